Background: an optimization exercise with open tools, aiming at small area, a short achievable clock period and few clock cycles per item. Do not read the settings as production practice. At most, simulation tests tie the RTL to the original design; equivalence was not proved. Runs are listed by start time; runs that overlapped did not see each other's results, and the first one shown may already differ from the original design. Not every run is shown, and edits may drop behaviour that the tests do not exercise. The RTL of runs 1 and 2 was laid out without a check of its function.

==> flow/design.v <==
module perm_table_builder (
    input  wire        clk,
    input  wire        rst,       
    input  wire        start,     
    input  wire [63:0] seed,      
    input  wire [7:0]  rd_addr,
    output wire [7:0]  rd_data,   
    output reg         busy,
    output reg         valid
);
    localparam [63:0] GAMMA = 64'h9E3779B97F4A7C15;
    localparam [63:0] MUL1  = 64'hBF58476D1CE4E5B9;
    localparam [63:0] MUL2  = 64'h94D049BB133111EB;
    localparam [2:0] S_IDLE = 3'd0,
                     S_MIX1 = 3'd1,
                     S_MIX2 = 3'd2,
                     S_MOD  = 3'd3,
                     S_SWAP = 3'd4;
    reg [2:0]  state;
    reg [63:0] s;         
    reg [63:0] z;         
    reg [7:0]  i;         
    reg [8:0]  rem;       
    reg [6:0]  bitcnt;    
    wire [2047:0] tbl;
    wire [8:0]  divisor = {1'b0, i} + 9'd1;
    wire [63:0] s_next  = s + GAMMA;
    wire [63:0] mix1    = (s_next ^ (s_next >> 30)) * MUL1;
    wire [63:0] mix2    = (z ^ (z >> 27)) * MUL2;
    wire [63:0] r_out   = mix2 ^ (mix2 >> 31);
    wire [9:0]  rem_sh  = {rem, z[63]};
    wire [9:0]  rem_sub = rem_sh - {1'b0, divisor};
    wire [8:0]  rem_nxt = rem_sub[9] ? rem_sh[8:0] : rem_sub[8:0];
    wire [7:0]  j   = rem[7:0];
    wire [7:0]  p_i = tbl[8*i +: 8];
    wire [7:0]  p_j = tbl[8*j +: 8];
    assign rd_data = tbl[8*rd_addr +: 8];
    wire init = (state == S_IDLE) && start && !rst;
    wire swap = (state == S_SWAP) && !rst;
    genvar k;
    generate
        for (k = 0; k < 256; k = k + 1) begin : g_entry
            reg [7:0] q;
            always @(posedge clk) begin
                if (init)
                    q <= k[7:0];
                else if (swap && i == k[7:0])
                    q <= p_j;
                else if (swap && j == k[7:0])
                    q <= p_i;
            end
            assign tbl[8*k +: 8] = q;
        end
    endgenerate
    always @(posedge clk) begin
        if (rst) begin
            state  <= S_IDLE;
            busy   <= 1'b0;
            valid  <= 1'b0;
            s      <= 64'd0;
            z      <= 64'd0;
            i      <= 8'd0;
            rem    <= 9'd0;
            bitcnt <= 7'd0;
        end else begin
            case (state)
                S_IDLE: begin
                    if (start) begin
                        s     <= seed;
                        i     <= 8'd255;
                        busy  <= 1'b1;
                        valid <= 1'b0;
                        state <= S_MIX1;
                    end
                end
                S_MIX1: begin
                    s     <= s_next;
                    z     <= mix1;
                    state <= S_MIX2;
                end
                S_MIX2: begin
                    z      <= r_out;
                    rem    <= 9'd0;
                    bitcnt <= 7'd64;
                    state  <= S_MOD;
                end
                S_MOD: begin
                    rem    <= rem_nxt;
                    z      <= {z[62:0], 1'b0};
                    bitcnt <= bitcnt - 7'd1;
                    if (bitcnt == 7'd1)
                        state <= S_SWAP;
                end
                S_SWAP: begin
                    if (i == 8'd1) begin
                        busy  <= 1'b0;
                        valid <= 1'b1;
                        state <= S_IDLE;
                    end else begin
                        i     <= i - 8'd1;
                        state <= S_MIX1;
                    end
                end
                default: state <= S_IDLE;
            endcase
        end
    end
endmodule
==> flow/run.sh <==
#!/bin/bash
# synth_recipe.tcl (not shown) runs the flow's synth.tcl, then flattens the netlist and writes it again
# the make line also repeats each setting of config.mk as NAME=value (left out here)
make -C /OpenROAD-flow-scripts/flow DESIGN_CONFIG=/design/flow/config.mk WORK_HOME=/design/flow/orfs CLKGATE_MAP_FILE= SYNTH_SCRIPT=/design/flow/synth_recipe.tcl finish
==> flow/config.mk <==
export PLATFORM = sky130hd
export DESIGN_NAME = perm_table_builder
export DESIGN_NICKNAME = perm_table_builder
export VERILOG_FILES = /design/flow/design.v
export SDC_FILE = /design/flow/constraint.sdc
export NUM_CORES = 8
export LEC_CHECK = 0
export CAP_MARGIN = 20
export CORE_MARGIN = 2
export CORE_UTILIZATION = 30
export PLACE_DENSITY = 0.4
export SLEW_MARGIN = 20
==> flow/constraint.sdc <==
create_clock -name core_clock -period 13.5 [get_ports {clk}]
set_input_delay 2.7000 -clock core_clock [delete_from_list [all_inputs] [get_ports {clk}]]
set_output_delay 2.7000 -clock core_clock [all_outputs]
set_load 0.01 [all_outputs]
==> flow_summary_export.csv, run 1 <==
group,metric,value,unit
detailed_routing,vias_per_cell,5.80,
grt,grt.busiest_layer,"met2",
grt,grt.total_usage,0.296,
placement,io_buffers,84,
sta,slew_headroom,0.102,
setup_path,worstPathArrival,13.60,ns
finish,nFillCells,73032,
setup_path,cp_common_cell,"fa_1",
sta,finalClockSkew,0.129,ns
clock_network,path_clk_slew,0.06,ns
logic_synthesis,ys_warn_count,1,
die,initial_core_util,0.301,
detailed_routing,wl_per_cell,34.3,µm
finish,drive_gt1_frac,0.139,
setup_path,crit_slowest_cell,"fa_1",
sta,finalCritPeriodShare,0.945,
finish,final_util,0.329,
detailed_routing,drt_iter0_markers,20674,
grt,grt_max_degree,168,
setup_path,crit_type,"flop to flop",
finish,area_growth,9.27,%
sta,hold_violations,0,
die,die_y,847,µm
min_path,hp-class,"flop to flop",
grt,overflow,0,
placement,gp_congestion,0.973,
run,maxCapViolCount,0,
clock_network,cts_setup_buffers,0,
sta,min_period,12.76,ns
grt,globalRouteMet3Util,0.0633,
grt,grt_pass1_wl,1500000,µm
setup_path,max_stage_delay,0.64,ns
sta,fin_setup_tns,0,ns
logic_synthesis,synth_top_area_frac,0.210,
clock_network,clk-insertion-delay-late,1.05,ns
clock_network,cts_buffers,307,
logic_synthesis,synth_async_sr_flop_share,0,
logic_synthesis,ys_ff_latch,2205,
logic_synthesis,ys_seq_area_frac,0.207,
outcome,status,"timing/DRC/antenna clean",
sta,slew_violations,0,
sta,tightest_slew,1.35,ns
logic_synthesis,synth-edff-count,0,
clock_network,clock-root-buffer,"clkbuf_16",
die,num_io_pins,85,
sta,clock.fmax,78.4,MHz
die,core_area,708000,µm²
clock_network,clk_path_buf_depth,4,
detailed_routing,drt-pass1-iter-count,8,
detailed_routing,num_vias,184022,
logic_synthesis,avgSynthCellArea,9.28,µm²
logic_synthesis,synth_flop_cell,"dfxtp_1",
logic_synthesis,synth_cells,22981,
sta,rsz0062_at_grt,"false",
logic_synthesis,yosysTopAreaCell,"mux4_2",
clock_network,cts.sinks,2205,
setup_path,crit_required,14.34,ns
grt,grt.met1_usage,0.392,
grt,antenna_found_initial,100,
setup_path,cp-start-kind,"flop",
finish,fin_nets,24799,
die,dieArea,718000,µm²
logic_synthesis,syn_area,213000,µm²
die,rows,309,
finish,multi_input_area,153000,µm²
placement,dp_hpwl,790000,µm
die,die_x,847,µm
clock_network,cts_tree,"built",
grt,grt_pass1_vias,176217,
setup_path,crit_fanout,7,
clock_network,htreeDepth,5,
setup_path,end_kind,"flop",
logic_synthesis,ys_types,88,
sta,setup_viol,0,
detailed_routing,final_antenna_net_count,0,
detailed_routing,drc_errors,0,
detailed_routing,routed_wl,1090000,µm
finish,seq_area,44200,µm²
logic_synthesis,synth_area_leaders,"mux4_2 (21%), dfxtp_1 (21%), fa_1 (16%)",
grt,met2_usage,0.465,
-- kinds of logic after synthesis --
family / after synthesis / synth area share
multiplexers: 2026 / 0.212
XOR/XNOR: 429 / 0.0184
flip-flops: 2205 / 0.207
buffers and inverters: 4380 / 0.0813
AO/OA/AOI/OAI: 4874 / 0.143
AND/OR/NAND/NOR: 6276 / 0.116
adder cells (fa/ha/maj): 2791 / 0.223
-- registers in the layout, indices dropped and copies added (netlist names) --
register	flops
i	8
state	3
s	64
g_entry.q	2048
bitcnt	7
busy	1
valid	1
z	64
rem	9
-- repair_timing --
action	in CTS	in global routing
endpoints found under the setup margin	0	1
gates resized for setup	0	1
hold buffers	0	0
-- area by class of cell --
class / instances / share of cell area
Antenna cell: 73 / 0.000784
Tap cell: 9485 / 0.0509
Inverter: 2500 / 0.0403
Multi-Input combinational cell: 16396 / 0.655
Clock buffer: 478 / 0.0397
Sequential cell: 2205 / 0.190
Timing Repair Buffer: 523 / 0.0210
Clock inverter: 60 / 0.00258
-- per-layer routing --
layer  vias to the layer above  share of wire
met2                      8670           0.45
met4                        52          0.055
met3                      1633          0.085
met1                     95334           0.41
li1                      78333              -
met5                         -        0.00033
-- cell usage after synthesis, drive strengths merged, types with 563 or more instances --
| library cell | count |
|---|---|
| inv | 2498 |
| nor2 | 2046 |
| a211oi | 666 |
| mux4 | 1987 |
| fa | 1682 |
| ha | 1109 |
| o21ai | 1878 |
| dfxtp | 2205 |
| clkbuf | 1317 |
| buf | 563 |
| a21oi | 722 |
| o211ai | 1172 |
| nand2 | 3570 |
-- worst max-delay path, delay by kind of cell (launching register included) --
family / cells / cell delay [ns]
adders and majority gates: 11 / 5.10
buffers and inverters: 6 / 0.83
xor gates and xnor gates: 14 / 3.93
and+or+nand+nor: 7 / 1.17
DFF: 1 / 0.38
AOI/OAI and AO/OA: 4 / 1.20
-- stage by stage --
stage	cells	hold WS (ns)	worst slack (ns)	cell area, µm²
global placement	31108	0.454	0.845	223000
CTS	31646	0.476	0.786	233000
floorplan	22981	0.441	2.34	213000
finish	31720	0.474	0.745	233000
global route	31662	0.507	0.153	233000
detailed placement	31108	0.468	0.807	223000
-- final timing paths --
path	start	to	slack (ns)	cells past startpoint
setup reg to reg	s[0]$_SDFFE_PP0P_	z[63]$_SDFFE_PP0P_	0.74	42
hold / removal	bitcnt[1]$_SDFFE_PP0N_	bitcnt[1]$_SDFFE_PP0N_	0.47	2
hold reg to reg	bitcnt[1]$_SDFFE_PP0N_	bitcnt[1]$_SDFFE_PP0N_	0.47	2
setup / recovery	s[0]$_SDFFE_PP0P_	z[63]$_SDFFE_PP0P_	0.74	42
-- placed cells by master (no fill, tap or decap), types with 25 or more instances in the layout --
cell type        netlist  layout
xor2_1               135     110
xnor2_1              281     264
nor2_1              2045    2005
nand2_1             3570    3558
a211oi_1             666     666
a21o_1                96      96
nand3_1              178     172
o211ai_1            1172    1172
a21oi_1              722     721
clkbuf_1            1316      91
a31oi_1               25      25
o21ai_0             1860    1859
buf_12                 0      60
buf_4                 56     380
dfxtp_1             2205    2190
clkdlybuf4s50_1        0      77
o21bai_1              34      34
diode_2                0      73
a221oi_1              48      48
mux2i_1               35      35
nand2b_1              37      37
fa_1                1682    1682
ha_1                1109    1109
nand4_1               40      40
inv_1               2490    2487
clkinv_2               0      40
nor3_1               244     234
a222oi_1              31      31
clkbuf_16              0     319
nor2b_1               27      27
mux4_2              1987    1987
clkbuf_8               0      69
a22oi_1               59      59
Power of run 1 is left out: the tool's default activity adds up to more than one toggle a clock period on the data nets, which glitch-free logic cannot reach.
==> inputs of run 2 (changes only) <==
==> flow/design.v (replaced) <==
module perm_table_builder (
    input  wire        clk,
    input  wire        rst,
    input  wire        start,
    input  wire [63:0] seed,
    input  wire [7:0]  rd_addr,
    output wire [7:0]  rd_data,
    output reg         busy,
    output reg         valid
);
    localparam [63:0] GAMMA = 64'h9E3779B97F4A7C15;
    localparam [63:0] MUL1  = 64'hBF58476D1CE4E5B9;
    localparam [63:0] MUL2  = 64'h94D049BB133111EB;
    wire init = start && !busy && !rst;
    reg [8:0] n;      
    reg [7:0] o;      
    always @(posedge clk) begin
        if (rst) begin
            busy  <= 1'b0;
            valid <= 1'b0;
        end else if (init) begin
            busy  <= 1'b1;
            valid <= 1'b0;
        end else if (busy && n == 9'd264) begin
            busy  <= 1'b0;
            valid <= 1'b1;
        end
        if (init) begin
            n <= 9'd0;
            o <= 8'd0;
        end else begin
            n <= n + 9'd1;
            o <= o + 8'd1;
        end
    end
    reg  [63:0] s, z1, r;
    wire [63:0] x1 = s ^ (s >> 30);
    wire [63:0] m1 = x1 * MUL1;
    wire [63:0] x2 = z1 ^ (z1 >> 27);
    wire [63:0] m2 = x2 * MUL2;
    always @(posedge clk) begin
        s  <= (init ? seed : s) + GAMMA;
        z1 <= m1;
        r  <= m2 ^ (m2 >> 31);
    end
    wire [8:0] d1 = 9'd258 - n;
    reg  [7:0] rm1;
    wire [8:0] rs1_0 = {8'd0, r[63]};
    wire [9:0] df1_0 = {1'b0, rs1_0} - {1'b0, d1};
    wire [7:0] rn1_0 = df1_0[9] ? rs1_0[7:0] : df1_0[7:0];
    wire [8:0] rs1_1 = {rn1_0, r[62]};
    wire [9:0] df1_1 = {1'b0, rs1_1} - {1'b0, d1};
    wire [7:0] rn1_1 = df1_1[9] ? rs1_1[7:0] : df1_1[7:0];
    wire [8:0] rs1_2 = {rn1_1, r[61]};
    wire [9:0] df1_2 = {1'b0, rs1_2} - {1'b0, d1};
    wire [7:0] rn1_2 = df1_2[9] ? rs1_2[7:0] : df1_2[7:0];
    wire [8:0] rs1_3 = {rn1_2, r[60]};
    wire [9:0] df1_3 = {1'b0, rs1_3} - {1'b0, d1};
    wire [7:0] rn1_3 = df1_3[9] ? rs1_3[7:0] : df1_3[7:0];
    wire [8:0] rs1_4 = {rn1_3, r[59]};
    wire [9:0] df1_4 = {1'b0, rs1_4} - {1'b0, d1};
    wire [7:0] rn1_4 = df1_4[9] ? rs1_4[7:0] : df1_4[7:0];
    wire [8:0] rs1_5 = {rn1_4, r[58]};
    wire [9:0] df1_5 = {1'b0, rs1_5} - {1'b0, d1};
    wire [7:0] rn1_5 = df1_5[9] ? rs1_5[7:0] : df1_5[7:0];
    wire [8:0] rs1_6 = {rn1_5, r[57]};
    wire [9:0] df1_6 = {1'b0, rs1_6} - {1'b0, d1};
    wire [7:0] rn1_6 = df1_6[9] ? rs1_6[7:0] : df1_6[7:0];
    wire [8:0] rs1_7 = {rn1_6, r[56]};
    wire [9:0] df1_7 = {1'b0, rs1_7} - {1'b0, d1};
    wire [7:0] rn1_7 = df1_7[9] ? rs1_7[7:0] : df1_7[7:0];
    reg  [55:0] q1;
    always @(posedge clk) begin rm1 <= rn1_7; q1 <= r[55:0]; end
    wire [8:0] d2 = 9'd259 - n;
    reg  [7:0] rm2;
    wire [8:0] rs2_0 = {rm1, q1[55]};
    wire [9:0] df2_0 = {1'b0, rs2_0} - {1'b0, d2};
    wire [7:0] rn2_0 = df2_0[9] ? rs2_0[7:0] : df2_0[7:0];
    wire [8:0] rs2_1 = {rn2_0, q1[54]};
    wire [9:0] df2_1 = {1'b0, rs2_1} - {1'b0, d2};
    wire [7:0] rn2_1 = df2_1[9] ? rs2_1[7:0] : df2_1[7:0];
    wire [8:0] rs2_2 = {rn2_1, q1[53]};
    wire [9:0] df2_2 = {1'b0, rs2_2} - {1'b0, d2};
    wire [7:0] rn2_2 = df2_2[9] ? rs2_2[7:0] : df2_2[7:0];
    wire [8:0] rs2_3 = {rn2_2, q1[52]};
    wire [9:0] df2_3 = {1'b0, rs2_3} - {1'b0, d2};
    wire [7:0] rn2_3 = df2_3[9] ? rs2_3[7:0] : df2_3[7:0];
    wire [8:0] rs2_4 = {rn2_3, q1[51]};
    wire [9:0] df2_4 = {1'b0, rs2_4} - {1'b0, d2};
    wire [7:0] rn2_4 = df2_4[9] ? rs2_4[7:0] : df2_4[7:0];
    wire [8:0] rs2_5 = {rn2_4, q1[50]};
    wire [9:0] df2_5 = {1'b0, rs2_5} - {1'b0, d2};
    wire [7:0] rn2_5 = df2_5[9] ? rs2_5[7:0] : df2_5[7:0];
    wire [8:0] rs2_6 = {rn2_5, q1[49]};
    wire [9:0] df2_6 = {1'b0, rs2_6} - {1'b0, d2};
    wire [7:0] rn2_6 = df2_6[9] ? rs2_6[7:0] : df2_6[7:0];
    wire [8:0] rs2_7 = {rn2_6, q1[48]};
    wire [9:0] df2_7 = {1'b0, rs2_7} - {1'b0, d2};
    wire [7:0] rn2_7 = df2_7[9] ? rs2_7[7:0] : df2_7[7:0];
    reg  [47:0] q2;
    always @(posedge clk) begin rm2 <= rn2_7; q2 <= q1[47:0]; end
    wire [8:0] d3 = 9'd260 - n;
    reg  [7:0] rm3;
    wire [8:0] rs3_0 = {rm2, q2[47]};
    wire [9:0] df3_0 = {1'b0, rs3_0} - {1'b0, d3};
    wire [7:0] rn3_0 = df3_0[9] ? rs3_0[7:0] : df3_0[7:0];
    wire [8:0] rs3_1 = {rn3_0, q2[46]};
    wire [9:0] df3_1 = {1'b0, rs3_1} - {1'b0, d3};
    wire [7:0] rn3_1 = df3_1[9] ? rs3_1[7:0] : df3_1[7:0];
    wire [8:0] rs3_2 = {rn3_1, q2[45]};
    wire [9:0] df3_2 = {1'b0, rs3_2} - {1'b0, d3};
    wire [7:0] rn3_2 = df3_2[9] ? rs3_2[7:0] : df3_2[7:0];
    wire [8:0] rs3_3 = {rn3_2, q2[44]};
    wire [9:0] df3_3 = {1'b0, rs3_3} - {1'b0, d3};
    wire [7:0] rn3_3 = df3_3[9] ? rs3_3[7:0] : df3_3[7:0];
    wire [8:0] rs3_4 = {rn3_3, q2[43]};
    wire [9:0] df3_4 = {1'b0, rs3_4} - {1'b0, d3};
    wire [7:0] rn3_4 = df3_4[9] ? rs3_4[7:0] : df3_4[7:0];
    wire [8:0] rs3_5 = {rn3_4, q2[42]};
    wire [9:0] df3_5 = {1'b0, rs3_5} - {1'b0, d3};
    wire [7:0] rn3_5 = df3_5[9] ? rs3_5[7:0] : df3_5[7:0];
    wire [8:0] rs3_6 = {rn3_5, q2[41]};
    wire [9:0] df3_6 = {1'b0, rs3_6} - {1'b0, d3};
    wire [7:0] rn3_6 = df3_6[9] ? rs3_6[7:0] : df3_6[7:0];
    wire [8:0] rs3_7 = {rn3_6, q2[40]};
    wire [9:0] df3_7 = {1'b0, rs3_7} - {1'b0, d3};
    wire [7:0] rn3_7 = df3_7[9] ? rs3_7[7:0] : df3_7[7:0];
    reg  [39:0] q3;
    always @(posedge clk) begin rm3 <= rn3_7; q3 <= q2[39:0]; end
    wire [8:0] d4 = 9'd261 - n;
    reg  [7:0] rm4;
    wire [8:0] rs4_0 = {rm3, q3[39]};
    wire [9:0] df4_0 = {1'b0, rs4_0} - {1'b0, d4};
    wire [7:0] rn4_0 = df4_0[9] ? rs4_0[7:0] : df4_0[7:0];
    wire [8:0] rs4_1 = {rn4_0, q3[38]};
    wire [9:0] df4_1 = {1'b0, rs4_1} - {1'b0, d4};
    wire [7:0] rn4_1 = df4_1[9] ? rs4_1[7:0] : df4_1[7:0];
    wire [8:0] rs4_2 = {rn4_1, q3[37]};
    wire [9:0] df4_2 = {1'b0, rs4_2} - {1'b0, d4};
    wire [7:0] rn4_2 = df4_2[9] ? rs4_2[7:0] : df4_2[7:0];
    wire [8:0] rs4_3 = {rn4_2, q3[36]};
    wire [9:0] df4_3 = {1'b0, rs4_3} - {1'b0, d4};
    wire [7:0] rn4_3 = df4_3[9] ? rs4_3[7:0] : df4_3[7:0];
    wire [8:0] rs4_4 = {rn4_3, q3[35]};
    wire [9:0] df4_4 = {1'b0, rs4_4} - {1'b0, d4};
    wire [7:0] rn4_4 = df4_4[9] ? rs4_4[7:0] : df4_4[7:0];
    wire [8:0] rs4_5 = {rn4_4, q3[34]};
    wire [9:0] df4_5 = {1'b0, rs4_5} - {1'b0, d4};
    wire [7:0] rn4_5 = df4_5[9] ? rs4_5[7:0] : df4_5[7:0];
    wire [8:0] rs4_6 = {rn4_5, q3[33]};
    wire [9:0] df4_6 = {1'b0, rs4_6} - {1'b0, d4};
    wire [7:0] rn4_6 = df4_6[9] ? rs4_6[7:0] : df4_6[7:0];
    wire [8:0] rs4_7 = {rn4_6, q3[32]};
    wire [9:0] df4_7 = {1'b0, rs4_7} - {1'b0, d4};
    wire [7:0] rn4_7 = df4_7[9] ? rs4_7[7:0] : df4_7[7:0];
    reg  [31:0] q4;
    always @(posedge clk) begin rm4 <= rn4_7; q4 <= q3[31:0]; end
    wire [8:0] d5 = 9'd262 - n;
    reg  [7:0] rm5;
    wire [8:0] rs5_0 = {rm4, q4[31]};
    wire [9:0] df5_0 = {1'b0, rs5_0} - {1'b0, d5};
    wire [7:0] rn5_0 = df5_0[9] ? rs5_0[7:0] : df5_0[7:0];
    wire [8:0] rs5_1 = {rn5_0, q4[30]};
    wire [9:0] df5_1 = {1'b0, rs5_1} - {1'b0, d5};
    wire [7:0] rn5_1 = df5_1[9] ? rs5_1[7:0] : df5_1[7:0];
    wire [8:0] rs5_2 = {rn5_1, q4[29]};
    wire [9:0] df5_2 = {1'b0, rs5_2} - {1'b0, d5};
    wire [7:0] rn5_2 = df5_2[9] ? rs5_2[7:0] : df5_2[7:0];
    wire [8:0] rs5_3 = {rn5_2, q4[28]};
    wire [9:0] df5_3 = {1'b0, rs5_3} - {1'b0, d5};
    wire [7:0] rn5_3 = df5_3[9] ? rs5_3[7:0] : df5_3[7:0];
    wire [8:0] rs5_4 = {rn5_3, q4[27]};
    wire [9:0] df5_4 = {1'b0, rs5_4} - {1'b0, d5};
    wire [7:0] rn5_4 = df5_4[9] ? rs5_4[7:0] : df5_4[7:0];
    wire [8:0] rs5_5 = {rn5_4, q4[26]};
    wire [9:0] df5_5 = {1'b0, rs5_5} - {1'b0, d5};
    wire [7:0] rn5_5 = df5_5[9] ? rs5_5[7:0] : df5_5[7:0];
    wire [8:0] rs5_6 = {rn5_5, q4[25]};
    wire [9:0] df5_6 = {1'b0, rs5_6} - {1'b0, d5};
    wire [7:0] rn5_6 = df5_6[9] ? rs5_6[7:0] : df5_6[7:0];
    wire [8:0] rs5_7 = {rn5_6, q4[24]};
    wire [9:0] df5_7 = {1'b0, rs5_7} - {1'b0, d5};
    wire [7:0] rn5_7 = df5_7[9] ? rs5_7[7:0] : df5_7[7:0];
    reg  [23:0] q5;
    always @(posedge clk) begin rm5 <= rn5_7; q5 <= q4[23:0]; end
    wire [8:0] d6 = 9'd263 - n;
    reg  [7:0] rm6;
    wire [8:0] rs6_0 = {rm5, q5[23]};
    wire [9:0] df6_0 = {1'b0, rs6_0} - {1'b0, d6};
    wire [7:0] rn6_0 = df6_0[9] ? rs6_0[7:0] : df6_0[7:0];
    wire [8:0] rs6_1 = {rn6_0, q5[22]};
    wire [9:0] df6_1 = {1'b0, rs6_1} - {1'b0, d6};
    wire [7:0] rn6_1 = df6_1[9] ? rs6_1[7:0] : df6_1[7:0];
    wire [8:0] rs6_2 = {rn6_1, q5[21]};
    wire [9:0] df6_2 = {1'b0, rs6_2} - {1'b0, d6};
    wire [7:0] rn6_2 = df6_2[9] ? rs6_2[7:0] : df6_2[7:0];
    wire [8:0] rs6_3 = {rn6_2, q5[20]};
    wire [9:0] df6_3 = {1'b0, rs6_3} - {1'b0, d6};
    wire [7:0] rn6_3 = df6_3[9] ? rs6_3[7:0] : df6_3[7:0];
    wire [8:0] rs6_4 = {rn6_3, q5[19]};
    wire [9:0] df6_4 = {1'b0, rs6_4} - {1'b0, d6};
    wire [7:0] rn6_4 = df6_4[9] ? rs6_4[7:0] : df6_4[7:0];
    wire [8:0] rs6_5 = {rn6_4, q5[18]};
    wire [9:0] df6_5 = {1'b0, rs6_5} - {1'b0, d6};
    wire [7:0] rn6_5 = df6_5[9] ? rs6_5[7:0] : df6_5[7:0];
    wire [8:0] rs6_6 = {rn6_5, q5[17]};
    wire [9:0] df6_6 = {1'b0, rs6_6} - {1'b0, d6};
    wire [7:0] rn6_6 = df6_6[9] ? rs6_6[7:0] : df6_6[7:0];
    wire [8:0] rs6_7 = {rn6_6, q5[16]};
    wire [9:0] df6_7 = {1'b0, rs6_7} - {1'b0, d6};
    wire [7:0] rn6_7 = df6_7[9] ? rs6_7[7:0] : df6_7[7:0];
    reg  [15:0] q6;
    always @(posedge clk) begin rm6 <= rn6_7; q6 <= q5[15:0]; end
    wire [8:0] d7 = 9'd264 - n;
    reg  [7:0] rm7;
    wire [8:0] rs7_0 = {rm6, q6[15]};
    wire [9:0] df7_0 = {1'b0, rs7_0} - {1'b0, d7};
    wire [7:0] rn7_0 = df7_0[9] ? rs7_0[7:0] : df7_0[7:0];
    wire [8:0] rs7_1 = {rn7_0, q6[14]};
    wire [9:0] df7_1 = {1'b0, rs7_1} - {1'b0, d7};
    wire [7:0] rn7_1 = df7_1[9] ? rs7_1[7:0] : df7_1[7:0];
    wire [8:0] rs7_2 = {rn7_1, q6[13]};
    wire [9:0] df7_2 = {1'b0, rs7_2} - {1'b0, d7};
    wire [7:0] rn7_2 = df7_2[9] ? rs7_2[7:0] : df7_2[7:0];
    wire [8:0] rs7_3 = {rn7_2, q6[12]};
    wire [9:0] df7_3 = {1'b0, rs7_3} - {1'b0, d7};
    wire [7:0] rn7_3 = df7_3[9] ? rs7_3[7:0] : df7_3[7:0];
    wire [8:0] rs7_4 = {rn7_3, q6[11]};
    wire [9:0] df7_4 = {1'b0, rs7_4} - {1'b0, d7};
    wire [7:0] rn7_4 = df7_4[9] ? rs7_4[7:0] : df7_4[7:0];
    wire [8:0] rs7_5 = {rn7_4, q6[10]};
    wire [9:0] df7_5 = {1'b0, rs7_5} - {1'b0, d7};
    wire [7:0] rn7_5 = df7_5[9] ? rs7_5[7:0] : df7_5[7:0];
    wire [8:0] rs7_6 = {rn7_5, q6[9]};
    wire [9:0] df7_6 = {1'b0, rs7_6} - {1'b0, d7};
    wire [7:0] rn7_6 = df7_6[9] ? rs7_6[7:0] : df7_6[7:0];
    wire [8:0] rs7_7 = {rn7_6, q6[8]};
    wire [9:0] df7_7 = {1'b0, rs7_7} - {1'b0, d7};
    wire [7:0] rn7_7 = df7_7[9] ? rs7_7[7:0] : df7_7[7:0];
    reg  [7:0] q7;
    always @(posedge clk) begin rm7 <= rn7_7; q7 <= q6[7:0]; end
    wire [8:0] d8 = 9'd265 - n;
    reg  [7:0] rm8;
    wire [8:0] rs8_0 = {rm7, q7[7]};
    wire [9:0] df8_0 = {1'b0, rs8_0} - {1'b0, d8};
    wire [7:0] rn8_0 = df8_0[9] ? rs8_0[7:0] : df8_0[7:0];
    wire [8:0] rs8_1 = {rn8_0, q7[6]};
    wire [9:0] df8_1 = {1'b0, rs8_1} - {1'b0, d8};
    wire [7:0] rn8_1 = df8_1[9] ? rs8_1[7:0] : df8_1[7:0];
    wire [8:0] rs8_2 = {rn8_1, q7[5]};
    wire [9:0] df8_2 = {1'b0, rs8_2} - {1'b0, d8};
    wire [7:0] rn8_2 = df8_2[9] ? rs8_2[7:0] : df8_2[7:0];
    wire [8:0] rs8_3 = {rn8_2, q7[4]};
    wire [9:0] df8_3 = {1'b0, rs8_3} - {1'b0, d8};
    wire [7:0] rn8_3 = df8_3[9] ? rs8_3[7:0] : df8_3[7:0];
    wire [8:0] rs8_4 = {rn8_3, q7[3]};
    wire [9:0] df8_4 = {1'b0, rs8_4} - {1'b0, d8};
    wire [7:0] rn8_4 = df8_4[9] ? rs8_4[7:0] : df8_4[7:0];
    wire [8:0] rs8_5 = {rn8_4, q7[2]};
    wire [9:0] df8_5 = {1'b0, rs8_5} - {1'b0, d8};
    wire [7:0] rn8_5 = df8_5[9] ? rs8_5[7:0] : df8_5[7:0];
    wire [8:0] rs8_6 = {rn8_5, q7[1]};
    wire [9:0] df8_6 = {1'b0, rs8_6} - {1'b0, d8};
    wire [7:0] rn8_6 = df8_6[9] ? rs8_6[7:0] : df8_6[7:0];
    wire [8:0] rs8_7 = {rn8_6, q7[0]};
    wire [9:0] df8_7 = {1'b0, rs8_7} - {1'b0, d8};
    wire [7:0] rn8_7 = df8_7[9] ? rs8_7[7:0] : df8_7[7:0];
    always @(posedge clk) rm8 <= rn8_7;
    wire [7:0] jp = rm8 + o;              
    wire       swp = busy && n >= 9'd10;
    wire [7:0] addr = valid ? rd_addr + o : jp;
    wire [2047:0] tbl;                   
    wire [7:0] pa = tbl[8*addr +: 8] ^ {8{addr[0]}};
    assign rd_data = pa;
    wire [7:0] pi = tbl[8*9 +: 8] ^ {8{1'b1}};
    wire [7:0] jq = jp + 8'd1;
    genvar q;
    generate
        for (q = 0; q < 256; q = q + 1) begin : g_slot
            localparam [7:0] QQ = q;
            localparam [7:0] PAR = {8{QQ[0]}};
            reg  [7:0] v;
            wire [7:0] prv = tbl[8*((q+255)%256) +: 8];
            always @(posedge clk) begin
                if (init)
                    v <= QQ ^ PAR;
                else if (q == 10)
                    v <= swp ? pa ^ PAR : ~prv;
                else if (swp && jq == QQ)
                    v <= pi ^ PAR;
                else
                    v <= ~prv;
            end
            assign tbl[8*q +: 8] = v;
        end
    endgenerate
endmodule
==> flow_summary_export.csv, run 2 <==
group,metric,value,unit
outcome,status,"failed layout checks",
outcome,violations,"negative setup slack",
finish,fin_nets,26297,
finish,area_growth,18.9,%
setup_path,crit_type,"flop to flop",
logic_synthesis,synth_area_leaders,"dfxtp_1 (26%), fa_1 (18%), ha_1 (11%)",
clock_network,clk-insertion-delay-late,1.08,ns
finish,top_register,"g_slot.v",
clock_network,clock-root-buffer,"clkbuf_16",
clock_network,cts.sinks,2547,
logic_synthesis,synth-edff-count,0,
setup_path,crit_slowest_cell,"o41ai_2",
detailed_routing,drt-pass1-iter-count,5,
finish,final_util,0.358,
logic_synthesis,yosysMostFrequentCell,"nand2_1",
die,die_y,807,µm
setup_path,cp-start-kind,"flop",
detailed_routing,wl_per_cell,23.0,µm
sta,tightest_slew,1.12,ns
logic_synthesis,syn_area,193000,µm²
die,initial_core_util,0.301,
clock_network,path_clk_slew,0.06,ns
die,core_area,642000,µm²
detailed_routing,drc_errors,0,
finish,largest_register_ffs,2048,
logic_synthesis,synth_async_sr_flop_share,0,
sta,slew_violations,0,
grt,grt_pass1_vias,157412,
finish,final_cell_area,230000,µm²
finish,mostFrequentLayoutCell,"nand2_1",
detailed_routing,vias_per_cell,4.88,
detailed_routing,drt_iter0_markers,9171,
sta,min_period,15.91,ns
placement,dp_hpwl,550000,µm
die,rows,294,
sta,finalClockSkew,0.175,ns
clock_network,hold_buffers,0,
placement,placed_cell_area,215000,µm²
grt,grt_pass1_wl,1080000,µm
clock_network,clk_path_buf_depth,4,
grt,grt.total_usage,0.220,
run,maxCapViolCount,0,
clock_network,cts_tree,"built",
setup_path,max_stage_delay,0.38,ns
sta,setup_ws,-2.41,ns
logic_synthesis,ys_seq_area_frac,0.264,
clock_network,cts_buffers,319,
die,num_io_pins,85,
sta,clock.fmax,62.9,MHz
finish,layout_common_cells,"nand2_1 (3051), inv_1 (2539), dfxtp_1 (2533)",
grt,antenna_found_initial,25,
logic_synthesis,ys_ff_latch,2547,
logic_synthesis,synth_top_area_frac,0.264,
sta,finalCritPeriodShare,1.18,
setup_path,cp_common_cell,"a21o_1",
setup_path,crit_required,14.32,ns
logic_synthesis,ys_warn_count,1,
finish,seq_area,51000,µm²
finish,multi_input_area,131000,µm²
clock_network,htreeDepth,5,
detailed_routing,final_antenna_net_count,0,
grt,overflow,0,
min_path,hp-class,"flop to flop",
setup_path,worstPathArrival,16.73,ns
placement,gp_congestion,0.934,
sta,slew_headroom,0.253,
sta,setup_viol,64,
logic_synthesis,yosysTopAreaCell,"dfxtp_1",
logic_synthesis,synth_cells,21748,
finish,nFillCells,66352,
sta,fin_setup_tns,-122.59,ns
finish,drive_gt1_frac,0.158,
die,die_x,807,µm
logic_synthesis,synthTopCellsByCount,"nand2_1 (3070), inv_1 (2565), dfxtp_1 (2547)",
logic_synthesis,synth_flop_cell,"dfxtp_1",
detailed_routing,routed_wl,729000,µm
detailed_routing,num_vias,154481,
sta,rsz0062_at_grt,"true",
sta,hold_violations,0,
logic_synthesis,avgSynthCellArea,8.89,µm²
logic_synthesis,ys_types,117,
placement,io_buffers,84,
setup_path,end_kind,"flop",
die,dieArea,651000,µm²
setup_path,crit_fanout,8,
sta,whs,0.308,ns
grt,grt_max_degree,164,
run 2: changes by cell type in the layout (fill, tap and decap cells not counted), moves of 261 or more:
cell | before | now
mux4_2 | 1987 | 0
buf_4 | 380 | 1808
o21ai_0 | 1859 | 629
o211ai_1 | 1172 | 19
a211oi_1 | 666 | 1772
nor2_1 | 2005 | 1189
mux2_2 | 4 | 607
and2_1 | 19 | 561
nand2_1 | 3558 | 3051
nor2b_1 | 27 | 497
ha_1 | 1109 | 1577
dfxtp_1 | 2190 | 2533
xnor2_1 | 264 | 587
a31oi_1 | 25 | 286
run 2: path summary, 6_finish.rpt:
check        slack (ns)            start        endpoint  cells past startpoint
min reg2reg        0.31    r[37]$_DFF_P_  q1[37]$_DFF_P_                      0
max reg2reg       -2.41  n[1]$_SDFF_PP0_  rm7[1]$_DFF_P_                     95
min                0.31    r[37]$_DFF_P_  q1[37]$_DFF_P_                      0
max               -2.41  n[1]$_SDFF_PP0_  rm7[1]$_DFF_P_                     95
run 2: cell families after synthesis:
kind of cell	after synthesis	synth area share
and+or+nand+nor	5914	0.135
AOI/OAI and AO/OA	4400	0.153
buffers and inverters	3828	0.0747
adders and majority gates	3426	0.291
DFF	2547	0.264
xor gates and xnor gates	889	0.0405
muxes	743	0.0429
other	1	0.0000194
run 2: metal layers:
metal | track usage | up-vias | part of all wire
met5 | 0 | - | 0.000080
met1 | 0.307 | 76495 | 0.47
li1 | - | 74491 | -
met4 | 0.0585 | 10 | 0.031
met3 | 0.0211 | 779 | 0.037
met2 | 0.364 | 2706 | 0.46
run 2: metrics by stage:
step	instances	setup WS (ns)
2_1_floorplan	21750	-4.66
4_1_cts	31568	-2.67
3_3_place_gp	30823	-3.92
3_5_place_dp	30825	-3.92
5_1_grt	31632	-3.26
6_report	31637	-2.41
run 2: final cells by class:
class	count	share of cell area
flip-flops and latches	2547	0.222
clock inverters	89	0.00635
clock buffers	466	0.0400
repair buffers	2001	0.0709
multi-input cells	15376	0.572
well taps	8584	0.0467
diodes	7	0.0000762
inverters	2567	0.0421
run 2: timing repair:
| item | in CTS | in global routing |
|---|---|---|
| gates cloned | 2 | 2 |
| setup buffers | 187 | 61 |
| pin swaps | 212 | 276 |
| setup endpoints to repair | 64 | 64 |
| resized for setup | 259 | 297 |
run 2: worst max-delay path: cells and delay by family, from the launching register on:
kind            cells  cell delay, ns
buf+inv            10            1.06
flops               1            0.36
compound gates     51            8.55
mux                 5            1.31
simple gates       20            2.23
fa+ha+maj           9            2.23
Power of run 2 is left out for the same reason.
## Run 3: large edit since run 2, in outline
flow/design.v: 297 -> 4998 lines; modules unchanged: 0
  perm_table_builder: edited, 297 -> 4987 lines, shown in part
  oai22: new, 3 lines
  fa3: new, 4 lines
  ha2: new, 4 lines
==> module perm_table_builder, changes in run 3, first 58 of 5208 lines <==
@@ -1,18 +1,16 @@
 module perm_table_builder (
     input  wire        clk,
-    input  wire        rst,
-    input  wire        start,
-    input  wire [63:0] seed,
+    input  wire        rst,       
+    input  wire        start,     
+    input  wire [63:0] seed,      
     input  wire [7:0]  rd_addr,
-    output wire [7:0]  rd_data,
+    output wire [7:0]  rd_data,   
     output reg         busy,
     output reg         valid
 );
     localparam [63:0] GAMMA = 64'h9E3779B97F4A7C15;
-    localparam [63:0] MUL1  = 64'hBF58476D1CE4E5B9;
-    localparam [63:0] MUL2  = 64'h94D049BB133111EB;
     wire init = start && !busy && !rst;
-    reg [8:0] n;      
-    reg [7:0] o;      
+    reg  [8:0] n;                        
+    wire [7:0] o = n[7:0];               
     always @(posedge clk) begin
         if (rst) begin
@@ -22,274 +20,4966 @@
             busy  <= 1'b1;
             valid <= 1'b0;
-        end else if (busy && n == 9'd264) begin
+        end else if (busy && n == 9'd263) begin
             busy  <= 1'b0;
             valid <= 1'b1;
         end
-        if (init) begin
-            n <= 9'd0;
-            o <= 8'd0;
-        end else begin
-            n <= n + 9'd1;
-            o <= o + 8'd1;
-        end
+        n <= init ? 9'd0 : n + 9'd1;
     end
     reg  [63:0] s, z1, r;
-    wire [63:0] x1 = s ^ (s >> 30);
-    wire [63:0] m1 = x1 * MUL1;
-    wire [63:0] x2 = z1 ^ (z1 >> 27);
-    wire [63:0] m2 = x2 * MUL2;
+    wire [63:0] x1  = s ^ (s >> 30);
+    wire [63:0] nx1 = ~x1;
+    wire [63:0] x2  = z1 ^ (z1 >> 27);
+    wire [63:0] nx2 = ~x2;
+    wire ma_854 = ~nx1[0];
+    wire ma_855 = ~nx1[0];
+    wire ma_856 = ~nx1[0];
+    wire ma_857 = ~nx1[0];
+    wire ma_858 = ~nx1[0];
+    wire ma_859 = ~nx1[0];
+    wire ma_860 = ~nx1[0];
==> module oai22 as of run 3 <==
module oai22 (input wire a1, input wire a2, input wire b1, input wire b2, output wire y);
    assign y = ~((a1 | a2) & (b1 | b2));
endmodule
==> module fa3 as of run 3 <==
module fa3 (input wire a, input wire b, input wire c, output wire s, output wire co);
    assign s  = a ^ b ^ c;
    assign co = (a & b) | (a & c) | (b & c);
endmodule
==> module ha2 as of run 3 <==
module ha2 (input wire a, input wire b, output wire s, output wire co);
    assign s  = a ^ b;
    assign co = a & b;
endmodule
--- a/flow/config.mk
+++ b/flow/config.mk
@@ -11,2 +11,4 @@
 export PLACE_DENSITY = 0.4
 export SLEW_MARGIN = 20
+export SYNTH_HIERARCHICAL = 1
+export SYNTH_MINIMUM_KEEP_SIZE = 0
==> flow_summary_export.csv, run 3 <==
group,metric,value,unit
outcome,status,"timing/DRC/antenna clean",
detailed_routing,drc_errors,0,
setup_path,crit_type,"input pin to output port",
logic_synthesis,synth_async_sr_flop_share,0,
clock_network,hold_buffers,0,
sta,tightest_slew,1.32,ns
logic_synthesis,avgSynthCellArea,10.5,µm²
clock_network,clock-root-buffer,"clkbuf_16",
grt,grt.total_usage,0.274,
logic_synthesis,synth_cells,13099,
detailed_routing,vias_per_cell,5.99,
die,die_x,680,µm
finish,final_cell_area,157000,µm²
finish,top_register,"g_slot.v",
sta,clock.fmax,76.6,MHz
clock_network,cts_setup_buffers,0,
sta,finalCritPeriodShare,0.966,
finish,layout_common_cells,"o22ai_1 (3097), dfxtp_1 (2378), fa_1 (1675)",
logic_synthesis,ys_types,106,
finish,mostFrequentLayoutCell,"o22ai_1",
setup_path,crit_slowest_cell,"nor4_1",
logic_synthesis,synth_top_area_frac,0.348,
die,core_area,456000,µm²
detailed_routing,num_vias,117793,
detailed_routing,routed_wl,653000,µm
clock_network,cts.sinks,2386,
die,die_y,680,µm
finish,drive_gt1_frac,0.0740,
logic_synthesis,synth-edff-count,0,
finish,area_growth,14.6,%
finish,instances_no_fill,19663,
setup_path,crit_fanout,20,
die,rows,248,
detailed_routing,final_antenna_net_count,0,
placement,dp_hpwl,477000,µm
logic_synthesis,ys_ff_latch,2386,
grt,antenna_found_initial,43,
placement,gp_congestion,0.972,
sta,slew_headroom,0.114,
detailed_routing,drt_iter0_markers,13547,
finish,fin_nets,15608,
min_path,hp-class,"flop to flop",
sta,fin_setup_tns,0,ns
clock_network,clk-insertion-delay-late,0.91,ns
die,num_io_pins,85,
run,maxCapViolCount,0,
setup_path,max_stage_delay,0.92,ns
logic_synthesis,ys_warn_count,7,
placement,io_buffers,84,
setup_path,worstPathArrival,10.35,ns
setup_path,end_kind,"output port",
die,dieArea,463000,µm²
sta,finalClockSkew,0.0745,ns
logic_synthesis,yosysMostFrequentCell,"o22ai_1",
finish,nFillCells,45453,
logic_synthesis,yosysTopAreaCell,"dfxtp_1",
clock_network,htreeDepth,5,
logic_synthesis,syn_area,137000,µm²
grt,grt_pass1_vias,120093,
finish,seq_area,47800,µm²
logic_synthesis,synth_flop_cell,"dfxtp_1",
grt,overflow,0,
setup_path,critical_path.cell_chain,"clkdlybuf4s50_1, mux2_2, ha_1, a21o_1, a21oi_1, o21bai_1, a21oi_1, o21bai_1, a21oi_1, xnor2_1, nand2_1, nor2_2, buf_4, nand2_1, o22ai_1, nor4_1, buf_4, nand4_1, nor4_1, buf_4, nand2_1, xnor2_1, clkdlybuf4s50_1",
grt,grt_max_degree,142,
clock_network,cts-resized-gates,0,
detailed_routing,wl_per_cell,33.2,µm
sta,whs,0.325,ns
setup_path,cp-start-kind,"input pin",
sta,setup_viol,0,
logic_synthesis,ys_seq_area_frac,0.348,
clock_network,cts_tree,"built",
clock_network,clk_path_buf_depth,4,
grt,grt_pass1_wl,920000,µm
setup_path,crit_required,10.80,ns
logic_synthesis,synth_area_leaders,"dfxtp_1 (35%), fa_1 (24%), o22ai_1 (14%)",
clock_network,path_clk_slew,0.05,ns
die,initial_core_util,0.301,
detailed_routing,drt-pass1-iter-count,9,
finish,largest_register_ffs,2048,
finish,multi_input_area,87700,µm²
sta,min_period,13.05,ns
logic_synthesis,synthTopCellsByCount,"o22ai_1 (3097), dfxtp_1 (2386), fa_1 (1675)",
placement,placed_cell_area,148000,µm²
sta,slew_violations,0,
sta,rsz0062_at_grt,"false",
sta,hold_violations,0,
placement,dp_cells,19147,
clock_network,cts_buffers,281,
[run 3: changes by cell type in the layout (fill, tap and decap cells not counted), moves of 274 or more]
cell      before   now
ha_1        1577   427
buf_4       1808   315
nor2b_1      497    57
nand2_1     3051  1160
mux2_2       607    48
xnor2_1      587   273
nor2_1      1189   351
inv_1       2539   302
o22ai_1        7  3097
a211oi_1    1772    55
nor4_1         9   283
o21ai_0      629   304
[run 3: final timing paths]
check | startpoint | end | slack [ns] | cells after the start
max | rd_addr[1] | rd_data[6] | 0.45 | 23
min | q4[1]$_DFF_P_ | q5[1]$_DFF_P_ | 0.32 | 0
max reg2reg | cr[4]$_DFF_P_ | f0[14]$_DFF_P_ | 1.46 | 29
min reg2reg | q4[1]$_DFF_P_ | q5[1]$_DFF_P_ | 0.32 | 0
[run 3: critical path: cells and delay by family]
kind                     cells  cell delay (ns)
XOR/XNOR                     2             0.43
multiplexers                 1             0.37
buffers and inverters        5             1.93
AND/OR/NAND/NOR              7             3.08
AO/OA/AOI/OAI                7             1.50
adder cells (fa/ha/maj)      1             0.28
[run 3: kinds of logic (layout without fill, tap and decap cells)]
logic type | Yosys count | count (layout) | share of synthesized area
compound gates | 4479 | 4479 | 0.206
xor+xnor | 495 | 495 | 0.0317
fa+ha+maj | 2112 | 2112 | 0.284
buf+inv | 670 | 1219 | 0.0187
flops | 2386 | 2386 | 0.348
mux | 135 | 135 | 0.0116
other cells | 1 | 16 | 0.0000273
simple gates | 2821 | 2821 | 0.100
[run 3: per-layer routing]
metal  global-route usage  wire (µm)  vias to the layer above
met4                0.106      29600                       26
met2                0.427     289000                     6341
met1                0.371     281000                    60124
li1                     -          -                    49904
met3               0.0570      54500                     1398
met5                    0        184                        -
[run 3: final cells by class]
cell class	count	share of cell area
inverters	307	0.00733
clock buffers	405	0.0529
diodes	13	0.000207
clock inverters	97	0.00829
multi-input cells	10045	0.558
flip-flops and latches	2386	0.304
repair buffers	410	0.0218
well taps	6000	0.0477
[run 3: per-module statistics from Yosys, one instance, submodules excluded]
module              copies in the design  cell area [µm²]
fa3                                 1653             20.0
ha2                                   83             12.5
oai22                               3072             6.26
perm_table_builder                     1            83900
[run 3: stage by stage]
step,utilization,worst slack [ns]
2_1_floorplan,-,0.517
3_3_place_gp,0.324,0.0979
3_5_place_dp,0.324,0.766
4_1_cts,0.345,0.753
5_1_grt,0.345,0.351
6_report,0.345,0.452
Testbench counts for the RTL of run 3, summed over its fixed seeds: cycles 8,480, builds 32.
Power of run 3 is left out for the same reason.
==> inputs of run 4 (changes only) <==
--- a/flow/design.v
+++ b/flow/design.v
@@ -20,5 +20,5 @@
             busy  <= 1'b1;
             valid <= 1'b0;
-        end else if (busy && n == 9'd263) begin
+        end else if (busy && n == 9'd262) begin
             busy  <= 1'b0;
             valid <= 1'b1;
@@ -4639,6 +4639,7 @@
     wire [25:0] sa_b = {1'b0, 1'b0, sa_4589, sa_4587, sa_4585, sa_4583, sa_4581, sa_4579, sa_4577, sa_4575, sa_4573, sa_4571, sa_4569, sa_4567, sa_4565, sa_4563, sa_4561, sa_4559, sa_4557, sa_4555, sa_4553, sa_4551, sa_4549, sa_4547, sa_4545, pp_3736};
     wire [25:0] sa_y = sa_a + sa_b;
-    wire [25:0] s1  = sa_y;
-    wire [7:0]  c1f = cr[7:0];
+    reg  [25:0] s1;
+    reg  [7:0]  c1f;
+    always @(posedge clk) begin s1 <= sa_y; c1f <= cr[7:0]; end
     wire pq_4592 = s1[16] & c1f[0];
     wire pq_4593 = s1[16] & c1f[1];
@@ -4864,115 +4865,171 @@
     wire [17:0] sb_b = {1'b0, sb_4809, sb_4807, sb_4805, sb_4803, sb_4801, sb_4799, sb_4797, sb_4795, sb_4793, sb_4791, sb_4789, sb_4787, sb_4785, sb_4783, sb_4781, pq_4600, pq_4592};
     wire [17:0] sb_y = sb_a + sb_b;
-    reg  [17:0] f0;                      
-    always @(posedge clk) f0 <= sb_y;
-    wire [8:0] d1 = 9'd259 - n;
+    wire [17:0] f0 = sb_y;                 
+    reg  [8:0] dd1;
+    always @(posedge clk) dd1 <= init ? 9'd259 : dd1 - 9'd1;
     reg  [7:0] rm1;
     wire [8:0] rs1_0 = {8'd0, f0[17]};
-    wire [9:0] df1_0 = {1'b0, rs1_0} - {1'b0, d1};
-    wire [7:0] rn1_0 = df1_0[9] ? rs1_0[7:0] : df1_0[7:0];
+    wire       ge1_0 = rs1_0 >= dd1;
+    wire [8:0] df1_0 = rs1_0 - dd1;
+    wire [7:0] rn1_0 = ge1_0 ? df1_0[7:0] : rs1_0[7:0];
     wire [8:0] rs1_1 = {rn1_0, f0[16]};
-    wire [9:0] df1_1 = {1'b0, rs1_1} - {1'b0, d1};
-    wire [7:0] rn1_1 = df1_1[9] ? rs1_1[7:0] : df1_1[7:0];
-    wire [8:0] rs1_2 = {rn1_1, f0[15]};
-    wire [9:0] df1_2 = {1'b0, rs1_2} - {1'b0, d1};
-    wire [7:0] rn1_2 = df1_2[9] ? rs1_2[7:0] : df1_2[7:0];
-    reg  [14:0] q1;
-    always @(posedge clk) begin rm1 <= rn1_2; q1 <= f0[14:0]; end
-    wire [8:0] d2 = 9'd260 - n;
+    wire       ge1_1 = rs1_1 >= dd1;
+    wire [8:0] df1_1 = rs1_1 - dd1;
+    wire [7:0] rn1_1 = ge1_1 ? df1_1[7:0] : rs1_1[7:0];
+    reg  [15:0] q1;
+    always @(posedge clk) begin rm1 <= rn1_1; q1 <= f0[15:0]; end
+    reg  [8:0] dd2;
+    always @(posedge clk) dd2 <= dd1;
     reg  [7:0] rm2;
-    wire [8:0] rs2_0 = {rm1, q1[14]};
-    wire [9:0] df2_0 = {1'b0, rs2_0} - {1'b0, d2};
-    wire [7:0] rn2_0 = df2_0[9] ? rs2_0[7:0] : df2_0[7:0];
-    wire [8:0] rs2_1 = {rn2_0, q1[13]};
-    wire [9:0] df2_1 = {1'b0, rs2_1} - {1'b0, d2};
-    wire [7:0] rn2_1 = df2_1[9] ? rs2_1[7:0] : df2_1[7:0];
-    wire [8:0] rs2_2 = {rn2_1, q1[12]};
-    wire [9:0] df2_2 = {1'b0, rs2_2} - {1'b0, d2};
-    wire [7:0] rn2_2 = df2_2[9] ? rs2_2[7:0] : df2_2[7:0];
+    wire [8:0] rs2_0 = {rm1, q1[15]};
+    wire       ge2_0 = rs2_0 >= dd2;
+    wire [8:0] df2_0 = rs2_0 - dd2;
+    wire [7:0] rn2_0 = ge2_0 ? df2_0[7:0] : rs2_0[7:0];
+    wire [8:0] rs2_1 = {rn2_0, q1[14]};
+    wire       ge2_1 = rs2_1 >= dd2;
+    wire [8:0] df2_1 = rs2_1 - dd2;
+    wire [7:0] rn2_1 = ge2_1 ? df2_1[7:0] : rs2_1[7:0];
+    wire [8:0] rs2_2 = {rn2_1, q1[13]};
+    wire       ge2_2 = rs2_2 >= dd2;
+    wire [8:0] df2_2 = rs2_2 - dd2;
+    wire [7:0] rn2_2 = ge2_2 ? df2_2[7:0] : rs2_2[7:0];
+    wire [8:0] rs2_3 = {rn2_2, q1[12]};
+    wire       ge2_3 = rs2_3 >= dd2;
+    wire [8:0] df2_3 = rs2_3 - dd2;
+    wire [7:0] rn2_3 = ge2_3 ? df2_3[7:0] : rs2_3[7:0];
     reg  [11:0] q2;
-    always @(posedge clk) begin rm2 <= rn2_2; q2 <= q1[11:0]; end
-    wire [8:0] d3 = 9'd261 - n;
+    always @(posedge clk) begin rm2 <= rn2_3; q2 <= q1[11:0]; end
+    reg  [8:0] dd3;
+    always @(posedge clk) dd3 <= dd2;
     reg  [7:0] rm3;
     wire [8:0] rs3_0 = {rm2, q2[11]};
-    wire [9:0] df3_0 = {1'b0, rs3_0} - {1'b0, d3};
-    wire [7:0] rn3_0 = df3_0[9] ? rs3_0[7:0] : df3_0[7:0];
+    wire       ge3_0 = rs3_0 >= dd3;
+    wire [8:0] df3_0 = rs3_0 - dd3;
+    wire [7:0] rn3_0 = ge3_0 ? df3_0[7:0] : rs3_0[7:0];
     wire [8:0] rs3_1 = {rn3_0, q2[10]};
-    wire [9:0] df3_1 = {1'b0, rs3_1} - {1'b0, d3};
-    wire [7:0] rn3_1 = df3_1[9] ? rs3_1[7:0] : df3_1[7:0];
+    wire       ge3_1 = rs3_1 >= dd3;
+    wire [8:0] df3_1 = rs3_1 - dd3;
+    wire [7:0] rn3_1 = ge3_1 ? df3_1[7:0] : rs3_1[7:0];
     wire [8:0] rs3_2 = {rn3_1, q2[9]};
-    wire [9:0] df3_2 = {1'b0, rs3_2} - {1'b0, d3};
-    wire [7:0] rn3_2 = df3_2[9] ? rs3_2[7:0] : df3_2[7:0];
-    reg  [8:0] q3;
-    always @(posedge clk) begin rm3 <= rn3_2; q3 <= q2[8:0]; end
-    wire [8:0] d4 = 9'd262 - n;
+    wire       ge3_2 = rs3_2 >= dd3;
+    wire [8:0] df3_2 = rs3_2 - dd3;
+    wire [7:0] rn3_2 = ge3_2 ? df3_2[7:0] : rs3_2[7:0];
+    wire [8:0] rs3_3 = {rn3_2, q2[8]};
+    wire       ge3_3 = rs3_3 >= dd3;
+    wire [8:0] df3_3 = rs3_3 - dd3;
+    wire [7:0] rn3_3 = ge3_3 ? df3_3[7:0] : rs3_3[7:0];
+    reg  [7:0] q3;
+    always @(posedge clk) begin rm3 <= rn3_3; q3 <= q2[7:0]; end
+    reg  [8:0] dd4;
+    always @(posedge clk) dd4 <= dd3;
     reg  [7:0] rm4;
-    wire [8:0] rs4_0 = {rm3, q3[8]};
-    wire [9:0] df4_0 = {1'b0, rs4_0} - {1'b0, d4};
-    wire [7:0] rn4_0 = df4_0[9] ? rs4_0[7:0] : df4_0[7:0];
-    wire [8:0] rs4_1 = {rn4_0, q3[7]};
-    wire [9:0] df4_1 = {1'b0, rs4_1} - {1'b0, d4};
-    wire [7:0] rn4_1 = df4_1[9] ? rs4_1[7:0] : df4_1[7:0];
-    wire [8:0] rs4_2 = {rn4_1, q3[6]};
-    wire [9:0] df4_2 = {1'b0, rs4_2} - {1'b0, d4};
-    wire [7:0] rn4_2 = df4_2[9] ? rs4_2[7:0] : df4_2[7:0];
-    reg  [5:0] q4;
-    always @(posedge clk) begin rm4 <= rn4_2; q4 <= q3[5:0]; end
-    wire [8:0] d5 = 9'd263 - n;
+    wire [8:0] rs4_0 = {rm3, q3[7]};
+    wire       ge4_0 = rs4_0 >= dd4;
+    wire [8:0] df4_0 = rs4_0 - dd4;
+    wire [7:0] rn4_0 = ge4_0 ? df4_0[7:0] : rs4_0[7:0];
+    wire [8:0] rs4_1 = {rn4_0, q3[6]};
+    wire       ge4_1 = rs4_1 >= dd4;
+    wire [8:0] df4_1 = rs4_1 - dd4;
+    wire [7:0] rn4_1 = ge4_1 ? df4_1[7:0] : rs4_1[7:0];
+    wire [8:0] rs4_2 = {rn4_1, q3[5]};
+    wire       ge4_2 = rs4_2 >= dd4;
+    wire [8:0] df4_2 = rs4_2 - dd4;
+    wire [7:0] rn4_2 = ge4_2 ? df4_2[7:0] : rs4_2[7:0];
+    wire [8:0] rs4_3 = {rn4_2, q3[4]};
+    wire       ge4_3 = rs4_3 >= dd4;
+    wire [8:0] df4_3 = rs4_3 - dd4;
+    wire [7:0] rn4_3 = ge4_3 ? df4_3[7:0] : rs4_3[7:0];
+    reg  [3:0] q4;
+    always @(posedge clk) begin rm4 <= rn4_3; q4 <= q3[3:0]; end
+    reg  [8:0] dd5;
+    always @(posedge clk) dd5 <= dd4;
     reg  [7:0] rm5;
-    wire [8:0] rs5_0 = {rm4, q4[5]};
-    wire [9:0] df5_0 = {1'b0, rs5_0} - {1'b0, d5};
-    wire [7:0] rn5_0 = df5_0[9] ? rs5_0[7:0] : df5_0[7:0];
-    wire [8:0] rs5_1 = {rn5_0, q4[4]};
-    wire [9:0] df5_1 = {1'b0, rs5_1} - {1'b0, d5};
-    wire [7:0] rn5_1 = df5_1[9] ? rs5_1[7:0] : df5_1[7:0];
-    wire [8:0] rs5_2 = {rn5_1, q4[3]};
-    wire [9:0] df5_2 = {1'b0, rs5_2} - {1'b0, d5};
-    wire [7:0] rn5_2 = df5_2[9] ? rs5_2[7:0] : df5_2[7:0];
-    reg  [2:0] q5;
-    always @(posedge clk) begin rm5 <= rn5_2; q5 <= q4[2:0]; end
-    wire [8:0] d6 = 9'd264 - n;
-    reg  [7:0] rm6;
-    wire [8:0] rs6_0 = {rm5, q5[2]};
-    wire [9:0] df6_0 = {1'b0, rs6_0} - {1'b0, d6};
-    wire [7:0] rn6_0 = df6_0[9] ? rs6_0[7:0] : df6_0[7:0];
-    wire [8:0] rs6_1 = {rn6_0, q5[1]};
-    wire [9:0] df6_1 = {1'b0, rs6_1} - {1'b0, d6};
-    wire [7:0] rn6_1 = df6_1[9] ? rs6_1[7:0] : df6_1[7:0];
-    wire [8:0] rs6_2 = {rn6_1, q5[0]};
-    wire [9:0] df6_2 = {1'b0, rs6_2} - {1'b0, d6};
-    wire [7:0] rn6_2 = df6_2[9] ? rs6_2[7:0] : df6_2[7:0];
-    always @(posedge clk) rm6 <= rn6_2;
-    wire [7:0] j    = rm6;
-    wire [7:0] i    = 8'd8 - o;
+    wire [8:0] rs5_0 = {rm4, q4[3]};
+    wire       ge5_0 = rs5_0 >= dd5;
+    wire [8:0] df5_0 = rs5_0 - dd5;
+    wire [7:0] rn5_0 = ge5_0 ? df5_0[7:0] : rs5_0[7:0];
+    wire [8:0] rs5_1 = {rn5_0, q4[2]};
+    wire       ge5_1 = rs5_1 >= dd5;
+    wire [8:0] df5_1 = rs5_1 - dd5;
+    wire [7:0] rn5_1 = ge5_1 ? df5_1[7:0] : rs5_1[7:0];
+    wire [8:0] rs5_2 = {rn5_1, q4[1]};
+    wire       ge5_2 = rs5_2 >= dd5;
+    wire [8:0] df5_2 = rs5_2 - dd5;
+    wire [7:0] rn5_2 = ge5_2 ? df5_2[7:0] : rs5_2[7:0];
+    wire [8:0] rs5_3 = {rn5_2, q4[0]};
+    wire       ge5_3 = rs5_3 >= dd5;
+    wire [8:0] df5_3 = rs5_3 - dd5;
+    wire [7:0] rn5_3 = ge5_3 ? df5_3[7:0] : rs5_3[7:0];
+    always @(posedge clk) rm5 <= rn5_3;
+    wire [7:0] j    = rm5;
+    wire [7:0] i    = 8'd7 - o;
     wire [7:0] ij   = i ^ j;
-    wire       swp  = busy && n >= 9'd9;
-    wire [7:0] addr = (valid ? rd_addr : j) + o;     
-    wire [2047:0] tbl;                               
+    wire       swp  = busy && n >= 9'd8;
+    wire [7:0] av = rd_addr & {8{valid}};
+    wire [7:0] bx = valid ? o : j ^ o;               
+    wire [7:0] gj = valid ? 8'd0 : j & o;            
+    wire [7:0] bp = valid ? o : j | o;               
+    wire [7:0] x  = av ^ bx;
+    wire [7:0] g  = (av & o) | gj;
+    wire [7:0] p  = av | bp;
+    wire [1:0] e0 = {x[0], ~x[0]};
+    wire [3:0] e [1:7];
+    genvar q, b, t2;
+    generate
+        for (b = 1; b < 8; b = b + 1) begin : g_e
+            assign e[b][0] = ~(x[b] ^ p[b-1]);
+            assign e[b][1] = ~(x[b] ^ g[b-1]);
+            assign e[b][2] = x[b] ^ p[b-1];
+            assign e[b][3] = x[b] ^ g[b-1];
+        end
+    endgenerate
+    wire [15:0] lo;
+    wire [31:0] hi;                                  
+    generate
+        for (q = 0; q < 16; q = q + 1) begin : g_lo
+            assign lo[q] = e0[q & 1] & e[1][q & 3] & e[2][(q >> 1) & 3] & e[3][(q >> 2) & 3];
+        end
+        for (q = 0; q < 32; q = q + 1) begin : g_hi
+            assign hi[q] = e[4][q & 3] & e[5][(q >> 1) & 3] & e[6][(q >> 2) & 3] & e[7][(q >> 3) & 3];
+        end
+    endgenerate
     wire [255:0] ohn;                                
-    genvar q, b;
     generate
         for (q = 0; q < 256; q = q + 1) begin : g_oh
-            assign ohn[q] = addr != q;
+            assign ohn[q] = ~(lo[q & 15] & hi[((q >> 4) << 1) | ((q >> 3) & 1)]);
         end
     endgenerate
+    wire [2047:0] tbl;                               
     wire [7:0] rdsn;                                 
     generate
         for (b = 0; b < 8; b = b + 1) begin : g_rd
             wire [127:0] t;
+            wire [31:0]  u;
+            wire [7:0]   v;
+            wire [1:0]   w;
             for (q = 0; q < 128; q = q + 1) begin : g_pair
-                oai22 u (.a1(ohn[2*q]), .a2(tbl[16*q + b]), .b1(ohn[2*q+1]), .b2(tbl[16*q + 8 + b]), .y(t[q]));
+                oai22 l (.a1(ohn[2*q]), .a2(tbl[16*q + b]), .b1(ohn[2*q+1]), .b2(tbl[16*q + 8 + b]), .y(t[q]));
+            end
+            for (q = 0; q < 32; q = q + 1) begin : g_u
+                nor4 l (.a(t[4*q]), .b(t[4*q+1]), .c(t[4*q+2]), .d(t[4*q+3]), .y(u[q]));
+            end
+            for (q = 0; q < 8; q = q + 1) begin : g_v
+                nand4 l (.a(u[4*q]), .b(u[4*q+1]), .c(u[4*q+2]), .d(u[4*q+3]), .y(v[q]));
+            end
+            for (q = 0; q < 2; q = q + 1) begin : g_w
+                nor4 l (.a(v[4*q]), .b(v[4*q+1]), .c(v[4*q+2]), .d(v[4*q+3]), .y(w[q]));
             end
-            assign rdsn[b] = |t;
+            nand2 l (.a(w[0]), .b(w[1]), .y(rdsn[b]));
         end
     endgenerate
     assign rd_data = ~rdsn ^ rd_addr ^ {8{n[0]}};
     wire [7:0] nxe = ~rdsn ^ ij;                     
-    wire [7:0] nxj = tbl[8*8 +: 8] ^ ij;             
+    wire [7:0] nxj = tbl[8*7 +: 8] ^ ij;             
     generate
         for (q = 0; q < 256; q = q + 1) begin : g_slot
             reg  [7:0] v;
             wire [7:0] prv = tbl[8*((q + 255) % 256) +: 8];
-            wire       sel = (q == 9) ? swp : swp & ~ohn[(q + 255) % 256];
-            wire [7:0] nx  = (q == 9) ? nxe : nxj;
+            wire       sel = (q == 8) ? swp : swp & ~ohn[(q + 255) % 256];
+            wire [7:0] nx  = (q == 8) ? nxe : nxj;
             wire       ua  = ~sel | init;
             wire       ub  = sel | init;
@@ -4989,4 +5046,13 @@
     assign y = ~((a1 | a2) & (b1 | b2));
 endmodule
+module nor4 (input wire a, input wire b, input wire c, input wire d, output wire y);
+    assign y = ~(a | b | c | d);
+endmodule
+module nand4 (input wire a, input wire b, input wire c, input wire d, output wire y);
+    assign y = ~(a & b & c & d);
+endmodule
+module nand2 (input wire a, input wire b, output wire y);
+    assign y = ~(a & b);
+endmodule
 module fa3 (input wire a, input wire b, input wire c, output wire s, output wire co);
     assign s  = a ^ b ^ c;
--- a/flow/config.mk
+++ b/flow/config.mk
@@ -6,8 +6,10 @@
 export NUM_CORES = 8
 export LEC_CHECK = 0
+export ABC_CLOCK_PERIOD_IN_PS = 7000
 export CAP_MARGIN = 20
 export CORE_MARGIN = 2
-export CORE_UTILIZATION = 30
-export PLACE_DENSITY = 0.4
+export CORE_UTILIZATION = 45
+export PLACE_DENSITY = 0.55
+export SETUP_SLACK_MARGIN = 5
 export SLEW_MARGIN = 20
 export SYNTH_HIERARCHICAL = 1
==> flow_summary_export.csv, run 4 <==
group,metric,value,unit
logic_synthesis,synthSimpleGateAreaFrac,0.115,
logic_synthesis,synth_area_leaders,"dfxtp_1 (35%), fa_1 (24%), o22ai_1 (14%)",
run,maxCapViolCount,0,
logic_synthesis,synth_top_area_frac,0.347,
sta,rsz0062_at_grt,"true",
sta,finalCritPeriodShare,0.716,
grt,grt_pass1_wl,831000,µm
setup_path,end_kind,"output port",
setup_path,crit_required,10.80,ns
sta,fin_setup_tns,0,ns
logic_synthesis,ys_ff_latch,2434,
finish,drive_gt1_frac,0.123,
finish,mostFrequentLayoutCell,"o22ai_1",
sta,clock.fmax,104,MHz
clock_network,htreeDepth,5,
logic_synthesis,ys_warn_count,7,
sta,hold_violations,0,
logic_synthesis,ys_seq_area_frac,0.347,
placement,placed_cell_area,148000,µm²
logic_synthesis,yosysMostFrequentCell,"o22ai_1",
setup_path,worstPathArrival,6.96,ns
logic_synthesis,synth_comb_area_leader,"adder cells",
logic_synthesis,synthTopCellsByCount,"o22ai_1 (3094), dfxtp_1 (2434), fa_1 (1674)",
clock_network,hold_buffers,0,
setup_path,crit_type,"input pin to output port",
die,rows,205,
sta,setup_viol,0,
logic_synthesis,ys_types,95,
clock_network,clk_path_buf_depth,4,
setup_path,critical_path.cell_chain,"buf_12, xnor2_4, nand2_2, o21ai_4, inv_2, buf_4, o21ai_2, a22oi_2, buf_12, buf_6, nor3_4, buf_4, buf_12, nand2_8, o22ai_1, nor4_2, nand4_1, nor4_4, nand2_2, buf_6, xnor2_4, xnor2_1, buf_2",
detailed_routing,drt_iter0_markers,14005,
logic_synthesis,synth-edff-count,0,
sta,slew_violations,0,
outcome,status,"timing/DRC/antenna clean",
logic_synthesis,yosysTopAreaCell,"dfxtp_1",
grt,antenna_found_initial,15,
finish,final_cell_area,162000,µm²
clock_network,cts_buffers,274,
logic_synthesis,synth_flop_cell,"dfxtp_1",
detailed_routing,num_vias,119897,
detailed_routing,vias_per_cell,6.61,
detailed_routing,drt-pass1-iter-count,7,
grt,overflow,0,
placement,io_buffers,84,
sta,slew_headroom,0.207,
die,die_y,563,µm
logic_synthesis,synth_xor_xnor_area_share,0.0298,
clock_network,clk-insertion-delay-late,0.93,ns
finish,top_register,"g_slot.v",
sta,min_period,9.66,ns
setup_path,crit_slowest_cell,"nor4_4",
finish,layout_common_cells,"o22ai_1 (3078), dfxtp_1 (2417), fa_1 (1674)",
setup_path,cp-start-kind,"input pin",
finish,nFillCells,27817,
clock_network,clock-root-buffer,"clkbuf_16",
grt,grt.total_usage,0.352,
setup_path,rrSetupSlack,5.17,ns
logic_synthesis,synth_cells,13333,
logic_synthesis,syn_area,140000,µm²
setup_path,cp_common_cell,"buf_12",
logic_synthesis,synth_compound_area_frac,0.200,
clock_network,path_clk_slew,0.07,ns
sta,tightest_slew,1.19,ns
die,initial_core_util,0.451,
logic_synthesis,synth_async_sr_flop_share,0,
grt,grt_pass1_vias,121078,
die,num_io_pins,85,
logic_synthesis,avgSynthCellArea,10.5,µm²
placement,dp_hpwl,405000,µm
setup_path,max_stage_delay,0.77,ns
logic_synthesis,synth_mux_area_frac,0.0105,
clock_network,cts.sinks,2434,
sta,finalClockSkew,0.108,ns
grt,grt_max_degree,152,
die,die_x,563,µm
finish,area_growth,15.0,%
placement,gp_congestion,1.01,
detailed_routing,routed_wl,570000,µm
finish,fin_nets,15975,
detailed_routing,wl_per_cell,31.4,µm
detailed_routing,final_antenna_net_count,0,
setup_path,crit_fanout,8,
logic_synthesis,synth-adder-area-share,0.279,
finish,largest_register_ffs,2048,
die,dieArea,317000,µm²
min_path,hp-class,"flop to flop",
detailed_routing,drc_errors,0,
die,core_area,311000,µm²
clock_network,cts_tree,"built",
run 4: cell count changes in the layout (fill, tap and decap cells not counted), moves of 33 or more:
cell     change
buf_4       +64
dfxtp_1     +39
nand2_1    -151
nand2_2    +100
nand2_4     +57
nor2_1      +70
nor4_1     -266
nor4_2     +231
nor4_4      +38
o21ai_0     -33
run 4: modules after synthesis, one instance, submodules excluded:
module              area [µm²]  copies in the design
nand4                     6.26                    64
ha2                       12.5                    83
perm_table_builder       83300                     1
nand2                     3.75                     8
oai22                     6.26                  3072
fa3                       20.0                  1653
nor4                      12.5                   272
run 4: path summary, 6_finish.rpt:
kind	from	end	cells after the start
setup / recovery	rd_addr[1]	rd_data[2]	23
hold / removal	q2[5]$_DFF_P_	q3[5]$_DFF_P_	0
setup reg to reg	s[45]$_DFF_P_	z1[60]$_DFF_P_	21
hold reg to reg	q2[5]$_DFF_P_	q3[5]$_DFF_P_	0
run 4: kinds of logic after synthesis:
family | count (synthesis)
AO/OA/AOI/OAI | 4489
multiplexers | 128
XOR/XNOR | 478
adder cells (fa/ha/maj) | 2126
buffers and inverters | 700
AND/OR/NAND/NOR | 2978
flip-flops | 2434
run 4: routing by layer:
metal / part of all wire / global-route usage / vias up
li1: - / - / 50880
met3: 0.10 / 0.0841 / 1612
met2: 0.45 / 0.550 / 7327
met4: 0.059 / 0.178 / 6
met1: 0.39 / 0.455 / 60072
met5: 0.000060 / 0 / -
run 4: critical path: cells and delay by family:
kind,cells,cell delay (ns)
compound gates,4,0.56
xor+xnor,3,0.48
buf+inv,9,1.22
simple gates,7,1.93
run 4: what timing repair did:
| action | in CTS | in global routing |
|---|---|---|
| gates resized for setup | 420 | 281 |
| setup endpoints to repair | 54 | 67 |
| pin swaps | 164 | 93 |
| cloned | 3 | 3 |
| setup buffers | 91 | 81 |
run 4: layout make-up:
| type | instances | area [µm²] | share of cell area |
|---|---|---|---|
| diodes | 16 | 40.0 | 0.000248 |
| clock buffers | 363 | 7710 | 0.0477 |
| clock inverters | 129 | 1920 | 0.0119 |
| inverters | 342 | 1330 | 0.00825 |
| multi-input cells | 10200 | 92000 | 0.569 |
| flip-flops and latches | 2434 | 48800 | 0.302 |
| well taps | 4140 | 5180 | 0.0321 |
| repair buffers | 522 | 4630 | 0.0287 |
run 4: through the flow:
step / cells / hold WS [ns] / worst slack [ns] / utilization
after floorplan: 13333 / 0.310 / 5.03 / -
after global placement: 17458 / 0.312 / 1.31 / 0.475
after detailed placement: 17460 / 0.312 / 1.41 / 0.475
after CTS: 18046 / 0.317 / 3.86 / 0.513
after global routing: 18132 / 0.326 / 3.86 / 0.519
final: 18146 / 0.314 / 3.84 / 0.519
Testbench counts for the RTL of run 4, summed over its fixed seeds: cycles 8,448, builds 32.
Power of run 4 is left out for the same reason.
## Run 5: large edit since run 4, in outline
flow/design.v: 5064 -> 9321 lines; modules unchanged: 6
  perm_table_builder: edited, 5044 -> 9214 lines, shown in part
  rdmux: new, 24 lines
  rdmux_fast: new, 36 lines
  aoi22: new, 3 lines
  aoi222: new, 3 lines
  nor2: new, 3 lines
  nor3: new, 3 lines
  nand3: new, 3 lines
  or2: new, 3 lines
  ao21: new, 3 lines
  xor2: new, 3 lines
  xnor2: new, 3 lines
==> module perm_table_builder, changes in run 5, first 50 of 14183 lines <==
@@ -9,8 +9,9 @@
     output reg         valid
 );
-    localparam [63:0] GAMMA = 64'h9E3779B97F4A7C15;
+    localparam [63:0] GAMMA  = 64'h9E3779B97F4A7C15;
+    localparam [63:0] GAMMA2 = 64'h3C6EF372FE94F82A;    
     wire init = start && !busy && !rst;
     reg  [8:0] n;                        
-    wire [7:0] o = n[7:0];               
+    wire [7:0] o = {n[6:0], 1'b0};       
     always @(posedge clk) begin
         if (rst) begin
@@ -20,5 +21,5 @@
             busy  <= 1'b1;
             valid <= 1'b0;
-        end else if (busy && n == 9'd262) begin
+        end else if (busy && n == 9'd135) begin
             busy  <= 1'b0;
             valid <= 1'b1;
@@ -26,5015 +27,9184 @@
         n <= init ? 9'd0 : n + 9'd1;
     end
-    reg  [63:0] s, z1, r;
-    wire [63:0] x1  = s ^ (s >> 30);
-    wire [63:0] nx1 = ~x1;
-    wire [63:0] x2  = z1 ^ (z1 >> 27);
-    wire [63:0] nx2 = ~x2;
-    wire ma_854 = ~nx1[0];
-    wire ma_855 = ~nx1[0];
-    wire ma_856 = ~nx1[0];
-    wire ma_857 = ~nx1[0];
-    wire ma_858 = ~nx1[0];
-    wire ma_859 = ~nx1[0];
-    wire ma_860 = ~nx1[0];
-    wire ma_861 = ~nx1[0];
-    wire ma_862 = ~nx1[0];
-    wire ma_863 = ~nx1[0];
-    wire ma_864 = ~nx1[0];
-    wire ma_865 = ~nx1[0];
-    wire ma_866 = ~nx1[0];
-    wire ma_867, ma_868;
-    ha2 uma_867 (.a(x1[52]), .b(nx1[49]), .s(ma_867), .co(ma_868));
-    wire ma_869, ma_870;
-    fa3 uma_869 (.a(x1[53]), .b(nx1[50]), .c(nx1[47]), .s(ma_869), .co(ma_870));
-    wire ma_871, ma_872;
-    fa3 uma_871 (.a(x1[54]), .b(nx1[51]), .c(nx1[48]), .s(ma_871), .co(ma_872));
-    wire ma_873, ma_874;
-    ha2 uma_873 (.a(nx1[45]), .b(x1[43]), .s(ma_873), .co(ma_874));
-    wire ma_875, ma_876;
-    fa3 uma_875 (.a(x1[55]), .b(nx1[52]), .c(nx1[49]), .s(ma_875), .co(ma_876));
==> module rdmux as of run 5 <==
module rdmux (input wire [255:0] ohn, input wire [2047:0] tbl, output wire [7:0] rdsn);
    genvar q, b;
    generate
        for (b = 0; b < 8; b = b + 1) begin : g_rd
            wire [127:0] t;
            wire [31:0]  u;
            wire [7:0]   v;
            wire [1:0]   w;
            for (q = 0; q < 128; q = q + 1) begin : g_pair
                oai22 l (.a1(ohn[2*q]), .a2(tbl[16*q + b]), .b1(ohn[2*q+1]), .b2(tbl[16*q + 8 + b]), .y(t[q]));
            end
            for (q = 0; q < 32; q = q + 1) begin : g_u
                nor4 l (.a(t[4*q]), .b(t[4*q+1]), .c(t[4*q+2]), .d(t[4*q+3]), .y(u[q]));
            end
            for (q = 0; q < 8; q = q + 1) begin : g_v
                nand4 l (.a(u[4*q]), .b(u[4*q+1]), .c(u[4*q+2]), .d(u[4*q+3]), .y(v[q]));
            end
            for (q = 0; q < 2; q = q + 1) begin : g_w
                nor4 l (.a(v[4*q]), .b(v[4*q+1]), .c(v[4*q+2]), .d(v[4*q+3]), .y(w[q]));
            end
            nand2 l (.a(w[0]), .b(w[1]), .y(rdsn[b]));
        end
    endgenerate
endmodule
==> module rdmux_fast as of run 5 <==
module rdmux_fast (input wire [255:0] ohn, input wire [2047:0] tbl, output wire [7:0] rds);
    genvar q, b;
    generate
        for (b = 0; b < 8; b = b + 1) begin : g_rd
            wire [127:0] t;
            wire [63:0]  t1;
            wire [31:0]  t2;
            wire [15:0]  t3;
            wire [7:0]   t4;
            wire [3:0]   t5;
            wire [1:0]   t6;
            for (q = 0; q < 128; q = q + 1) begin : g_pair
                oai22 l (.a1(ohn[2*q]), .a2(tbl[16*q + b]), .b1(ohn[2*q+1]), .b2(tbl[16*q + 8 + b]), .y(t[q]));
            end
            for (q = 0; q < 64; q = q + 1) begin : g_1
                nor2 l (.a(t[2*q]), .b(t[2*q+1]), .y(t1[q]));
            end
            for (q = 0; q < 32; q = q + 1) begin : g_2
                nand2 l (.a(t1[2*q]), .b(t1[2*q+1]), .y(t2[q]));
            end
            for (q = 0; q < 16; q = q + 1) begin : g_3
                nor2 l (.a(t2[2*q]), .b(t2[2*q+1]), .y(t3[q]));
            end
            for (q = 0; q < 8; q = q + 1) begin : g_4
                nand2 l (.a(t3[2*q]), .b(t3[2*q+1]), .y(t4[q]));
            end
            for (q = 0; q < 4; q = q + 1) begin : g_5
                nor2 l (.a(t4[2*q]), .b(t4[2*q+1]), .y(t5[q]));
            end
            for (q = 0; q < 2; q = q + 1) begin : g_6
                nand2 l (.a(t5[2*q]), .b(t5[2*q+1]), .y(t6[q]));
            end
            nor2 l (.a(t6[0]), .b(t6[1]), .y(rds[b]));
        end
    endgenerate
endmodule
==> module aoi22 as of run 5 <==
module aoi22 (input wire a1, input wire a2, input wire b1, input wire b2, output wire y);
    assign y = ~((a1 & a2) | (b1 & b2));
endmodule
==> module aoi222 as of run 5 <==
module aoi222 (input wire a1, input wire a2, input wire b1, input wire b2, input wire c1, input wire c2, output wire y);
    assign y = ~((a1 & a2) | (b1 & b2) | (c1 & c2));
endmodule
==> module nor2 as of run 5 <==
module nor2 (input wire a, input wire b, output wire y);
    assign y = ~(a | b);
endmodule
==> module nor3 as of run 5 <==
module nor3 (input wire a, input wire b, input wire c, output wire y);
    assign y = ~(a | b | c);
endmodule
==> module nand3 as of run 5 <==
module nand3 (input wire a, input wire b, input wire c, output wire y);
    assign y = ~(a & b & c);
endmodule
==> module or2 as of run 5 <==
module or2 (input wire a, input wire b, output wire y);
    assign y = a | b;
endmodule
==> module ao21 as of run 5 <==
module ao21 (input wire a1, input wire a2, input wire b, output wire y);
    assign y = (a1 & a2) | b;
endmodule
==> module xor2 as of run 5 <==
module xor2 (input wire a, input wire b, output wire y);
    assign y = a ^ b;
endmodule
==> module xnor2 as of run 5 <==
module xnor2 (input wire a, input wire b, output wire y);
    assign y = ~(a ^ b);
endmodule
--- a/flow/config.mk
+++ b/flow/config.mk
@@ -6,9 +6,10 @@
 export NUM_CORES = 8
 export LEC_CHECK = 0
-export ABC_CLOCK_PERIOD_IN_PS = 7000
 export CAP_MARGIN = 20
 export CORE_MARGIN = 2
-export CORE_UTILIZATION = 45
-export PLACE_DENSITY = 0.55
+export CORE_UTILIZATION = 38
+export CTS_CLUSTER_DIAMETER = 100
+export CTS_CLUSTER_SIZE = 30
+export PLACE_DENSITY = 0.5
 export SETUP_SLACK_MARGIN = 5
 export SLEW_MARGIN = 20
==> flow_summary_export.csv, run 5 <==
group,metric,value,unit
setup_path,crit_buf_inv,7,
die,dieArea,600000,µm²
sta,tightest_slew,1.31,ns
logic_synthesis,yosysMostFrequentCell,"fa_1",
setup_path,max_stage_delay,0.31,ns
sta,finalClockSkew,0.142,ns
detailed_routing,final_antenna_net_count,0,
finish,fin_nets,26221,
sta,slew_headroom,0.124,
sta,finalCritPeriodShare,0.649,
clock_network,cts_tree,"built",
clock_network,clock-root-buffer,"clkbuf_16",
logic_synthesis,avgSynthCellArea,10.6,µm²
setup_path,critical_path.cell_chain,"buf_4, and2_4, xor2_4, buf_12, xor2_4, buf_6, buf_12, nor2_4, buf_8, buf_4, nand3_4, o22ai_1, nor2_1, nand2_1, nor2_2, nand2_2, nor2_4, nand2_2, nor2_4, xor2_1, buf_2",
detailed_routing,drc_errors,0,
finish,top_register,"g_slot.v",
finish,mostFrequentLayoutCell,"fa_1",
logic_synthesis,synth_cells,21337,
outcome,status,"timing/DRC/antenna clean",
detailed_routing,routed_wl,1120000,µm
logic_synthesis,synthTopCellsByCount,"fa_1 (3349), dfxtp_1 (2753), o22ai_1 (2080)",
min_path,hp-class,"flop to flop",
placement,dp_cells,29273,
logic_synthesis,ys_ff_latch,2755,
grt,grt_max_degree,146,
setup_path,crit_slowest_cell,"nor2_4",
die,die_x,775,µm
die,core_area,593000,µm²
clock_network,clk_path_buf_depth,4,
logic_synthesis,yosysTopAreaCell,"fa_1",
sta,slew_violations,0,
finish,area_growth,13.0,%
sta,rsz0062_at_grt,"true",
finish,largest_register_ffs,2048,
run,maxCapViolCount,0,
logic_synthesis,synth_top_area_frac,0.297,
grt,grt.total_usage,0.360,
sta,fin_setup_tns,0,ns
logic_synthesis,syn_area,226000,µm²
die,initial_core_util,0.381,
clock_network,cts.sinks,2755,
setup_path,cp_common_cell,"nor2_4",
setup_path,worstPathArrival,6.06,ns
die,num_io_pins,85,
sta,setup_viol,0,
grt,grt_pass1_vias,208838,
setup_path,cp-start-kind,"input pin",
logic_synthesis,synth_area_leaders,"fa_1 (30%), dfxtp_1 (24%), a222oi_1 (9.0%)",
grt,antenna_found_initial,38,
logic_synthesis,synth_async_sr_flop_share,0,
placement,dp_hpwl,801000,µm
placement,gp_congestion,1.00,
finish,drive_gt1_frac,0.117,
logic_synthesis,synth_flop_cell,"dfxtp_1",
finish,layout_common_cells,"fa_1 (3349), dfxtp_1 (2731), o22ai_1 (2067)",
clock_network,clk-insertion-delay-late,1.04,ns
finish,instances_no_fill,29920,
finish,nFillCells,56893,
detailed_routing,drt_iter0_markers,39260,
setup_path,crit_required,10.80,ns
detailed_routing,vias_per_cell,6.92,
placement,placed_cell_area,240000,µm²
placement,io_buffers,84,
logic_synthesis,ys_seq_area_frac,0.244,
sta,hold_violations,0,
grt,overflow,0,
logic_synthesis,ys_warn_count,7,
setup_path,end_kind,"output port",
setup_path,crit_fanout,7,
clock_network,cts_buffers,151,
logic_synthesis,synth-edff-count,2,
sta,clock.fmax,114,MHz
detailed_routing,wl_per_cell,37.5,µm
setup_path,crit_family,"simple AND/OR/NAND/NOR gates",
clock_network,htreeDepth,4,
clock_network,hold_buffers,0,
die,rows,283,
detailed_routing,drt-pass1-iter-count,17,
detailed_routing,num_vias,207184,
grt,grt_pass1_wl,1580000,µm
clock_network,path_clk_slew,0.11,ns
die,die_y,775,µm
setup_path,crit_type,"input pin to output port",
logic_synthesis,ys_types,106,
sta,min_period,8.76,ns
finish,final_cell_area,255000,µm²
-- run 5: cell count changes in the layout (fill, tap and decap cells not counted), moves of 211 or more --
| cell | delta |
|---|---|
| buf_4 | +347 |
| a211oi_1 | +227 |
| ha_1 | +372 |
| o22ai_1 | -1011 |
| a21oi_1 | +252 |
| and2_1 | +422 |
| fa_1 | +1675 |
| xnor2_1 | +263 |
| nand3_1 | +263 |
| dfxtp_1 | +314 |
| nor2_1 | +902 |
| a21o_1 | +211 |
| a222oi_1 | +2032 |
| nand2_1 | +297 |
-- run 5: what timing repair did --
item,CTS,global route
endpoints found under the setup margin,78,87
gates resized for setup,1031,307
setup buffers,172,164
pin swaps,210,159
gates cloned,20,14
-- run 5: logic make-up (layout without fill, tap and decap cells) --
logic type | count (synthesis) | after routing | synth area share
other cells | 1 | 80 | 0.0000166
compound gates | 6651 | 6651 | 0.221
mux | 238 | 238 | 0.0117
simple gates | 5431 | 5454 | 0.123
flops | 2755 | 2755 | 0.244
fa+ha+maj | 4185 | 4185 | 0.343
xor+xnor | 995 | 995 | 0.0386
buf+inv | 1081 | 1725 | 0.0182
-- run 5: modules after synthesis (local to each module, per instance), a selection --
module / area (µm²) / copies in the design / flops+latches / cells
fa3: 20.0 / 3306 / 0 / 1
ao21: 7.51 / 7 / 0 / 1
xor2: 8.76 / 30 / 0 / 1
nor4: 12.5 / 272 / 0 / 1
nand4: 6.26 / 64 / 0 / 1
or2: 6.26 / 7 / 0 / 1
perm_table_builder: 115000 / 1 / 2755 / 12063
-- run 5: worst register-to-register path, delay by kind of cell (launching register included) --
| family | cells | cell delay, ns |
|---|---|---|
| compound gates | 10 | 3.03 |
| xor+xnor | 1 | 0.12 |
| fa+ha+maj | 7 | 3.60 |
| buf+inv | 2 | 0.75 |
| flops | 1 | 0.57 |
| simple gates | 1 | 0.18 |
-- run 5: through the flow --
stage | hold WS, ns | setup WS, ns | utilization
3_3_place_gp | 0.310 | 2.29 | 0.405
2_1_floorplan | 0.310 | 5.05 | -
5_1_grt | 0.273 | 4.76 | 0.430
6_report | 0.272 | 4.74 | 0.430
4_1_cts | 0.272 | 4.99 | 0.425
3_5_place_dp | 0.312 | 2.18 | 0.405
-- run 5: path summary, 6_finish.rpt --
path / cells after the start / to / start / slack [ns]
setup / recovery: 21 / rd_data[1] / rd_addr[6] / 4.74
setup reg to reg: 21 / z1A[62]$_DFF_P_ / sA[59]$_DFF_P_ / 5.09
hold reg to reg: 0 / q2A[4]$_DFF_P_ / q1A[4]$_DFF_P_ / 0.27
hold / removal: 0 / q2A[4]$_DFF_P_ / q1A[4]$_DFF_P_ / 0.27
-- run 5: layout make-up --
type	instances	area, µm²	share of cell area
Tap cell	7837	9810	0.0384
Sequential cell	2755	55200	0.216
Inverter	520	2050	0.00804
Antenna cell	23	57.6	0.000226
Clock inverter	84	1370	0.00538
Multi-Input combinational cell	17580	174000	0.681
Timing Repair Buffer	953	8830	0.0346
Clock buffer	168	3990	0.0156
-- run 5: routing by layer --
metal	track usage	up-vias	part of all wire
li1	-	83735	-
met1	0.474	105495	0.39
met2	0.553	14699	0.43
met3	0.0917	3227	0.11
met4	0.174	28	0.062
met5	0	-	0.00017
Testbench counts for the RTL of run 5, summed over its fixed seeds: cycles 4,384, builds 32.
Power of run 5 is left out for the same reason.
==> inputs of run 6 (changes only) <==
--- a/flow/config.mk
+++ b/flow/config.mk
@@ -6,12 +6,12 @@
 export NUM_CORES = 8
 export LEC_CHECK = 0
-export CAP_MARGIN = 20
+export CAP_MARGIN = 10
 export CORE_MARGIN = 2
 export CORE_UTILIZATION = 38
-export CTS_CLUSTER_DIAMETER = 100
-export CTS_CLUSTER_SIZE = 30
+export CTS_CLUSTER_DIAMETER = 90
+export CTS_CLUSTER_SIZE = 24
 export PLACE_DENSITY = 0.5
 export SETUP_SLACK_MARGIN = 5
-export SLEW_MARGIN = 20
+export SLEW_MARGIN = 10
 export SYNTH_HIERARCHICAL = 1
 export SYNTH_MINIMUM_KEEP_SIZE = 0
==> flow_summary_export.csv, run 6 <==
group,metric,value,unit
logic_synthesis,yosysMostFrequentCell,"fa_1",
clock_network,clk_path_buf_depth,4,
detailed_routing,wl_per_cell,37.5,µm
setup_path,crit_type,"input pin to output port",
logic_synthesis,ys_seq_area_frac,0.244,
outcome,status,"timing/DRC/antenna clean",
sta,slew_headroom,0.121,
logic_synthesis,avgSynthCellArea,10.6,µm²
sta,slew_violations,0,
setup_path,worstPathArrival,6.04,ns
detailed_routing,final_antenna_net_count,0,
detailed_routing,drc_errors,0,
clock_network,cts.sinks,2755,
finish,seq_area,55200,µm²
grt,grt_pass1_wl,1580000,µm
grt,antenna_found_initial,44,
logic_synthesis,ys_ff_latch,2755,
detailed_routing,drt_iter0_markers,38994,
grt,met2_usage,0.549,
setup_path,crit_fanout,8,
logic_synthesis,synthTopCellsByCount,"fa_1 (3349), dfxtp_1 (2753), o22ai_1 (2080)",
sta,min_period,8.74,ns
run,maxCapViolCount,0,
sta,clock.fmax,114,MHz
detailed_routing,vias_per_cell,6.94,
clock_network,clk-insertion-delay-late,1.02,ns
die,initial_core_util,0.381,
clock_network,cts_tree,"built",
die,die_y,775,µm
finish,top_register,"g_slot.v",
finish,final_cell_area,255000,µm²
logic_synthesis,syn_area,226000,µm²
sta,setup_viol,0,
setup_path,max_stage_delay,0.24,ns
placement,gp_congestion,1.00,
sta,fin_setup_tns,0,ns
setup_path,end_kind,"output port",
logic_synthesis,ys_warn_count,7,
die,core_area,593000,µm²
logic_synthesis,synth_area_leaders,"fa_1 (30%), dfxtp_1 (24%), a222oi_1 (9.0%)",
logic_synthesis,synth-edff-count,2,
min_path,hp-class,"flop to flop",
sta,rsz0062_at_grt,"true",
setup_path,critical_path.cell_chain,"buf_8, and2_4, xor2_4, buf_12, xnor2_4, nor3_4, clkbuf_16, buf_16, nand3_4, buf_2, o22ai_1, nor2_1, nand2_1, nor2_1, nand2_2, nor2_4, nand2_2, nor2_4, xor2_1, clkdlybuf4s15_2",
die,die_x,775,µm
grt,grt.total_usage,0.361,
logic_synthesis,synth_flop_cell,"dfxtp_1",
die,dieArea,600000,µm²
finish,nFillCells,56895,
grt,grt.met1_usage,0.474,
detailed_routing,num_vias,207671,
sta,hold_violations,0,
finish,area_growth,13.1,%
placement,placed_cell_area,240000,µm²
setup_path,cp-start-kind,"input pin",
sta,finalCritPeriodShare,0.647,
placement,dp_hpwl,800000,µm
logic_synthesis,synth_cells,21337,
clock_network,cts_buffers,177,
sta,tightest_slew,1.31,ns
detailed_routing,drt-pass1-iter-count,17,
finish,multi_input_area,174000,µm²
finish,mostFrequentLayoutCell,"fa_1",
detailed_routing,routed_wl,1120000,µm
grt,globalRouteMet3Util,0.0980,
setup_path,crit_slowest_cell,"xnor2_4",
grt,grt_max_degree,146,
die,rows,283,
die,num_io_pins,85,
setup_path,crit_required,10.80,ns
finish,layout_common_cells,"fa_1 (3349), dfxtp_1 (2733), o22ai_1 (2079)",
finish,fin_nets,26220,
logic_synthesis,synth_async_sr_flop_share,0,
grt,grt_pass1_vias,209300,
grt,grt.busiest_layer,"met2",
finish,largest_register_ffs,2048,
logic_synthesis,synth_top_area_frac,0.297,
clock_network,clock-root-buffer,"clkbuf_16",
logic_synthesis,yosysTopAreaCell,"fa_1",
clock_network,htreeDepth,4,
clock_network,path_clk_slew,0.09,ns
grt,overflow,0,
placement,io_buffers,84,
logic_synthesis,ys_types,106,
sta,finalClockSkew,0.135,ns
finish,drive_gt1_frac,0.115,
## run 6: cell counts after synthesis
No cell type changed its count.
## run 6: critical path, delay by kind of cell
family | cells | cell delay [ns]
AND/OR/NAND/NOR | 10 | 1.55
buffers and inverters | 6 | 1.10
XOR/XNOR | 3 | 0.56
AO/OA/AOI/OAI | 1 | 0.09
## run 6: path summary, 6_finish.rpt
check / from / endpoint / slack, ns / depth (start not counted)
min: q2A[4]$_DFF_P_ / q3A[4]$_DFF_P_ / 0.31 / 0
min reg2reg: q2A[4]$_DFF_P_ / q3A[4]$_DFF_P_ / 0.31 / 0
max: rd_addr[2] / rd_data[4] / 4.76 / 20
max reg2reg: rB[39]$_DFF_P_ / s1B[25]$_DFF_P_ / 5.21 / 19
## run 6: final cells by class
cell class / instances / share of cell area
Antenna cell: 33 / 0.000323
Multi-Input combinational cell: 17576 / 0.680
Clock buffer: 191 / 0.0180
Tap cell: 7837 / 0.0384
Sequential cell: 2755 / 0.216
Inverter: 520 / 0.00805
Clock inverter: 94 / 0.00577
Timing Repair Buffer: 930 / 0.0332
## run 6: cell families (layout without fill, tap and decap cells)
group / after synthesis / in the layout / synth area share
compound gates: 6651 / 6652 / 0.221
other cells: 1 / 90 / 0.0000166
simple gates: 5431 / 5449 / 0.123
mux: 238 / 238 / 0.0117
flops: 2755 / 2755 / 0.244
fa+ha+maj: 4185 / 4185 / 0.343
xor+xnor: 995 / 995 / 0.0386
buf+inv: 1081 / 1735 / 0.0182
## run 6: per-layer routing
layer	vias up	part of all wire
li1	83765	-
met1	105573	0.39
met2	14991	0.43
met3	3314	0.11
met4	28	0.062
met5	-	0.00035
## run 6: what timing repair did
item	in CTS	in global routing
setup endpoints to repair	79	91
setup buffers	159	155
pin swaps	188	134
gates cloned	20	9
gates resized for setup	1019	280
hold buffers	0	0
## run 6: metrics by stage
| step | util | hold WS, ns | worst slack [ns] | cells |
|---|---|---|---|---|
| after global placement | 0.405 | 0.310 | 2.29 | 29273 |
| after floorplan | - | 0.310 | 5.05 | 21393 |
| after detailed placement | 0.405 | 0.312 | 2.21 | 29273 |
| after global routing | 0.430 | 0.317 | 4.74 | 29909 |
| final | 0.431 | 0.310 | 4.76 | 29936 |
| after CTS | 0.426 | 0.312 | 4.88 | 29737 |
## run 6: modules after synthesis (local to each module, per instance), excerpt
module / flip-flops and latches / area (µm²) / times used / cells
nand3: 0 / 5.00 / 256 / 1
ao21: 0 / 7.51 / 7 / 1
ha2: 0 / 12.5 / 166 / 1
nor4: 0 / 12.5 / 272 / 1
aoi222: 0 / 10.0 / 2032 / 1
fa3: 0 / 20.0 / 3306 / 1
Power of run 6 is left out for the same reason.
==> inputs of run 7 (changes only) <==
--- a/flow/config.mk
+++ b/flow/config.mk
@@ -6,5 +6,5 @@
 export NUM_CORES = 8
 export LEC_CHECK = 0
-export CAP_MARGIN = 10
+export CAP_MARGIN = 20
 export CORE_MARGIN = 2
 export CORE_UTILIZATION = 38
@@ -12,6 +12,6 @@
 export CTS_CLUSTER_SIZE = 24
 export PLACE_DENSITY = 0.5
-export SETUP_SLACK_MARGIN = 5
-export SLEW_MARGIN = 10
+export SETUP_SLACK_MARGIN = 4.5
+export SLEW_MARGIN = 20
 export SYNTH_HIERARCHICAL = 1
 export SYNTH_MINIMUM_KEEP_SIZE = 0
==> flow_summary_export.csv, run 7 <==
group,metric,value,unit
clock_network,cts.sinks,2755,
logic_synthesis,synthTopCellsByCount,"fa_1 (3349), dfxtp_1 (2753), o22ai_1 (2080)",
grt,antenna_found_initial,32,
setup_path,end_kind,"output port",
sta,min_period,9.08,ns
die,die_y,775,µm
logic_synthesis,synth_area_leaders,"fa_1 (30%), dfxtp_1 (24%), a222oi_1 (9.0%)",
sta,clock.fmax,110,MHz
detailed_routing,final_antenna_net_count,0,
detailed_routing,vias_per_cell,6.92,
clock_network,cts_tree,"built",
setup_path,crit_type,"input pin to output port",
logic_synthesis,synth_compound_area_frac,0.221,
finish,nFillCells,56966,
logic_synthesis,synth-edff-count,2,
min_path,hp-class,"flop to flop",
grt,grt_max_degree,132,
setup_path,worstPathArrival,6.38,ns
logic_synthesis,synth_comb_area_leader,"adder cells",
detailed_routing,routed_wl,1090000,µm
finish,fin_nets,26009,
logic_synthesis,ys_seq_area_frac,0.244,
finish,top_register,"g_slot.v",
sta,hold_violations,0,
setup_path,crit_family,"simple AND/OR/NAND/NOR gates",
sta,finalCritPeriodShare,0.672,
setup_path,cp_common_cell,"xor2_4",
placement,gp_congestion,0.986,
placement,dp_hpwl,775000,µm
sta,setup_viol,0,
sta,finalClockSkew,0.139,ns
run,maxCapViolCount,0,
die,die_x,775,µm
logic_synthesis,synth_xor_xnor_area_share,0.0386,
sta,tightest_slew,1.27,ns
clock_network,path_clk_slew,0.09,ns
outcome,status,"timing/DRC/antenna clean",
clock_network,clk_path_buf_depth,4,
sta,slew_violations,0,
grt,grt_pass1_wl,1540000,µm
logic_synthesis,synth_top_area_frac,0.297,
finish,area_growth,11.5,%
die,rows,283,
grt,grt_pass1_vias,207594,
setup_path,crit_buf_inv,6,
clock_network,htreeDepth,4,
grt,grt.total_usage,0.350,
finish,layout_common_cells,"fa_1 (3349), dfxtp_1 (2739), o22ai_1 (2079)",
clock_network,hold_buffers,0,
finish,mostFrequentLayoutCell,"fa_1",
die,core_area,593000,µm²
sta,slew_headroom,0.150,
logic_synthesis,synth_cells,21337,
placement,io_buffers,84,
finish,drive_gt1_frac,0.0997,
logic_synthesis,ys_types,106,
logic_synthesis,syn_area,226000,µm²
setup_path,critical_path.cell_chain,"clkbuf_4, and2_4, xor2_4, buf_4, xor2_4, nor3_4, buf_4, buf_12, nand3_4, o22ai_1, nor2_1, nand2_1, nor2_2, nand2_1, nor2_4, nand2_4, nor2_4, xor2_4, buf_6, dlygate4sd2_1",
logic_synthesis,synth-adder-area-share,0.343,
setup_path,crit_fanout,11,
sta,fin_setup_tns,0,ns
detailed_routing,drt-pass1-iter-count,15,
clock_network,clk-insertion-delay-late,1.01,ns
logic_synthesis,ys_warn_count,7,
sta,rsz0062_at_grt,"true",
die,dieArea,600000,µm²
detailed_routing,num_vias,205618,
logic_synthesis,synth_async_sr_flop_share,0,
clock_network,cts_buffers,177,
setup_path,crit_required,10.80,ns
die,num_io_pins,85,
logic_synthesis,ys_ff_latch,2755,
logic_synthesis,synth_flop_cell,"dfxtp_1",
logic_synthesis,avgSynthCellArea,10.6,µm²
logic_synthesis,synth_mux_area_frac,0.0117,
logic_synthesis,yosysTopAreaCell,"fa_1",
die,initial_core_util,0.381,
logic_synthesis,synthSimpleGateAreaFrac,0.123,
finish,largest_register_ffs,2048,
setup_path,max_stage_delay,0.28,ns
detailed_routing,drt_iter0_markers,37942,
clock_network,clock-root-buffer,"clkbuf_16",
grt,overflow,0,
detailed_routing,drc_errors,0,
setup_path,crit_slowest_cell,"dlygate4sd2_1",
detailed_routing,wl_per_cell,36.6,µm
logic_synthesis,yosysMostFrequentCell,"fa_1",
setup_path,cp-start-kind,"input pin",
## run 7: cell counts after synthesis
Identical to the previous run, type by type.
## run 7: through the flow
stage | cells | setup slack, ns | cell area, µm² | util | hold slack (ns)
5_1_grt | 29691 | 4.37 | 252000 | 0.425 | 0.301
3_5_place_dp | 29228 | 2.00 | 240000 | 0.404 | 0.312
2_1_floorplan | 21393 | 4.69 | 226000 | - | 0.310
6_report | 29699 | 4.42 | 252000 | 0.425 | 0.314
4_1_cts | 29630 | 4.43 | 251000 | 0.423 | 0.312
3_3_place_gp | 29225 | 1.74 | 240000 | 0.404 | 0.310
## run 7: cell type report
cell class | count | area, µm² | share of cell area
Timing Repair Buffer | 732 | 6520 | 0.0259
Multi-Input combinational cell | 17563 | 172000 | 0.684
Sequential cell | 2755 | 55200 | 0.219
Clock inverter | 92 | 1390 | 0.00551
Clock buffer | 190 | 4610 | 0.0183
Tap cell | 7837 | 9810 | 0.0389
Inverter | 520 | 1990 | 0.00789
Antenna cell | 10 | 25.0 | 0.0000994
## run 7: kinds of logic after synthesis
family                   count (synthesis)
AO/OA/AOI/OAI                         6651
XOR/XNOR                               995
adder cells (fa/ha/maj)               4185
buffers and inverters                 1081
flip-flops                            2755
multiplexers                           238
other                                    1
AND/OR/NAND/NOR                       5431
## run 7: per-module statistics from Yosys, one instance, submodules excluded, excerpt
module / cells / flops+latches / area [µm²] / times used
aoi222: 1 / 0 / 10.0 / 2032
ha2: 1 / 0 / 12.5 / 166
nand2: 1 / 0 / 3.75 / 344
nand3: 1 / 0 / 5.00 / 256
nand4: 1 / 0 / 6.26 / 64
xnor2: 1 / 0 / 8.76 / 14
## run 7: worst paths after layout
path | slack (ns) | cells after the start | startpoint | to
worst max-delay path | 4.42 | 20 | rd_addr[2] | rd_data[5]
worst min-delay path | 0.31 | 0 | q2B[4]$_DFF_P_ | q3B[4]$_DFF_P_
worst max register to register | 4.78 | 18 | sA[49]$_DFF_P_ | z1A[62]$_DFF_P_
worst min register to register | 0.31 | 0 | q2B[4]$_DFF_P_ | q3B[4]$_DFF_P_
## run 7: what timing repair did
item | 4_1_cts | 5_1_grt
setup buffers | 118 | 48
cloned | 2 | 6
resized for setup | 758 | 150
endpoints found under the hold margin | 0 | 0
pin swaps | 87 | 46
endpoints found under the setup margin | 65 | 75
## run 7: routing by layer
layer | wire length [µm] | GRT usage
met1 | 424000 | 0.462
met2 | 475000 | 0.536
met3 | 119000 | 0.0821
met4 | 70200 | 0.177
met5 | 163 | 0
Power of run 7 is left out for the same reason.
==> inputs of run 8 (changes only) <==
--- a/flow/config.mk
+++ b/flow/config.mk
@@ -12,6 +12,7 @@
 export CTS_CLUSTER_SIZE = 24
 export PLACE_DENSITY = 0.5
-export SETUP_SLACK_MARGIN = 4.5
+export SETUP_SLACK_MARGIN = 5
 export SLEW_MARGIN = 20
 export SYNTH_HIERARCHICAL = 1
 export SYNTH_MINIMUM_KEEP_SIZE = 0
+export TNS_END_PERCENT = 20
==> flow_summary_export.csv, run 8 <==
group,metric,value,unit
outcome,status,"timing/DRC/antenna clean",
logic_synthesis,synth_area_leaders,"fa_1 (30%), dfxtp_1 (24%), a222oi_1 (9.0%)",
run,maxCapViolCount,0,
logic_synthesis,syn_area,226000,µm²
sta,setup_ws,4.51,ns
setup_path,cp-start-kind,"input pin",
finish,area_growth,12.5,%
min_path,worstHoldStart,"q2A[0]$_DFF_P_",
sta,tightest_slew,1.25,ns
placement,io_buffers,84,
grt,grt_pass1_vias,210038,
logic_synthesis,ys_ff_latch,2755,
finish,final_util,0.428,
min_path,min_path_cells,0,
placement,dp_hpwl,805000,µm
detailed_routing,final_antenna_net_count,0,
die,dieArea,600000,µm²
die,num_io_pins,85,
setup_path,reg2regPathDepth,17,
min_path,hp-class,"flop to flop",
sta,setup_viol,0,
logic_synthesis,avgSynthCellArea,10.6,µm²
setup_path,reg2reg_to,"rA[27]$_DFF_P_",
setup_path,reg2reg_from,"z1A[42]$_DFF_P_",
detailed_routing,wl_per_cell,37.6,µm
logic_synthesis,yosysTopAreaCell,"fa_1",
clock_network,clk_path_buf_depth,4,
logic_synthesis,ys_seq_area_frac,0.244,
sta,whs,0.323,ns
finish,drive_gt1_frac,0.109,
finish,layout_common_cells,"fa_1 (3349), dfxtp_1 (2737), o22ai_1 (2075)",
grt,grt_pass1_wl,1580000,µm
clock_network,clock-root-buffer,"clkbuf_16",
logic_synthesis,synth_flop_cell,"dfxtp_1",
grt,grt_max_degree,182,
die,die_x,775,µm
die,rows,283,
logic_synthesis,ys_types,106,
setup_path,crit_fanout,7,
detailed_routing,drt-pass1-iter-count,14,
grt,antenna_found_initial,34,
detailed_routing,drt_iter0_markers,38543,
logic_synthesis,synth_cells,21337,
grt,overflow,0,
logic_synthesis,synth_async_sr_flop_share,0,
placement,gp_congestion,1.00,
die,core_area,593000,µm²
sta,slew_headroom,0.158,
sta,hold_violations,0,
placement,preCtsSetupSlack,1.51,ns
setup_path,crit_required,10.80,ns
detailed_routing,drc_errors,0,
sta,slew_violations,0,
setup_path,worstPathArrival,6.29,ns
sta,fin_setup_tns,0,ns
die,die_y,775,µm
sta,rsz0062_at_grt,"true",
clock_network,path_clk_slew,0.09,ns
sta,clock.fmax,111,MHz
setup_path,rrSetupSlack,4.75,ns
logic_synthesis,synth_top_area_frac,0.297,
detailed_routing,num_vias,206904,
setup_path,crit_type,"input pin to output port",
sta,min_period,8.99,ns
setup_path,end_kind,"output port",
clock_network,cts_tree,"built",
finish,fin_nets,26148,
grt,grt.total_usage,0.361,
sta,finalCritPeriodShare,0.666,
detailed_routing,routed_wl,1120000,µm
logic_synthesis,synthTopCellsByCount,"fa_1 (3349), dfxtp_1 (2753), o22ai_1 (2080)",
finish,top_register,"g_slot.v",
finish,mostFrequentLayoutCell,"fa_1",
detailed_routing,vias_per_cell,6.93,
clock_network,clk-insertion-delay-late,1.07,ns
min_path,min_delay_worst_endpoint,"q3A[0]$_DFF_P_",
logic_synthesis,synth-edff-count,2,
clock_network,cts.sinks,2755,
logic_synthesis,yosysMostFrequentCell,"fa_1",
die,initial_core_util,0.381,
logic_synthesis,ys_warn_count,7,
sta,finalClockSkew,0.173,ns
finish,largest_register_ffs,2048,
clock_network,htreeDepth,4,
clock_network,cts_buffers,185,
-- run 8: how the worst max path moves through the flow --
stage / startpoint / endpoint / slack, ns / depth (start not counted)
finish: rd_addr[2] / rd_data[4] / 4.51 / 22
CTS: dd5[2]$_DFF_P_ / rm5B[7]$_DFF_P_ / 4.42 / 39
global placement: rd_addr[0] / rd_data[6] / 1.48 / 17
floorplan: n[2]$_SDFF_PP0_ / g_slot[0].v[1]$_DFF_P_ / 4.70 / 12
detailed placement: rd_addr[0] / rd_data[6] / 1.51 / 17
global route: dd5[1]$_DFF_P_ / rm5A[6]$_DFF_P_ / 4.48 / 42
-- run 8: modules after synthesis, one instance, submodules excluded, a selection --
module	cells	flip-flops and latches	area [µm²]	times used
nor3	1	0	10.0	24
nor4	1	0	12.5	272
oai22	1	0	6.26	2048
fa3	1	0	20.0	3306
ha2	1	0	12.5	166
aoi22	1	0	12.5	16
perm_table_builder	12063	2755	115000	1
nand2	1	0	3.75	344
nand4	1	0	6.26	64
nor2	1	0	3.75	688
or2	1	0	6.26	7
ao21	1	0	7.51	7
nand3	1	0	5.00	256
xnor2	1	0	8.76	14
-- run 8: layer usage --
metal | track usage | share of wire | up-vias
met5 | 0.0000790 | 0.00012 | -
met4 | 0.206 | 0.071 | 20
met3 | 0.0870 | 0.11 | 3656
met2 | 0.557 | 0.44 | 14870
met1 | 0.464 | 0.38 | 104765
li1 | - | - | 83593
-- run 8: cell type report --
type                            instances  area [µm²]
Antenna cell                           20        50.0
Clock buffer                          202        4840
Clock inverter                        103        1630
Fill cell                           56896      339000
Inverter                              520        1980
Multi-Input combinational cell      17565      172000
Sequential cell                      2755       55200
Tap cell                             7837        9810
Timing Repair Buffer                  860        8110
Timing Repair inverter                  1        5.00
-- run 8: critical path, cell delays in order --
cell and delay, ns:
buf_12 0.12, and2_4 0.18, xor2_4 0.16, buf_12 0.16, buf_8 0.12, xor2_4 0.21
buf_6 0.13, nor3_4 0.05, buf_12 0.16, buf_16 0.18, nand3_4 0.14, buf_12 0.12
o22ai_1 0.05, nor2_1 0.22, nand2_1 0.09, nor2_1 0.11, nand2_2 0.15, nor2_4 0.27
nand2_4 0.19, nor2_4 0.19, xor2_4 0.35, buf_6 0.17
-- run 8: cell families after synthesis --
logic type,share of synthesized area
AOI/OAI and AO/OA,0.221
xor gates and xnor gates,0.0386
adders and majority gates,0.343
buffers and inverters,0.0182
DFF,0.244
muxes,0.0117
other,0.0000166
and+or+nand+nor,0.123
-- run 8: what timing repair did --
action	in CTS	in global routing
hold buffers	0	0
resized for setup	959	109
pin swaps	188	25
cloned	14	1
setup endpoints to repair	80	86
setup buffers	209	35
-- run 8: per-stage QoR --
step	std cells	area, µm²
floorplan	21393	226000
global placement	29266	240000
detailed placement	29274	240000
CTS	29802	253000
global route	29846	254000
finish	29863	254000
Power of run 8 is left out for the same reason.
==> inputs of run 9 (changes only) <==
--- a/flow/design.v
+++ b/flow/design.v
@@ -9120,25 +9120,32 @@
     wire [7:0] i1   = i - 8'd1;
     wire       swp  = busy && n >= 9'd8;
-    wire [7:0] av = rd_addr & {8{valid}};
-    wire [7:0] bx = valid ? o : ja ^ o;              
-    wire [7:0] gj = valid ? 8'd0 : ja & o;           
-    wire [7:0] bp = valid ? o : ja | o;              
-    wire [7:0] x, g, p;
-    genvar q, b;
-    generate
-        for (b = 0; b < 8; b = b + 1) begin : g_xgp
-            xor2 ux (.a(av[b]), .b(bx[b]), .y(x[b]));
-            ao21 ug (.a1(av[b]), .a2(o[b]), .b(gj[b]), .y(g[b]));
-            or2  up (.a(av[b]), .b(bp[b]), .y(p[b]));
+    function [3:0] tab;                              
+        input kb, kb1, ob, ob1;
+        integer xy;
+        reg ai, ai1;
+        begin
+            for (xy = 0; xy < 4; xy = xy + 1) begin
+                ai  = xy[1];
+                ai1 = xy[0];
+                tab[xy] = ai ^ ob ^ kb ^ (kb1 ? (ai1 & ob1) : (ai1 | ob1));
+            end
         end
-    endgenerate
-    wire [1:0] en0 = {~x[0], x[0]};
+    endfunction
+    genvar q, b;
+    wire [1:0] en0;
     wire [3:0] en [1:7];
     generate
+        for (q = 0; q < 2; q = q + 1) begin : g_e0
+            wire d1 = valid ? ~o[0] ^ q[0] : ja[0] ^ o[0] ^ q[0];
+            wire d0 = valid ?  o[0] ^ q[0] : ja[0] ^ o[0] ^ q[0];
+            mux2 u (.s(rd_addr[0]), .d0(d0), .d1(d1), .y(en0[q]));
+        end
         for (b = 1; b < 8; b = b + 1) begin : g_e
-            xor2  u0 (.a(x[b]), .b(p[b-1]), .y(en[b][0]));
-            xor2  u1 (.a(x[b]), .b(g[b-1]), .y(en[b][1]));
-            xnor2 u2 (.a(x[b]), .b(p[b-1]), .y(en[b][2]));
-            xnor2 u3 (.a(x[b]), .b(g[b-1]), .y(en[b][3]));
+            for (q = 0; q < 4; q = q + 1) begin : g_k
+                wire [3:0] tv = tab(q[1], q[0], o[b], o[b-1]);
+                wire [3:0] tj = tab(q[1], q[0], o[b], o[b-1]) >> {ja[b], ja[b-1]};
+                wire [3:0] d  = valid ? tv : {4{tj[0]}};
+                lut2 u (.s1(rd_addr[b]), .s0(rd_addr[b-1]), .d(d), .y(en[b][q]));
+            end
         end
     endgenerate
@@ -9294,4 +9301,10 @@
     assign y = ~(a | b);
 endmodule
+module mux2 (input wire s, input wire d0, input wire d1, output wire y);
+    assign y = s ? d1 : d0;
+endmodule
+module lut2 (input wire s1, input wire s0, input wire [3:0] d, output wire y);
+    assign y = s1 ? (s0 ? d[3] : d[2]) : (s0 ? d[1] : d[0]);
+endmodule
 module nor3 (input wire a, input wire b, input wire c, output wire y);
     assign y = ~(a | b | c);
--- a/flow/config.mk
+++ b/flow/config.mk
@@ -16,3 +16,2 @@
 export SYNTH_HIERARCHICAL = 1
 export SYNTH_MINIMUM_KEEP_SIZE = 0
-export TNS_END_PERCENT = 20
==> flow_summary_export.csv, run 9 <==
group,metric,value,unit
finish,instances_no_fill,30035,
clock_network,htreeDepth,4,
outcome,status,"timing/DRC/antenna clean",
die,die_y,777,µm
setup_path,crit_type,"input pin to output port",
detailed_routing,routed_wl,1140000,µm
detailed_routing,wl_per_cell,37.9,µm
finish,fin_nets,26308,
clock_network,cts.sinks,2755,
setup_path,crit_fanout,9,
run,maxCapViolCount,0,
sta,setup_ws,4.88,ns
finish,top_register,"g_slot.v",
finish,layout_common_cells,"fa_1 (3349), dfxtp_1 (2717), o22ai_1 (2065)",
setup_path,crit_required,10.80,ns
sta,rsz0062_at_grt,"true",
sta,min_period,8.62,ns
sta,hold_violations,0,
logic_synthesis,syn_area,227000,µm²
logic_synthesis,yosysMostFrequentCell,"fa_1",
sta,setup_viol,0,
finish,final_util,0.431,
logic_synthesis,synth-edff-count,2,
clock_network,hold_buffers,0,
setup_path,cp-start-kind,"input pin",
logic_synthesis,synth_area_leaders,"fa_1 (30%), dfxtp_1 (24%), a222oi_1 (9.0%)",
detailed_routing,drc_errors,0,
sta,fin_setup_tns,0,ns
placement,preCtsSetupSlack,2.38,ns
grt,grt_max_degree,177,
clock_network,clk_path_buf_depth,4,
min_path,hp-class,"flop to flop",
placement,io_buffers,84,
sta,finalCritPeriodShare,0.638,
sta,clock.fmax,116,MHz
die,rows,283,
sta,slew_headroom,0.0523,
die,die_x,777,µm
detailed_routing,vias_per_cell,6.95,
grt,antenna_found_initial,58,
grt,overflow,0,
logic_synthesis,ys_warn_count,7,
die,num_io_pins,85,
sta,finalClockSkew,0.135,ns
die,dieArea,604000,µm²
logic_synthesis,ys_types,103,
logic_synthesis,synth_top_area_frac,0.295,
setup_path,worstPathArrival,5.92,ns
detailed_routing,num_vias,208774,
logic_synthesis,synth_flop_cell,"dfxtp_1",
clock_network,cts_tree,"built",
clock_network,clock-root-buffer,"clkbuf_16",
placement,dp_cells,29413,
setup_path,rrSetupSlack,5.23,ns
die,core_area,595000,µm²
grt,grt.total_usage,0.362,
detailed_routing,drt_iter0_markers,41325,
sta,slew_violations,0,
logic_synthesis,synthTopCellsByCount,"fa_1 (3349), dfxtp_1 (2753), o22ai_1 (2094)",
finish,drive_gt1_frac,0.112,
logic_synthesis,avgSynthCellArea,10.5,µm²
placement,dp_hpwl,812000,µm
logic_synthesis,synth_cells,21544,
clock_network,cts_buffers,183,
logic_synthesis,ys_seq_area_frac,0.243,
detailed_routing,final_antenna_net_count,0,
logic_synthesis,yosysTopAreaCell,"fa_1",
die,initial_core_util,0.382,
placement,gp_congestion,1.03,
grt,grt_pass1_wl,1590000,µm
setup_path,end_kind,"output port",
detailed_routing,drt-pass1-iter-count,17,
finish,largest_register_ffs,2048,
logic_synthesis,synth_async_sr_flop_share,0,
clock_network,clk-insertion-delay-late,1.10,ns
clock_network,path_clk_slew,0.08,ns
grt,grt_pass1_vias,207590,
finish,mostFrequentLayoutCell,"fa_1",
sta,tightest_slew,1.41,ns
finish,area_growth,12.9,%
logic_synthesis,ys_ff_latch,2755,
==> run 9: cell types whose count changed after synthesis, moves of 31 or more <==
cell / before / now
nor2_1: 1497 / 1552
inv_1: 519 / 563
a21o_1: 328 / 292
clkbuf_1: 486 / 521
nand3_1: 623 / 657
mux4_2: 5 / 36
==> run 9: critical path, stage by stage <==
cell,delay [ns]
buf_16,0.13
mux4_2,0.45
buf_12,0.14
nor3_4,0.04
buf_12,0.14
bufbuf_16,0.30
nand3_4,0.12
buf_4,0.13
o22ai_1,0.06
nor2_1,0.22
nand2_1,0.13
nor2_1,0.21
nand2_1,0.15
nor2_4,0.21
nand2_1,0.12
nor2_4,0.20
xor2_4,0.29
buf_6,0.16
==> run 9: through the flow <==
step                      instance area, µm²  hold slack (ns)
after global placement                241000            0.311
after CTS                             252000            0.331
after global routing                  256000            0.339
final                                 256000            0.331
after floorplan                       228000            0.310
after detailed placement              241000            0.312
==> run 9: final cells by class <==
cell class	count	area [µm²]
Antenna cell	29	72.6
Clock buffer	203	4820
Clock inverter	97	1520
Fill cell	56927	338000
Inverter	570	2250
Multi-Input combinational cell	17662	174000
Sequential cell	2755	55200
Tap cell	7837	9810
Timing Repair Buffer	882	8730
==> run 9: layer usage <==
metal | vias to the layer above | wire (µm) | global-route usage | share of wire
met5 | - | 408 | 0 | 0.00036
met4 | 32 | 73900 | 0.183 | 0.065
met3 | 3241 | 144000 | 0.107 | 0.13
met2 | 15432 | 478000 | 0.533 | 0.42
met1 | 105815 | 441000 | 0.484 | 0.39
li1 | 84254 | - | - | -
==> run 9: logic make-up after synthesis <==
group	count (synthesis)	share of synthesized area
muxes	278	0.0154
and+or+nand+nor	5465	0.122
buffers and inverters	1185	0.0202
xor gates and xnor gates	985	0.0381
AOI/OAI and AO/OA	6696	0.220
other	1	0.0000165
adders and majority gates	4179	0.341
DFF	2755	0.243
==> run 9: final timing paths <==
kind | from | to | cells past startpoint
worst min-delay path | q1B[5]$_DFF_P_ | q2B[5]$_DFF_P_ | 0
worst max register to register | sB[39]$_DFF_P_ | z1B[59]$_DFF_P_ | 17
worst max-delay path | rd_addr[2] | rd_data[7] | 18
worst min register to register | q1B[5]$_DFF_P_ | q2B[5]$_DFF_P_ | 0
==> run 9: Yosys stat by module (local to each module, per instance), a selection <==
module / times used / cell area, µm²
oai22: 2048 / 6.26
lut2: 28 / 22.5
nand3: 256 / 5.00
xor2: 8 / 8.76
nor2: 688 / 3.75
mux2: 2 / 15.0
nor4: 272 / 12.5
nand2: 344 / 3.75
perm_table_builder: 1 / 116000
fa3: 3306 / 20.0
ha2: 166 / 12.5
nand4: 64 / 6.26
==> run 9: what timing repair did <==
action / in CTS / in global routing
setup buffers: 84 / 180
endpoints found under the hold margin: 0 / 0
gates cloned: 17 / 12
pin swaps: 37 / 53
endpoints found under the setup margin: 88 / 99
resized for setup: 764 / 449
Testbench counts for the RTL of run 9, summed over its fixed seeds: cycles 4,384, builds 32.
Power of run 9 is left out for the same reason.
==> inputs of run 10 (changes only) <==
--- a/flow/config.mk
+++ b/flow/config.mk
@@ -8,8 +8,8 @@
 export CAP_MARGIN = 20
 export CORE_MARGIN = 2
-export CORE_UTILIZATION = 38
-export CTS_CLUSTER_DIAMETER = 90
-export CTS_CLUSTER_SIZE = 24
-export PLACE_DENSITY = 0.5
+export CORE_UTILIZATION = 42
+export CTS_CLUSTER_DIAMETER = 95
+export CTS_CLUSTER_SIZE = 26
+export PLACE_DENSITY = 0.55
 export SETUP_SLACK_MARGIN = 5
 export SLEW_MARGIN = 20
==> flow_summary_export.csv, run 10 <==
group,metric,value,unit
outcome,status,"timing/DRC/antenna clean",
placement,io_buffers,84,
die,rows,270,
setup_path,crit_type,"input pin to output port",
sta,finalClockSkew,0.141,ns
clock_network,clock-root-buffer,"clkbuf_16",
logic_synthesis,ys_seq_area_frac,0.243,
sta,fin_setup_tns,0,ns
sta,hold_violations,0,
clock_network,path_clk_slew,0.09,ns
placement,dp_hpwl,784000,µm
setup_path,cp-start-kind,"input pin",
die,core_area,540000,µm²
grt,grt_max_degree,155,
logic_synthesis,ys_ff_latch,2755,
die,die_y,739,µm
sta,rsz0062_at_grt,"true",
detailed_routing,drt-pass1-iter-count,15,
logic_synthesis,synth_cells,21544,
setup_path,crit_fanout,10,
finish,seq_area,55200,µm²
die,num_io_pins,85,
sta,min_period,8.72,ns
finish,mostFrequentLayoutCell,"fa_1",
grt,grt.total_usage,0.389,
setup_path,crit_required,10.80,ns
sta,whs,0.310,ns
clock_network,clk_path_buf_depth,4,
finish,layout_common_cells,"fa_1 (3349), dfxtp_1 (2734), a222oi_1 (2033)",
placement,gp_congestion,1.02,
logic_synthesis,synth_area_leaders,"fa_1 (30%), dfxtp_1 (24%), a222oi_1 (9.0%)",
clock_network,htreeDepth,4,
die,initial_core_util,0.421,
die,die_x,739,µm
logic_synthesis,syn_area,227000,µm²
finish,nFillCells,50470,
sta,clock.fmax,115,MHz
logic_synthesis,yosysMostFrequentCell,"fa_1",
logic_synthesis,synth_async_sr_flop_share,0,
detailed_routing,final_antenna_net_count,0,
logic_synthesis,avgSynthCellArea,10.5,µm²
min_path,hp-class,"flop to flop",
detailed_routing,vias_per_cell,7.09,
sta,slew_violations,0,
detailed_routing,drt_iter0_markers,40763,
logic_synthesis,synth-edff-count,2,
finish,area_growth,13.2,%
finish,largest_register_ffs,2048,
sta,setup_viol,0,
placement,placed_cell_area,240000,µm²
clock_network,hold_buffers,0,
clock_network,cts.sinks,2755,
finish,final_cell_area,257000,µm²
logic_synthesis,ys_types,103,
clock_network,cts_buffers,167,
clock_network,cts_tree,"built",
run,maxCapViolCount,0,
sta,slew_headroom,0.136,
finish,fin_nets,26434,
logic_synthesis,ys_warn_count,7,
die,dieArea,547000,µm²
logic_synthesis,synth_top_area_frac,0.295,
detailed_routing,num_vias,209358,
finish,multi_input_area,175000,µm²
detailed_routing,wl_per_cell,37.5,µm
setup_path,worstPathArrival,6.02,ns
finish,drive_gt1_frac,0.121,
sta,tightest_slew,1.28,ns
clock_network,clk-insertion-delay-late,1.06,ns
setup_path,end_kind,"output port",
grt,antenna_found_initial,66,
grt,overflow,0,
detailed_routing,routed_wl,1110000,µm
detailed_routing,drc_errors,0,
sta,finalCritPeriodShare,0.646,
grt,grt_pass1_vias,207434,
finish,top_register,"g_slot.v",
logic_synthesis,synthTopCellsByCount,"fa_1 (3349), dfxtp_1 (2753), o22ai_1 (2094)",
logic_synthesis,synth_flop_cell,"dfxtp_1",
logic_synthesis,yosysTopAreaCell,"fa_1",
grt,grt_pass1_wl,1560000,µm
==> run 10: per-layer routing <==
layer  routed length [µm]  GRT usage
met1               435000      0.530
met5                  489          0
met2               459000      0.563
met3               146000      0.121
met4                66500      0.184
==> run 10: path summary, 6_finish.rpt <==
kind | startpoint | to | slack, ns | cells after the start
max | rd_addr[4] | rd_data[5] | 4.78 | 19
min | q2B[2]$_DFF_P_ | q3B[2]$_DFF_P_ | 0.31 | 0
max reg2reg | z1A[43]$_DFF_P_ | rA[32]$_DFF_P_ | 5.15 | 20
min reg2reg | q2B[2]$_DFF_P_ | q3B[2]$_DFF_P_ | 0.31 | 0
==> run 10: final cells by class <==
type | instances | share of cell area
antenna | 49 | 0.000477
clock buffer | 179 | 0.0170
clock inverter | 86 | 0.00552
inverter | 570 | 0.00864
multi-input combinational | 17686 | 0.679
sequential | 2755 | 0.215
tap | 7208 | 0.0351
timing repair buffer | 1000 | 0.0396
==> run 10: repair_timing <==
action / CTS / global route
pin swaps: 69 / 143
gates resized for setup: 913 / 459
setup buffers: 131 / 236
gates cloned: 22 / 32
endpoints found under the setup margin: 68 / 89
==> run 10: critical path: stages <==
cell and delay [ns]:
buf_16 0.13, buf_4 0.14, mux4_2 0.32, buf_12 0.13
nor3_4 0.04, buf_12 0.16, buf_16 0.19, nand3_4 0.17
o22ai_1 0.09, nor2_1 0.19, nand2_1 0.16, nor2_2 0.23
nand2_1 0.17, nor2_4 0.25, nand2_4 0.11, nor2_4 0.15
buf_12 0.14, xor2_4 0.33, buf_6 0.16
==> run 10: per-module statistics from Yosys (local to each module, per instance), excerpt <==
module              copies in the design  cell area [µm²]
lut2                                  28             22.5
nor3                                  24             10.0
nand2                                344             3.75
aoi22                                 16             12.5
oai22                               2048             6.26
xor2                                   8             8.76
aoi222                              2032             10.0
nand3                                256             5.00
nor2                                 688             3.75
nand4                                 64             6.26
mux2                                   2             15.0
perm_table_builder                     1           116000
nor4                                 272             12.5
fa3                                 3306             20.0
ha2                                  166             12.5
==> run 10: through the flow <==
stage	util	instances	setup WS [ns]
floorplan	-	21598	5.02
global placement	0.445	28790	1.86
detailed placement	0.445	28793	1.86
CTS	0.467	29211	4.95
global route	0.476	29510	4.77
finish	0.476	29533	4.78
==> run 10: logic make-up after synthesis <==
kind of cell    Yosys count  synth area share
simple gates           5465             0.122
flops                  2755             0.243
buf+inv                1185            0.0202
other cells               1         0.0000165
fa+ha+maj              4179             0.341
xor+xnor                985            0.0381
compound gates         6696             0.220
mux                     278            0.0154
Power of run 10 is left out for the same reason.

-- static timing again, ports no longer ideal --
The flow's constraints put no driver on any port. The routed layouts listed below were extracted and timed again, unchanged, in two steps.
Step 1 (the two cells are an assumption about what drives the block):
set clk [get_ports {clk}]
set_driving_cell -lib_cell sky130_fd_sc_hd__clkbuf_16 $clk
set_driving_cell -lib_cell sky130_fd_sc_hd__buf_2 [delete_from_list [all_inputs] $clk]
Step 2 moves the port delays by t, midway between the first and last clock arrival at a register: inputs arrive t later, outputs are due t later. That takes back most of the time a late clock gives input paths.
Slacks: no drivers / after step 1 / after step 2; pairs: no drivers / after step 1.
run	shift t [ns]	slack for setup (ns)	latest minus earliest clock arrival (ns)	worst slew at a driven data input, ns
run 1	1.123	0.745 / 0.745 / 0.745	0.129 / 0.129	0.31
run 2	1.139	-2.409 / -2.409 / -2.409	0.177 / 0.177	0.22
run 3	0.990	0.452 / 0.429 / 0.429	0.098 / 0.098	0.10
run 4	0.970	3.839 / 3.785 / 3.785	0.108 / 0.108	0.17
run 5	1.096	4.741 / 4.705 / 4.705	0.162 / 0.163	0.07
run 6	1.088	4.764 / 4.707 / 4.707	0.156 / 0.155	0.07
run 7	1.071	4.422 / 4.395 / 4.395	0.151 / 0.152	0.04
run 8	1.111	4.510 / 4.457 / 4.457	0.175 / 0.175	0.20
run 9	1.150	4.883 / 4.756 / 4.756	0.168 / 0.167	0.41
run 10	1.103	4.780 / 4.585 / 4.585	0.157 / 0.156	0.34
The setup slack of run 10, which loses most, moves by -0.195 ns with the drivers and by -0.195 ns with both steps.
